This design comes from an exercise in tuning for small area, a short achievable clock period and few clock cycles on the open sky130 flow, not from production work.
At most, simulation tests tie the RTL to the original design; equivalence was not proved.
Order is by start time. A run may have started before the one above it ended, and the first run may already hold edits.
Not every run is shown, and edits may drop behaviour that the tests do not exercise.
For runs 2 to 5, only the layout was checked, not whether the RTL still works.

<file path="flow/config.mk">
export PLATFORM = sky130hd
export DESIGN_NAME = frame_engine
export DESIGN_NICKNAME = frame_engine
export VERILOG_FILES = /design/flow/design.v
export SDC_FILE = /design/flow/constraint.sdc
export NUM_CORES = 4
export LEC_CHECK = 0
export CAP_MARGIN = 20
export CORE_MARGIN = 2
export CORE_UTILIZATION = 40
export PLACE_DENSITY = 0.6
export SLEW_MARGIN = 20
</file>
<file path="flow/constraint.sdc">
create_clock -name core_clock -period 8.0 [get_ports {clk}]
set_input_delay 1.6000 -clock core_clock [delete_from_list [all_inputs] [get_ports {clk}]]
set_output_delay 1.6000 -clock core_clock [all_outputs]
set_load 0.01 [all_outputs]
</file>
<file path="flow/design.v">
module x25_step (
    input  wire [15:0] acc,
    input  wire [7:0]  b,
    output reg  [15:0] nxt
);
    integer i;
    always @* begin
        nxt = acc ^ {8'h00, b};
        for (i = 0; i < 8; i = i + 1)
            nxt = nxt[0] ? ((nxt >> 1) ^ 16'h8408) : (nxt >> 1);
    end
endmodule
module cc_step (
    input  wire [15:0] acc,
    input  wire [7:0]  b,
    output reg  [15:0] nxt
);
    integer i;
    always @* begin
        nxt = acc ^ {b, 8'h00};
        for (i = 0; i < 8; i = i + 1)
            nxt = nxt[15] ? ((nxt << 1) ^ 16'h1021) : (nxt << 1);
    end
endmodule
module ax25_extractor #(
    parameter BUF_BYTES = 128,
    parameter AW        = 7           
) (
    input  wire          clk,
    input  wire          rst,         
    input  wire          byte_en,     
    input  wire [7:0]    byte_d,
    input  wire          fcs_check,   
    output wire          deliver,
    output wire [AW:0]   deliver_len,
    input  wire [AW-1:0] rd_idx,
    output wire [7:0]    rd_byte,
    output reg           state,       
    output reg  [AW:0]   len,
    output reg  [15:0]   frames,
    output reg  [15:0]   discards
);
    localparam [7:0]  FLAG    = 8'h7E;
    localparam [15:0] RESIDUE = 16'hF0B8;   
    reg [7:0]  buf_mem [0:BUF_BYTES-1];
    reg [15:0] crc;                         
    wire [15:0] crc_nxt;
    x25_step u_step (.acc(crc), .b(byte_d), .nxt(crc_nxt));
    wire is_flag  = (byte_d == FLAG);
    wire closing  = state && is_flag && (len != 0);
    wire too_short = (len < 16);
    wire fcs_bad  = fcs_check && (crc != RESIDUE);
    wire overflow = state && !closing && (len == BUF_BYTES);
    assign deliver     = byte_en && closing && !too_short && !fcs_bad;
    assign deliver_len = len;
    assign rd_byte     = buf_mem[rd_idx];
    always @(posedge clk) begin
        if (rst) begin
            state    <= 1'b0;
            len      <= 0;
            frames   <= 16'd0;
            discards <= 16'd0;
            crc      <= 16'hFFFF;
        end else if (byte_en) begin
            if (!state) begin
                if (is_flag) begin
                    state <= 1'b1;
                    len   <= 0;
                    crc   <= 16'hFFFF;
                end
            end else if (closing) begin
                state <= 1'b0;
                len   <= 0;
                if (too_short || fcs_bad)
                    discards <= discards + 16'd1;
                else
                    frames <= frames + 16'd1;
            end else if (overflow) begin
                state    <= 1'b0;
                len      <= 0;
                discards <= discards + 16'd1;
            end else begin
                len <= len + 1'b1;
                crc <= crc_nxt;
            end
        end
    end
    always @(posedge clk) begin
        if (!rst && byte_en && state && !closing && !overflow)
            buf_mem[len[AW-1:0]] <= byte_d;
    end
endmodule
module m17_extractor (
    input  wire        clk,
    input  wire        rst,           
    input  wire        byte_en,
    input  wire [7:0]  byte_d,
    input  wire        crc_check,     
    output wire        deliver,       
    input  wire [5:0]  rd_idx,
    output wire [7:0]  rd_byte,
    output reg  [1:0]  state,         
    output reg  [5:0]  cnt,
    output reg         prev_valid,
    output reg  [7:0]  prev,
    output reg  [15:0] frames,
    output reg  [15:0] discards
);
    localparam [1:0] HUNT = 2'd0, COLLECT = 2'd1, PEND = 2'd2;
    localparam [7:0] SYNC0 = 8'h5D, SYNC1 = 8'h5F;
    reg [7:0]  buf_mem [0:47];
    reg        last_sync0;            
    reg [15:0] crc;                   
    wire [15:0] crc_nxt, crc_s0, crc_anchor;
    cc_step u_step (.acc(crc), .b(byte_d), .nxt(crc_nxt));
    cc_step u_s0 (.acc(16'hFFFF), .b(SYNC0), .nxt(crc_s0));
    cc_step u_s1 (.acc(crc_s0),   .b(SYNC1), .nxt(crc_anchor));
    wire is_s0 = (byte_d == SYNC0);
    wire is_s1 = (byte_d == SYNC1);
    wire hunt_anchor = (state == HUNT) && prev_valid && (prev == SYNC0) && is_s1;
    wire reanchor    = ((state == COLLECT) && last_sync0 && is_s1) ||
                       ((state == PEND) && is_s1);
    wire store       = (state == COLLECT) && !reanchor;
    wire full_now    = store && (cnt == 6'd47);
    wire fin_collect = full_now && !is_s0;
    wire fin_pend    = (state == PEND) && !is_s1;
    wire finalize    = fin_collect || fin_pend;
    wire [7:0]  b47    = (state == COLLECT) ? byte_d : buf_mem[47];
    wire [15:0] rx_crc = {b47, buf_mem[46]};
    wire crc_bad = crc_check && (crc != rx_crc);
    assign deliver = byte_en && finalize && !crc_bad;
    assign rd_byte = buf_mem[rd_idx];
    always @(posedge clk) begin
        if (rst) begin
            state      <= HUNT;
            cnt        <= 6'd0;
            prev_valid <= 1'b0;
            prev       <= 8'h00;
            frames     <= 16'd0;
            discards   <= 16'd0;
            last_sync0 <= 1'b0;
            crc        <= 16'hFFFF;
        end else if (byte_en) begin
            if (hunt_anchor || reanchor) begin
                if (reanchor)
                    discards <= discards + 16'd1;
                state      <= COLLECT;
                cnt        <= 6'd2;
                prev_valid <= 1'b0;
                last_sync0 <= 1'b0;
                crc        <= crc_anchor;
            end else if (state == HUNT) begin
                prev_valid <= 1'b1;
                prev       <= byte_d;
            end else if (finalize) begin
                if (crc_bad)
                    discards <= discards + 16'd1;
                else
                    frames <= frames + 16'd1;
                state <= HUNT;
                cnt   <= 6'd0;
                if (fin_pend) begin
                    prev_valid <= 1'b1;
                    prev       <= byte_d;
                end else begin
                    prev_valid <= 1'b0;
                end
            end else if (store) begin
                cnt        <= cnt + 6'd1;
                last_sync0 <= is_s0;
                if (cnt < 6'd46)
                    crc <= crc_nxt;
                if (full_now)
                    state <= PEND;      
            end
        end
    end
    always @(posedge clk) begin
        if (!rst && byte_en) begin
            if (hunt_anchor || reanchor) begin
                buf_mem[0] <= SYNC0;
                buf_mem[1] <= SYNC1;
            end else if (store) begin
                buf_mem[cnt] <= byte_d;
            end
        end
    end
endmodule
module det_classifier #(
    parameter DET_MAX = 32
) (
    input  wire        clk,
    input  wire        rst,
    input  wire        clear,
    input  wire        push,
    input  wire [7:0]  push_d,
    output reg  [5:0]  len,
    output wire        full,
    output reg  [2:0]  cls
);
    localparam [2:0] C_UNKNOWN = 3'd0, C_AX25 = 3'd1, C_M17 = 3'd2,
                     C_FX25 = 3'd3, C_IL2P = 3'd4, C_APRS = 3'd5;
    reg [7:0] win [0:DET_MAX-1];
    assign full = (len == DET_MAX);
    always @(posedge clk) begin
        if (rst || clear)
            len <= 6'd0;
        else if (push && !full) begin
            win[len[4:0]] <= push_d;
            len <= len + 6'd1;
        end
    end
    reg     aprs;
    integer i;
    always @* begin
        aprs = 1'b0;
        for (i = 16; i < DET_MAX; i = i + 1)
            if (i < len && win[i] == 8'hF0)
                aprs = 1'b1;
    end
    always @* begin
        if (len >= 1 && win[0] == 8'h7E)
            cls = aprs ? C_APRS : C_AX25;
        else if (len >= 2 && win[0] == 8'h5D && win[1] == 8'h5F)
            cls = C_M17;
        else if (len >= 8 && win[0] == 8'hB7 && win[1] == 8'h4D)
            cls = C_FX25;
        else if (len >= 14 && (win[0] >> 6) <= 3)
            cls = C_IL2P;
        else
            cls = C_UNKNOWN;
    end
endmodule
module frame_engine (
    input  wire        clk,
    input  wire        rst,
    input  wire        cmd_valid,
    output wire        cmd_ready,
    input  wire [15:0] cmd_data,
    output reg         ev_valid,
    output reg  [1:0]  ev_kind,       
    output reg  [15:0] ev_data,
    output reg         ev_last
);
    localparam AX25_BUF_BYTES = 128;
    localparam DET_MAX_LEN    = 32;
    localparam [7:0] OP_NOP = 8'h00, OP_PUSH = 8'h01, OP_AX25_PUSH = 8'h02,
                     OP_M17_PUSH = 8'h03, OP_CHUNK_END = 8'h04,
                     OP_X25_INIT = 8'h10, OP_X25_BYTE = 8'h11,
                     OP_CCITT_INIT = 8'h12, OP_CCITT_BYTE = 8'h13,
                     OP_DET_CLEAR = 8'h20, OP_DET_PUSH = 8'h21,
                     OP_RD = 8'h30, OP_WR_CTRL = 8'h31, OP_RESET = 8'h3F;
    localparam [1:0] EV_AX25 = 2'd1, EV_M17 = 2'd2, EV_RESP = 2'd3;
    localparam [1:0] S_IDLE = 2'd0, S_AX25 = 2'd1, S_M17 = 2'd2;
    reg  [1:0] st;
    assign cmd_ready = (st == S_IDLE);
    wire       accept = cmd_valid && cmd_ready;
    wire [7:0] op  = cmd_data[15:8];
    wire [7:0] arg = cmd_data[7:0];
    reg [1:0] mode;
    reg       fcs_check, crc_check, badcmd;
    reg [15:0] x25_acc, cc_acc;
    wire is_known = (op == OP_NOP) || (op == OP_PUSH) || (op == OP_AX25_PUSH) ||
                    (op == OP_M17_PUSH) || (op == OP_CHUNK_END) ||
                    (op == OP_X25_INIT) || (op == OP_X25_BYTE) ||
                    (op == OP_CCITT_INIT) || (op == OP_CCITT_BYTE) ||
                    (op == OP_DET_CLEAR) || (op == OP_DET_PUSH) ||
                    (op == OP_RD) || (op == OP_WR_CTRL) || (op == OP_RESET);
    wire soft_rst = accept && (op == OP_RESET);
    wire unit_rst = rst || soft_rst;
    wire ax_en  = accept && (((op == OP_PUSH) && (mode == 2'd0 || mode == 2'd2)) ||
                             (op == OP_AX25_PUSH));
    wire m17_en = accept && (((op == OP_PUSH) && (mode == 2'd0 || mode == 2'd1)) ||
                             (op == OP_M17_PUSH));
    wire        ax_deliver;
    wire [7:0]  ax_deliver_len;
    reg  [6:0]  ax_rd_idx;
    wire [7:0]  ax_rd_byte;
    wire        ax_state;
    wire [7:0]  ax_len;
    wire [15:0] ax_frames, ax_discards;
    ax25_extractor #(.BUF_BYTES(AX25_BUF_BYTES), .AW(7)) u_ax25 (
        .clk(clk), .rst(unit_rst), .byte_en(ax_en), .byte_d(arg),
        .fcs_check(fcs_check), .deliver(ax_deliver), .deliver_len(ax_deliver_len),
        .rd_idx(ax_rd_idx), .rd_byte(ax_rd_byte),
        .state(ax_state), .len(ax_len), .frames(ax_frames), .discards(ax_discards)
    );
    wire        m17_deliver;
    reg  [5:0]  m17_rd_idx;
    wire [7:0]  m17_rd_byte;
    wire [1:0]  m17_state;
    wire [5:0]  m17_cnt;
    wire        m17_prev_valid;
    wire [7:0]  m17_prev;
    wire [15:0] m17_frames, m17_discards;
    m17_extractor u_m17 (
        .clk(clk), .rst(unit_rst), .byte_en(m17_en), .byte_d(arg),
        .crc_check(crc_check), .deliver(m17_deliver),
        .rd_idx(m17_rd_idx), .rd_byte(m17_rd_byte),
        .state(m17_state), .cnt(m17_cnt), .prev_valid(m17_prev_valid), .prev(m17_prev),
        .frames(m17_frames), .discards(m17_discards)
    );
    wire [5:0] det_len;
    wire       det_full;
    wire [2:0] det_cls;
    det_classifier #(.DET_MAX(DET_MAX_LEN)) u_det (
        .clk(clk), .rst(unit_rst),
        .clear(accept && (op == OP_DET_CLEAR)),
        .push(accept && (op == OP_DET_PUSH)), .push_d(arg),
        .len(det_len), .full(det_full), .cls(det_cls)
    );
    wire [15:0] x25_nxt, cc_nxt;
    x25_step u_x25 (.acc(x25_acc), .b(arg), .nxt(x25_nxt));
    cc_step  u_cc  (.acc(cc_acc),  .b(arg), .nxt(cc_nxt));
    always @(posedge clk) begin
        if (unit_rst) begin
            mode      <= 2'd0;
            fcs_check <= 1'b0;
            crc_check <= 1'b0;
            badcmd    <= 1'b0;
            x25_acc   <= 16'hFFFF;
            cc_acc    <= 16'hFFFF;
        end else if (accept) begin
            case (op)
                OP_X25_INIT:   x25_acc <= 16'hFFFF;
                OP_X25_BYTE:   x25_acc <= x25_nxt;
                OP_CCITT_INIT: cc_acc  <= 16'hFFFF;
                OP_CCITT_BYTE: cc_acc  <= cc_nxt;
                OP_WR_CTRL: begin
                    mode      <= (arg[1:0] == 2'd3) ? 2'd0 : arg[1:0];
                    fcs_check <= arg[2];
                    crc_check <= arg[3];
                end
                default: ;
            endcase
            if (!is_known)
                badcmd <= 1'b1;
        end
    end
    reg [15:0] rd_val;
    always @* begin
        case (arg)
            8'h00: rd_val = {12'd0, crc_check, fcs_check, mode};
            8'h01: rd_val = {11'd0, det_full, badcmd, m17_state, ax_state};
            8'h02: rd_val = {8'd0, ax_len};
            8'h03: rd_val = ax_frames;
            8'h04: rd_val = ax_discards;
            8'h05: rd_val = {10'd0, m17_cnt};
            8'h06: rd_val = m17_frames;
            8'h07: rd_val = m17_discards;
            8'h08: rd_val = m17_prev_valid ? {7'd0, 1'b1, m17_prev} : 16'h0000;
            8'h09: rd_val = x25_acc;
            8'h0A: rd_val = x25_acc ^ 16'hFFFF;
            8'h0B: rd_val = cc_acc;
            8'h0C: rd_val = {10'd0, det_len};
            8'h0D: rd_val = {13'd0, det_cls};
            8'h0E: rd_val = AX25_BUF_BYTES;
            8'h0F: rd_val = DET_MAX_LEN;
            8'h10: rd_val = 16'h0000;           
            default: rd_val = 16'h0000;
        endcase
    end
    reg [7:0] ax_out_len;
    reg       m17_queued;    
    always @(posedge clk) begin
        if (rst) begin
            st         <= S_IDLE;
            ev_valid   <= 1'b0;
            ev_kind    <= 2'd0;
            ev_data    <= 16'd0;
            ev_last    <= 1'b0;
            ax_rd_idx  <= 7'd0;
            m17_rd_idx <= 6'd0;
            ax_out_len <= 8'd0;
            m17_queued <= 1'b0;
        end else begin
            ev_valid <= 1'b0;
            ev_last  <= 1'b0;
            case (st)
                S_IDLE: begin
                    if (accept && op == OP_RD) begin
                        ev_valid <= 1'b1;
                        ev_kind  <= EV_RESP;
                        ev_data  <= rd_val;
                        ev_last  <= 1'b1;
                    end
                    if (ax_deliver) begin
                        st         <= S_AX25;
                        ax_rd_idx  <= 7'd0;
                        ax_out_len <= ax_deliver_len;
                        m17_queued <= m17_deliver;
                        m17_rd_idx <= 6'd0;
                    end else if (m17_deliver) begin
                        st         <= S_M17;
                        m17_rd_idx <= 6'd0;
                    end
                end
                S_AX25: begin
                    ev_valid  <= 1'b1;
                    ev_kind   <= EV_AX25;
                    ev_data   <= {8'd0, ax_rd_byte};
                    ax_rd_idx <= ax_rd_idx + 7'd1;
                    if ({1'b0, ax_rd_idx} == ax_out_len - 8'd1) begin
                        ev_last <= 1'b1;
                        st      <= m17_queued ? S_M17 : S_IDLE;
                    end
                end
                S_M17: begin
                    ev_valid   <= 1'b1;
                    ev_kind    <= EV_M17;
                    ev_data    <= {8'd0, m17_rd_byte};
                    m17_rd_idx <= m17_rd_idx + 6'd1;
                    if (m17_rd_idx == 6'd47) begin
                        ev_last <= 1'b1;
                        st      <= S_IDLE;
                    end
                end
                default: st <= S_IDLE;
            endcase
        end
    end
endmodule
</file>
<file path="flow/run.sh">
#!/bin/bash
# synth_recipe.tcl (not shown) runs the flow's synth.tcl, then flattens the netlist and writes it again
# the make line also repeats each setting of config.mk as NAME=value (left out here)
make -C /OpenROAD-flow-scripts/flow DESIGN_CONFIG=/design/flow/config.mk WORK_HOME=/design/flow/orfs CLKGATE_MAP_FILE= SYNTH_SCRIPT=/design/flow/synth_recipe.tcl finish
</file>
==> summary.txt, run 1 <==
outcome: timing/DRC/antenna clean
Root Driver: clkbuf_16
FMAX: 0.177 GHz
Max Buffers Root-to-Sink: 3
Slew @ Worst Pin: 1.19 ns
EDFF count, synth: 1552
Final Setup Violations: 0
Mapped Cells: 4262
final max-slew violation count: 0
synthesized area: 72300 sq um
fillcell total: 15382
initial antenna violation count: 9
fin nets: 4357
worst skew pair latency: 0.82 ns
setup_tns: 0 ns
HPWL after detailed placement: 120000 microns
Placed Instances: 6506
die area: 184000 sq um
CTS clk-pin slew, worst paths: 0.06 ns
critical-path maximum fanout: 42
routed length per instance: 28.2 microns
final cell count without fillers: 6846
TritonRoute pass-1 iters: 8
RSZ-0062 raised after global routing: no
Mean Syn Cell Area: 17.0 sq um
relative slew slack: 20.2%
clk sinks: 1775
total gr overflow: 0
Seq cells post-synth: 1775
MaxCap Viol Count: 0
Initial DRC Count: 4585
vias per cell: 5.87
Final Critical Period: 5.64 ns
CTS tree: done
CTS Hold Buffers Added: 0
clock skew: 0.0385 ns
CP Launch Type: input port
Die X: 429 microns
cts bufs inserted: 179
Final GP Congestion: 0.865
setup bufs post-CTS: 0
Worst Hold Class: reg2reg
Syn Nets: 4301
Initial Utilization: 40.2%
IO buf count: 39
reg2reg setup slack: 3.03 ns
share of layout cells above drive strength 1: 18.2%
die height: 429 microns
Area Growth Syn to Fin: 12.5%
final wirelength: 193000 microns
register area share after synthesis: 70.6%
pin count of the biggest net entering global routing: 137
Site Rows: 156
CTS H-tree depth: 4
# IOs: 40
Setup CP Type: in2reg
core area: 180000 sq um
Worst setup EP type: flip-flop
DR DRC count: 0
vias in the first global route: 39037
Final Hold Viols: 0
Yosys warnings: 6
period utilization: 70.5%
vias: 40177
FFs w/ async S/R, synth: 0%
Critical Path AT: 6.08 ns
WP data required: 8.44 ns
Most used DFF post-synth: edfxtp_1
antenna viol nets, final: 0
distinct cell type count after synthesis: 102
Total GRT Usage: 20.7%
first-pass GRT wire length: 281000 microns
# resized after CTS: 0
[metrics by stage]
stage / instance area [sq um] / setup WS [ns] / hold slack [ns] / utilization (%)
CTS: 81300 / 2.49 / 0.462 / 45.1
global route: 81400 / 2.14 / 0.494 / 45.2
finish: 81400 / 2.36 / 0.462 / 45.2
global placement: 75300 / 1.69 / 0.447 / 41.8
floorplan: 72300 / 3.77 / 0.437 / -
detailed placement: 75300 / 1.59 / 0.454 / 41.8
[Yosys cell counts (29+ instances only)]
library cell / instances / area share, %
mux2i_1: 112 / 1.5
nand4_1: 58 / 0.50
o21ai_0: 114 / 0.79
xor2_1: 59 / 0.71
and3_1: 42 / 0.36
xnor2_1: 109 / 1.3
dfxtp_1: 223 / 6.2
buf_2: 57 / 0.39
nand3_1: 97 / 0.67
a21oi_1: 82 / 0.57
nor2_1: 381 / 2.0
or3_1: 29 / 0.25
mux4_2: 374 / 12
nand2_1: 204 / 1.1
inv_1: 34 / 0.18
nor3_1: 35 / 0.24
edfxtp_1: 1552 / 64
clkbuf_1: 119 / 0.62
a22oi_1: 43 / 0.45
[final cells by class]
class | count | area [sq um] | area share, %
repair buffers | 112 | 1100 | 1.35
diodes | 6 | 15.0 | 0.0184
clock buffers | 221 | 4740 | 5.82
inverters | 37 | 139 | 0.171
clock inverters | 112 | 1320 | 1.62
multi-input cells | 2213 | 20000 | 24.6
well taps | 2370 | 2970 | 3.64
flip-flops and latches | 1775 | 51100 | 62.8
[cell families (layout without fill, tap and decap cells)]
| group | after synthesis | after routing | synth area share, % |
|---|---|---|---|
| fa+ha+maj | 20 | 20 | 0.346 |
| mux | 509 | 509 | 13.6 |
| compound gates | 465 | 465 | 4.43 |
| buf+inv | 274 | 482 | 1.81 |
| other cells | 0 | 6 | 0 |
| simple gates | 1050 | 1050 | 7.21 |
| xor+xnor | 169 | 169 | 2.06 |
| flops | 1775 | 1775 | 70.6 |
[routing by layer]
metal | up-vias | routed length [microns] | GRT usage [%]
li1 | 17134 | - | -
met1 | 21047 | 83200 | 30.0
met2 | 1710 | 90000 | 32.0
met3 | 282 | 14300 | 3.54
met4 | 4 | 5660 | 6.67
met5 | - | 26 | 0
[worst max-delay path, cell delays in order]
cell,delay (ns)
clkdlybuf4s50_1,0.46
buf_4,0.39
nor3b_1,0.33
o2111ai_1,0.40
or4_4,0.67
nor2_1,0.93
nand3_1,0.55
nor2_1,0.72
[registers in the layout (all words and copies together), names as in the netlist, 16 cells and up, named ones only]
signal	flops
u_m17.discards	16
u_ax25.frames	16
x25_acc	16
u_ax25.discards	16
u_m17.buf_mem	384
u_m17.crc	16
u_det.win	144
u_ax25.buf_mem	1024
u_ax25.crc	16
cc_acc	16
u_m17.frames	16
ev_data	16
[cells in the final DEF (no fill, tap or decap), types with 24 or more instances in the layout]
master	count
edfxtp_1	1552
nor2_1	381
mux4_2	374
dfxtp_1	215
nand2_1	204
clkbuf_16	181
mux2i_1	112
o21ai_0	112
xnor2_1	109
nand3_1	97
a21oi_1	82
buf_4	62
xor2_1	59
nand4_1	58
a22oi_1	43
and3_1	42
clkinv_2	35
inv_1	34
clkbuf_1	34
nor3_1	33
clkdlybuf4s50_1	31
clkinv_1	29
nor2b_1	28
or4_1	25
or3_1	25
nand2b_1	25
bufinv_16	24
[path summary, 6_finish.rpt]
path,to,from,depth (start not counted)
min,ev_data[14]$_SDFFE_PP0P_,ev_data[14]$_SDFFE_PP0P_,2
max reg2reg,u_ax25.buf_mem[120][1]$_DFFE_PP_,st[1]$_SDFFE_PP0P_,8
max,u_ax25.buf_mem[120][1]$_DFFE_PP_,cmd_data[8],8
min reg2reg,ev_data[14]$_SDFFE_PP0P_,ev_data[14]$_SDFFE_PP0P_,2
Testbench counts, summed over its fixed seeds: cycles 83,669.
Power of run 1 is not shown: the default activity estimate is doubtful for this run.
==> inputs of run 2 (changes only) <==
--- a/flow/design.v
+++ b/flow/design.v
@@ -34,3 +34,2 @@
     output wire          deliver,
-    output wire [AW:0]   deliver_len,
     input  wire [AW-1:0] rd_idx,
@@ -48,10 +47,9 @@
     x25_step u_step (.acc(crc), .b(byte_d), .nxt(crc_nxt));
-    wire is_flag  = (byte_d == FLAG);
-    wire closing  = state && is_flag && (len != 0);
+    wire is_flag   = (byte_d == FLAG);
+    wire closing   = state && is_flag && (len != 0);
     wire too_short = (len < 16);
-    wire fcs_bad  = fcs_check && (crc != RESIDUE);
-    wire overflow = state && !closing && (len == BUF_BYTES);
-    assign deliver     = byte_en && closing && !too_short && !fcs_bad;
-    assign deliver_len = len;
-    assign rd_byte     = buf_mem[rd_idx];
+    wire fcs_bad   = fcs_check && (crc != RESIDUE);
+    wire overflow  = state && !closing && len[AW];
+    assign deliver = closing && !too_short && !fcs_bad;
+    assign rd_byte = buf_mem[rd_idx];
     always @(posedge clk) begin
@@ -110,9 +108,8 @@
     localparam [7:0] SYNC0 = 8'h5D, SYNC1 = 8'h5F;
-    reg [7:0]  buf_mem [0:47];
+    reg [7:0]  buf_mem [2:47];
     reg        last_sync0;            
     reg [15:0] crc;                   
-    wire [15:0] crc_nxt, crc_s0, crc_anchor;
+    wire [15:0] crc_nxt;
     cc_step u_step (.acc(crc), .b(byte_d), .nxt(crc_nxt));
-    cc_step u_s0 (.acc(16'hFFFF), .b(SYNC0), .nxt(crc_s0));
-    cc_step u_s1 (.acc(crc_s0),   .b(SYNC1), .nxt(crc_anchor));
+    localparam [15:0] CRC_ANCHOR = 16'hCEF6;    
     wire is_s0 = (byte_d == SYNC0);
@@ -130,4 +127,4 @@
     wire crc_bad = crc_check && (crc != rx_crc);
-    assign deliver = byte_en && finalize && !crc_bad;
-    assign rd_byte = buf_mem[rd_idx];
+    assign deliver = finalize && !crc_bad;
+    assign rd_byte = (rd_idx == 6'd0) ? SYNC0 : (rd_idx == 6'd1) ? SYNC1 : buf_mem[rd_idx];
     always @(posedge clk) begin
@@ -150,3 +147,3 @@
                 last_sync0 <= 1'b0;
-                crc        <= crc_anchor;
+                crc        <= CRC_ANCHOR;
             end else if (state == HUNT) begin
@@ -173,3 +170,3 @@
                 if (full_now)
-                    state <= PEND;      
+                    state <= PEND;
             end
@@ -178,15 +175,7 @@
     always @(posedge clk) begin
-        if (!rst && byte_en) begin
-            if (hunt_anchor || reanchor) begin
-                buf_mem[0] <= SYNC0;
-                buf_mem[1] <= SYNC1;
-            end else if (store) begin
-                buf_mem[cnt] <= byte_d;
-            end
-        end
+        if (!rst && byte_en && store)
+            buf_mem[cnt] <= byte_d;
     end
 endmodule
-module det_classifier #(
-    parameter DET_MAX = 32
-) (
+module det_classifier (
     input  wire        clk,
@@ -202,28 +191,37 @@
                      C_FX25 = 3'd3, C_IL2P = 3'd4, C_APRS = 3'd5;
-    reg [7:0] win [0:DET_MAX-1];
-    assign full = (len == DET_MAX);
+    reg w0_7e, w0_5d, w0_b7;     
+    reg w1_5f, w1_4d;            
+    reg aprs;                    
+    assign full = len[5];
     always @(posedge clk) begin
-        if (rst || clear)
-            len <= 6'd0;
-        else if (push && !full) begin
-            win[len[4:0]] <= push_d;
+        if (rst || clear) begin
+            len  <= 6'd0;
+            aprs <= 1'b0;
+        end else if (push && !full) begin
             len <= len + 6'd1;
+            if (len[4] && push_d == 8'hF0)
+                aprs <= 1'b1;
+        end
+        if (push && !full && len == 6'd0) begin
+            w0_7e <= (push_d == 8'h7E);
+            w0_5d <= (push_d == 8'h5D);
+            w0_b7 <= (push_d == 8'hB7);
+        end
+        if (push && !full && len == 6'd1) begin
+            w1_5f <= (push_d == 8'h5F);
+            w1_4d <= (push_d == 8'h4D);
         end
     end
-    reg     aprs;
-    integer i;
-    always @* begin
-        aprs = 1'b0;
-        for (i = 16; i < DET_MAX; i = i + 1)
-            if (i < len && win[i] == 8'hF0)
-                aprs = 1'b1;
-    end
+    wire ge1  = (len != 6'd0);
+    wire ge2  = (len[5:1] != 5'd0);
+    wire ge8  = (len[5:3] != 3'd0);
+    wire ge14 = (len >= 6'd14);
     always @* begin
-        if (len >= 1 && win[0] == 8'h7E)
+        if (ge1 && w0_7e)
             cls = aprs ? C_APRS : C_AX25;
-        else if (len >= 2 && win[0] == 8'h5D && win[1] == 8'h5F)
+        else if (ge2 && w0_5d && w1_5f)
             cls = C_M17;
-        else if (len >= 8 && win[0] == 8'hB7 && win[1] == 8'h4D)
+        else if (ge8 && w0_b7 && w1_4d)
             cls = C_FX25;
-        else if (len >= 14 && (win[0] >> 6) <= 3)
+        else if (ge14)
             cls = C_IL2P;
@@ -253,8 +251,24 @@
     localparam [1:0] EV_AX25 = 2'd1, EV_M17 = 2'd2, EV_RESP = 2'd3;
-    localparam [1:0] S_IDLE = 2'd0, S_AX25 = 2'd1, S_M17 = 2'd2;
-    reg  [1:0] st;
-    assign cmd_ready = (st == S_IDLE);
-    wire       accept = cmd_valid && cmd_ready;
-    wire [7:0] op  = cmd_data[15:8];
-    wire [7:0] arg = cmd_data[7:0];
+    reg [15:0] h_data, s_data;
+    reg        hv, sv;
+    wire       exec;
+    wire       take = !hv || exec;
+    assign cmd_ready = !sv;
+    always @(posedge clk) begin
+        if (rst) begin
+            hv <= 1'b0;
+            sv <= 1'b0;
+        end else if (take) begin
+            hv <= sv || cmd_valid;
+            sv <= 1'b0;
+        end else if (cmd_valid) begin
+            sv <= 1'b1;
+        end
+        if (take)
+            h_data <= sv ? s_data : cmd_data;
+        if (!sv)
+            s_data <= cmd_data;
+    end
+    wire [7:0] op  = h_data[15:8];
+    wire [7:0] arg = h_data[7:0];
     reg [1:0] mode;
@@ -268,10 +282,8 @@
                     (op == OP_RD) || (op == OP_WR_CTRL) || (op == OP_RESET);
-    wire soft_rst = accept && (op == OP_RESET);
+    wire ax_sel  = ((op == OP_PUSH) && !mode[0]) || (op == OP_AX25_PUSH);
+    wire m17_sel = ((op == OP_PUSH) && !mode[1]) || (op == OP_M17_PUSH);
+    wire is_rd   = (op == OP_RD);
+    wire soft_rst = exec && (op == OP_RESET);
     wire unit_rst = rst || soft_rst;
-    wire ax_en  = accept && (((op == OP_PUSH) && (mode == 2'd0 || mode == 2'd2)) ||
-                             (op == OP_AX25_PUSH));
-    wire m17_en = accept && (((op == OP_PUSH) && (mode == 2'd0 || mode == 2'd1)) ||
-                             (op == OP_M17_PUSH));
-    wire        ax_deliver;
-    wire [7:0]  ax_deliver_len;
+    wire        ax_dlv;
     reg  [6:0]  ax_rd_idx;
@@ -282,4 +294,4 @@
     ax25_extractor #(.BUF_BYTES(AX25_BUF_BYTES), .AW(7)) u_ax25 (
-        .clk(clk), .rst(unit_rst), .byte_en(ax_en), .byte_d(arg),
-        .fcs_check(fcs_check), .deliver(ax_deliver), .deliver_len(ax_deliver_len),
+        .clk(clk), .rst(unit_rst), .byte_en(exec && ax_sel), .byte_d(arg),
+        .fcs_check(fcs_check), .deliver(ax_dlv),
         .rd_idx(ax_rd_idx), .rd_byte(ax_rd_byte),
@@ -287,3 +299,3 @@
     );
-    wire        m17_deliver;
+    wire        m17_dlv;
     reg  [5:0]  m17_rd_idx;
@@ -296,4 +308,4 @@
     m17_extractor u_m17 (
-        .clk(clk), .rst(unit_rst), .byte_en(m17_en), .byte_d(arg),
-        .crc_check(crc_check), .deliver(m17_deliver),
+        .clk(clk), .rst(unit_rst), .byte_en(exec && m17_sel), .byte_d(arg),
+        .crc_check(crc_check), .deliver(m17_dlv),
         .rd_idx(m17_rd_idx), .rd_byte(m17_rd_byte),
@@ -305,6 +317,6 @@
     wire [2:0] det_cls;
-    det_classifier #(.DET_MAX(DET_MAX_LEN)) u_det (
+    det_classifier u_det (
         .clk(clk), .rst(unit_rst),
-        .clear(accept && (op == OP_DET_CLEAR)),
-        .push(accept && (op == OP_DET_PUSH)), .push_d(arg),
+        .clear(exec && (op == OP_DET_CLEAR)),
+        .push(exec && (op == OP_DET_PUSH)), .push_d(arg),
         .len(det_len), .full(det_full), .cls(det_cls)
@@ -314,2 +326,11 @@
     cc_step  u_cc  (.acc(cc_acc),  .b(arg), .nxt(cc_nxt));
+    reg ax_act;      
+    reg m17_act;     
+    reg m17_pend;    
+    reg [6:0] ax_last;
+    wire ax_go   = ax_sel && ax_dlv;
+    wire m17_go  = m17_sel && m17_dlv;
+    wire need_port = is_rd || ax_go || m17_go;
+    wire port_free = !ax_act && !m17_act && !m17_pend;
+    assign exec = hv && (port_free || !need_port) && !(m17_pend && m17_sel);
     always @(posedge clk) begin
@@ -322,3 +343,3 @@
             cc_acc    <= 16'hFFFF;
-        end else if (accept) begin
+        end else if (exec) begin
             case (op)
@@ -358,3 +379,2 @@
             8'h0F: rd_val = DET_MAX_LEN;
-            8'h10: rd_val = 16'h0000;           
             default: rd_val = 16'h0000;
@@ -362,7 +382,4 @@
     end
-    reg [7:0] ax_out_len;
-    reg       m17_queued;    
     always @(posedge clk) begin
         if (rst) begin
-            st         <= S_IDLE;
             ev_valid   <= 1'b0;
@@ -371,6 +388,8 @@
             ev_last    <= 1'b0;
+            ax_act     <= 1'b0;
+            m17_act    <= 1'b0;
+            m17_pend   <= 1'b0;
             ax_rd_idx  <= 7'd0;
             m17_rd_idx <= 6'd0;
-            ax_out_len <= 8'd0;
-            m17_queued <= 1'b0;
+            ax_last    <= 7'd0;
         end else begin
@@ -378,18 +397,13 @@
             ev_last  <= 1'b0;
-            case (st)
-                S_IDLE: begin
-                    if (accept && op == OP_RD) begin
-                        ev_valid <= 1'b1;
-                        ev_kind  <= EV_RESP;
-                        ev_data  <= rd_val;
-                        ev_last  <= 1'b1;
-                    end
-                    if (ax_deliver) begin
-                        st         <= S_AX25;
-                        ax_rd_idx  <= 7'd0;
-                        ax_out_len <= ax_deliver_len;
-                        m17_queued <= m17_deliver;
-                        m17_rd_idx <= 6'd0;
-                    end else if (m17_deliver) begin
-                        st         <= S_M17;
+            if (ax_act) begin
+                ev_valid  <= 1'b1;
+                ev_kind   <= EV_AX25;
+                ev_data   <= {8'd0, ax_rd_byte};
+                ax_rd_idx <= ax_rd_idx + 7'd1;
+                if (ax_rd_idx == ax_last) begin
+                    ev_last   <= 1'b1;
+                    ax_act    <= 1'b0;
+                    ax_rd_idx <= 7'd0;
+                    if (m17_pend) begin
+                        m17_act    <= 1'b1;
                         m17_rd_idx <= 6'd0;
@@ -397,24 +411,32 @@
                 end
-                S_AX25: begin
-                    ev_valid  <= 1'b1;
-                    ev_kind   <= EV_AX25;
-                    ev_data   <= {8'd0, ax_rd_byte};
-                    ax_rd_idx <= ax_rd_idx + 7'd1;
-                    if ({1'b0, ax_rd_idx} == ax_out_len - 8'd1) begin
-                        ev_last <= 1'b1;
-                        st      <= m17_queued ? S_M17 : S_IDLE;
-                    end
-                end
-                S_M17: begin
-                    ev_valid   <= 1'b1;
-                    ev_kind    <= EV_M17;
-                    ev_data    <= {8'd0, m17_rd_byte};
-                    m17_rd_idx <= m17_rd_idx + 6'd1;
-                    if (m17_rd_idx == 6'd47) begin
-                        ev_last <= 1'b1;
-                        st      <= S_IDLE;
-                    end
+            end else if (m17_act) begin
+                ev_valid   <= 1'b1;
+                ev_kind    <= EV_M17;
+                ev_data    <= {8'd0, m17_rd_byte};
+                m17_rd_idx <= m17_rd_idx + 6'd1;
+                m17_pend   <= 1'b0;
+                if (m17_rd_idx == 6'd47) begin
+                    ev_last <= 1'b1;
+                    m17_act <= 1'b0;
                 end
-                default: st <= S_IDLE;
-            endcase
+            end else if (exec && is_rd) begin
+                ev_valid <= 1'b1;
+                ev_kind  <= EV_RESP;
+                ev_data  <= rd_val;
+                ev_last  <= 1'b1;
+            end else if (exec && ax_go) begin
+                ev_valid   <= 1'b1;
+                ev_kind    <= EV_AX25;
+                ev_data    <= {8'd0, ax_rd_byte};
+                ax_act     <= 1'b1;
+                ax_rd_idx  <= 7'd1;
+                ax_last    <= ax_len[6:0] - 7'd1;
+                m17_pend   <= m17_go;
+            end else if (exec && m17_go) begin
+                ev_valid   <= 1'b1;
+                ev_kind    <= EV_M17;
+                ev_data    <= {8'd0, 8'h5D};
+                m17_act    <= 1'b1;
+                m17_rd_idx <= 6'd1;
+            end
         end
==> run 2 against run 1 <==
Net effect: setup slack got worse by 0.031 ns; still clean on timing, DRC and antenna; worst hold slack improved by 0.012 ns; critical path type is now reg2reg; highest routed layer is now met4; largest cell class unchanged; die area decreased by 5.2%; clock skew decreased by 0.018 ns.
==> summary.txt, run 2 <==
fin nets: 4199 (was 4357)
Syn Nets: 4172 (was 4301)
period utilization: 70.9% (was 70.5%)
DR DRC count: 0 (unchanged)
Final Critical Period: 5.67 ns (was 5.64 ns)
routed length per instance: 29.1 microns (was 28.2 microns)
FFs w/ async S/R, synth: 0% (unchanged)
fillcell total: 14369 (was 15382)
Slew @ Worst Pin: 1.13 ns (was 1.19 ns)
setup bufs post-CTS: 0 (unchanged)
reg2reg setup slack: 2.33 ns (was 3.03 ns)
total gr overflow: 0 (unchanged)
Yosys warnings: 6 (unchanged)
final wirelength: 190000 microns (was 193000 microns)
setup_tns: 0 ns (unchanged)
Area Growth Syn to Fin: 11.9% (was 12.5%)
Most common cell on crit path: buf_4 (was nor2_1)
most frequent cell after synthesis: edfxtp_1 (unchanged)
clk sinks: 1654 (was 1775)
commonest non-fill, non-tap cell in the layout: edfxtp_1 (unchanged)
clock skew: 0.0205 ns (was 0.0385 ns)
max reg flops: 1024 (unchanged)
IO buf count: 39 (unchanged)
top-area cell type share of the netlist area: 61.9% (was 64.4%)
worst skew pair latency: 0.80 ns (was 0.82 ns)
Max Buffers Root-to-Sink: 3 (unchanged)
# IOs: 40 (unchanged)
Mapped Cells: 4137 (was 4262)
Mean Syn Cell Area: 16.6 sq um (was 17.0 sq um)
r2r startpoint: h_data[7]$_DFFE_PP_ (was st[1]$_SDFFE_PP0P_)
vias: 39608 (was 40177)
die area: 175000 sq um (was 184000 sq um)
pin count of the biggest net entering global routing: 160 (was 137)
Die X: 418 microns (was 429 microns)
# resized after CTS: 0 (unchanged)
WP data required: 8.41 ns (was 8.44 ns)
TritonRoute pass-1 iters: 8 (unchanged)
most frequent cells in the layout: edfxtp_1 (1413), mux4_2 (376), dfxtp_1 (231), nand2_1 (210), nor2_1 (200) (was edfxtp_1 (1552), nor2_1 (381), mux4_2 (374), dfxtp_1 (215), nand2_1 (204))
Critical Path AT: 6.08 ns (about the same)
cts bufs inserted: 160 (was 179)
HP Start: u_ax25.discards[15]$_SDFFE_PP0P_ (was ev_data[14]$_SDFFE_PP0P_)
core area: 170000 sq um (was 180000 sq um)
die height: 418 microns (was 429 microns)
vias in the first global route: 37975 (was 39037)
CTS Hold Buffers Added: 0 (unchanged)
FMAX: 0.176 GHz (was 0.177 GHz)
Total GRT Usage: 21.5% (was 20.7%)
register area share after synthesis: 69.0% (was 70.6%)
Hold Path Sink: u_ax25.discards[15]$_SDFFE_PP0P_ (was ev_data[14]$_SDFFE_PP0P_)
initial antenna violation count: 2 (was 9)
MaxCap Viol Count: 0 (unchanged)
Seq cells post-synth: 1654 (was 1775)
Diodes inserted: 0 (was 6)
area leader, netlist: edfxtp_1 (unchanged)
Commonest cells post-synth: edfxtp_1 (1413), mux4_2 (376), dfxtp_1 (241) (was edfxtp_1 (1552), nor2_1 (381), mux4_2 (374))
crit path cell chain: buf_4 -> nand4b_1 -> or3_1 -> inv_2 -> nand3_2 -> o31ai_4 -> o21a_4 -> nand4_4 -> buf_4 -> nor3_1 (was clkdlybuf4s50_1 -> buf_4 -> nor3b_1 -> o2111ai_1 -> or4_4 -> nor2_1 -> nand3_1 -> nor2_1)
RSZ-0062 raised after global routing: no (unchanged)
Worst setup EP type: flip-flop (unchanged)
Initial DRC Count: 5224 (was 4585)
final max-slew violation count: 0 (unchanged)
share of layout cells above drive strength 1: 18.8% (was 18.2%)
Root Driver: clkbuf_16 (unchanged)
CTS clk-pin slew, worst paths: 0.06 ns (about the same)
Final Hold Viols: 0 (unchanged)
distinct cell type count after synthesis: 93 (was 102)
Worst Hold Class: reg2reg (unchanged)
Final GP Congestion: 0.915 (was 0.865)
relative slew slack: 24.3% (was 20.2%)
synthesized area: 68500 sq um (was 72300 sq um)
CP Launch Type: flip-flop (was input port)
Setup CP Type: reg2reg (was in2reg)
CTS tree: done (unchanged)
first-pass GRT wire length: 275000 microns (was 281000 microns)
Worst Reg-to-Reg Cells: 10 (was 8)
outcome: timing/DRC/antenna clean (unchanged)
synth top area cells: edfxtp_1 (62%), mux4_2 (12%), dfxtp_1 (7.0%) (was edfxtp_1 (64%), mux4_2 (12%), dfxtp_1 (6.2%))
vias per cell: 6.08 (was 5.87)
Site Rows: 151 (was 156)
Most used DFF post-synth: edfxtp_1 (unchanged)
Hold Path Depth: 2 (unchanged)
EDFF count, synth: 1413 (was 1552)
CTS H-tree depth: 4 (unchanged)
critical-path maximum fanout: 39 (was 42)
Final Setup Violations: 0 (unchanged)
HPWL after detailed placement: 117000 microns (was 120000 microns)
Initial Utilization: 40.3% (was 40.2%)
Max stage delay on crit path: 0.95 ns (was 0.93 ns)
Most flops, register: u_ax25.buf_mem (unchanged)
Worst R2R End: u_ax25.buf_mem[3][4]$_DFFE_PP_ (was u_ax25.buf_mem[120][1]$_DFFE_PP_)
slowest stage cell, crit path: nor3_1 (was nor2_1)
antenna viol nets, final: 0 (unchanged)
==> run 2: final cells by class <==
class	instances	area, sq um	share of cell area [%]
sequential	1654	47300	61.7
multi-input combinational	2170	20100	26.2
clock buffer	207	4360	5.68
tap	2218	2780	3.62
timing repair buffer	138	1240	1.61
clock inverter	88	729	0.952
inverter	40	150	0.196
==> run 2: kinds of logic (layout without fill, tap and decap cells) <==
family / count (synthesis) / after routing / share of synthesized area (%)
compound gates: 533 / 533 / 5.24
simple gates: 942 / 942 / 6.99
buf+inv: 313 / 473 / 1.94
xor+xnor: 145 / 145 / 1.85
flops: 1654 / 1654 / 69.0
mux: 534 / 534 / 14.7
fa+ha+maj: 16 / 16 / 0.292
==> run 2: worst max-delay path by stage <==
stage,startpoint,end,slack (ns)
2_1_floorplan,h_data[6]$_DFFE_PP_,u_ax25.buf_mem[69][0]$_DFFE_PP_,2.28
3_3_place_gp,rst,u_ax25.buf_mem[5][0]$_DFFE_PP_,2.25
3_5_place_dp,rst,u_ax25.buf_mem[9][1]$_DFFE_PP_,2.11
4_1_cts,h_data[7]$_DFFE_PP_,u_ax25.buf_mem[9][1]$_DFFE_PP_,2.40
5_1_grt,h_data[7]$_DFFE_PP_,u_ax25.buf_mem[59][3]$_DFFE_PP_,2.12
6_report,h_data[7]$_DFFE_PP_,u_ax25.buf_mem[3][4]$_DFFE_PP_,2.33
==> run 2: critical path, delay by kind of cell, from the launching register on <==
kind            cells  cell delay [ns]
simple gates        5             2.68
compound gates      2             1.12
buf+inv             3             1.01
flops               1             0.42
==> run 2: through the flow <==
stage	setup WS, ns	std cells	cell area [sq um]	hold WS (ns)	util, %
global route	2.12	6515	76600	0.500	45.1
detailed placement	2.11	6216	71400	0.454	42.0
finish	2.33	6515	76600	0.473	45.1
floorplan	2.28	4137	68500	0.431	-
global placement	2.25	6216	71400	0.441	42.0
CTS	2.40	6511	76500	0.469	45.0
==> run 2: metal layers <==
layer	global-route usage [%]	part of all wire, %	vias up
met1	31.9	43	20715
li1	-	-	16658
met3	3.66	8.6	262
met4	6.74	2.7	0
met5	0	0	-
met2	32.3	46	1973
Power of run 2 is not shown: the default activity estimate is doubtful for this run.
==> inputs of run 3 (changes only) <==
==> flow/design.v (replaced) <==
module x25_step (
    input  wire [15:0] acc,
    input  wire [7:0]  b,
    output reg  [15:0] nxt
);
    integer i;
    always @* begin
        nxt = acc ^ {8'h00, b};
        for (i = 0; i < 8; i = i + 1)
            nxt = nxt[0] ? ((nxt >> 1) ^ 16'h8408) : (nxt >> 1);
    end
endmodule
module cc_step (
    input  wire [15:0] acc,
    input  wire [7:0]  b,
    output reg  [15:0] nxt
);
    integer i;
    always @* begin
        nxt = acc ^ {b, 8'h00};
        for (i = 0; i < 8; i = i + 1)
            nxt = nxt[15] ? ((nxt << 1) ^ 16'h1021) : (nxt << 1);
    end
endmodule
module ax25_extractor (
    input  wire        clk,
    input  wire        rst,         
    input  wire        soft_rst,    
    input  wire        byte_cand,   
    input  wire        byte_en,     
    input  wire [7:0]  byte_d,
    input  wire        is_flag,     
    input  wire        fcs_check,   
    output wire        deliver,
    output wire        blocked,     
    output wire [6:0]  frame_last,  
    input  wire [6:0]  rd_idx,
    input  wire        rd_done,     
    output wire [7:0]  rd_byte,
    output reg         state,       
    output reg  [7:0]  len,
    output reg  [15:0] frames,
    output reg  [15:0] discards
);
    localparam [15:0] RESIDUE = 16'hF0B8;   
    reg [7:0]  buf_mem [0:127];
    reg [15:0] crc;                         
    reg        crc_ok;                      
    reg [6:0]  start;                       
    reg [6:0]  wp;                          
    reg [7:0]  room;                        
    wire [15:0] crc_nxt;
    x25_step u_step (.acc(crc), .b(byte_d), .nxt(crc_nxt));
    wire closing   = state && is_flag && (len != 8'd0);
    wire too_short = (len[7:4] == 4'd0);
    wire fcs_bad   = fcs_check && !crc_ok;
    wire overflow  = state && !is_flag && len[7];
    wire append    = state && !closing && !len[7];
    assign deliver    = closing && !too_short && !fcs_bad;
    assign blocked    = append && (room == 8'd0);
    assign frame_last = len[6:0] - 7'd1;
    assign rd_byte    = buf_mem[rd_idx];
    wire take   = byte_en && !rst && !soft_rst;
    wire drop   = soft_rst || (take && (closing ? !deliver : overflow));
    wire do_app = take && append;
    always @(posedge clk) begin
        if (rst) begin
            start <= 7'd0;
            wp    <= 7'd0;
            room  <= 8'd128;
        end else begin
            room <= room + {7'd0, rd_done} - {7'd0, do_app} + (drop ? len : 8'd0);
            if (drop)
                wp <= start;
            else if (do_app)
                wp <= wp + 7'd1;
            if (take && closing && deliver)
                start <= wp;
        end
    end
    always @(posedge clk) begin
        if (rst || soft_rst) begin
            state    <= 1'b0;
            len      <= 8'd0;
            frames   <= 16'd0;
            discards <= 16'd0;
            crc      <= 16'hFFFF;
            crc_ok   <= 1'b0;
        end else if (byte_en) begin
            if (!state) begin
                if (is_flag) begin
                    state  <= 1'b1;
                    len    <= 8'd0;
                    crc    <= 16'hFFFF;
                    crc_ok <= 1'b0;
                end
            end else if (closing) begin
                state <= 1'b0;
                len   <= 8'd0;
                if (too_short || fcs_bad)
                    discards <= discards + 16'd1;
                else
                    frames <= frames + 16'd1;
            end else if (overflow) begin
                state    <= 1'b0;
                len      <= 8'd0;
                discards <= discards + 16'd1;
            end else begin
                len    <= len + 8'd1;
                crc    <= crc_nxt;
                crc_ok <= (crc_nxt == RESIDUE);
            end
        end
    end
    always @(posedge clk) begin
        if (byte_cand && append && (room != 8'd0))
            buf_mem[wp] <= byte_d;
    end
endmodule
module m17_extractor (
    input  wire        clk,
    input  wire        rst,           
    input  wire        byte_cand,     
    input  wire        byte_en,       
    input  wire [7:0]  byte_d,
    input  wire        is_s0,         
    input  wire        is_s1,         
    input  wire        crc_check,     
    input  wire        lock,          
    output wire        deliver,       
    output wire        stores,        
    input  wire [5:0]  rd_idx,
    output wire [7:0]  rd_byte,
    output reg  [1:0]  state,         
    output reg  [5:0]  cnt,
    output reg         prev_valid,
    output reg  [7:0]  prev,
    output reg  [15:0] frames,
    output reg  [15:0] discards
);
    localparam [1:0] HUNT = 2'd0, COLLECT = 2'd1, PEND = 2'd2;
    localparam [7:0] SYNC0 = 8'h5D, SYNC1 = 8'h5F;
    localparam [15:0] CRC_ANCHOR = 16'hCEF6;    
    reg [7:0]  buf_mem [2:47];
    reg        last_sync0;            
    reg        prev_s0;               
    reg [15:0] crc;                   
    reg        lo_ok;                 
    reg        ok47;                  
    wire [15:0] crc_nxt;
    cc_step u_step (.acc(crc), .b(byte_d), .nxt(crc_nxt));
    wire hunt_anchor = (state == HUNT) && prev_s0 && is_s1;
    wire reanchor    = ((state == COLLECT) && last_sync0 && is_s1) ||
                       ((state == PEND) && is_s1);
    wire store       = (state == COLLECT) && !reanchor;
    wire at47        = (cnt == 6'd47);
    wire full_now    = store && at47;
    wire fin_collect = full_now && !is_s0;
    wire fin_pend    = (state == PEND) && !is_s1;
    wire finalize    = fin_collect || fin_pend;
    wire hi_ok       = (crc[15:8] == byte_d);
    wire crc_good    = (state == PEND) ? ok47 : (lo_ok && hi_ok);
    wire crc_bad     = crc_check && !crc_good;
    assign deliver = finalize && !crc_bad;
    assign stores  = store;
    assign rd_byte = (rd_idx == 6'd0) ? SYNC0 : (rd_idx == 6'd1) ? SYNC1 : buf_mem[rd_idx];
    always @(posedge clk) begin
        if (rst) begin
            state      <= HUNT;
            cnt        <= 6'd0;
            prev_valid <= 1'b0;
            prev       <= 8'h00;
            prev_s0    <= 1'b0;
            frames     <= 16'd0;
            discards   <= 16'd0;
            last_sync0 <= 1'b0;
            crc        <= 16'hFFFF;
        end else if (byte_en) begin
            if (hunt_anchor || reanchor) begin
                if (reanchor)
                    discards <= discards + 16'd1;
                state      <= COLLECT;
                cnt        <= 6'd2;
                prev_valid <= 1'b0;
                prev_s0    <= 1'b0;
                last_sync0 <= 1'b0;
                crc        <= CRC_ANCHOR;
            end else if (state == HUNT) begin
                prev_valid <= 1'b1;
                prev       <= byte_d;
                prev_s0    <= is_s0;
            end else if (finalize) begin
                if (crc_bad)
                    discards <= discards + 16'd1;
                else
                    frames <= frames + 16'd1;
                state <= HUNT;
                cnt   <= 6'd0;
                if (fin_pend) begin
                    prev_valid <= 1'b1;
                    prev       <= byte_d;
                    prev_s0    <= is_s0;
                end else begin
                    prev_valid <= 1'b0;
                    prev_s0    <= 1'b0;
                end
            end else if (store) begin
                cnt        <= cnt + 6'd1;
                last_sync0 <= is_s0;
                if (cnt < 6'd46)
                    crc <= crc_nxt;
                if (cnt == 6'd46)
                    lo_ok <= (crc[7:0] == byte_d);
                if (at47)
                    ok47 <= lo_ok && hi_ok;
                if (full_now)
                    state <= PEND;
            end
        end
    end
    always @(posedge clk) begin
        if (byte_cand && store && !lock)
            buf_mem[cnt] <= byte_d;
    end
endmodule
module det_classifier (
    input  wire        clk,
    input  wire        rst,
    input  wire        clear,
    input  wire        push,
    input  wire [7:0]  push_d,
    output reg  [5:0]  len,
    output wire        full,
    output reg  [2:0]  cls
);
    localparam [2:0] C_UNKNOWN = 3'd0, C_AX25 = 3'd1, C_M17 = 3'd2,
                     C_FX25 = 3'd3, C_IL2P = 3'd4, C_APRS = 3'd5;
    reg w0_7e, w0_5d, w0_b7;     
    reg w1_5f, w1_4d;            
    reg aprs;                    
    assign full = len[5];
    always @(posedge clk) begin
        if (rst || clear) begin
            len  <= 6'd0;
            aprs <= 1'b0;
        end else if (push && !full) begin
            len <= len + 6'd1;
            if (len[4] && push_d == 8'hF0)
                aprs <= 1'b1;
        end
        if (push && !full && len == 6'd0) begin
            w0_7e <= (push_d == 8'h7E);
            w0_5d <= (push_d == 8'h5D);
            w0_b7 <= (push_d == 8'hB7);
        end
        if (push && !full && len == 6'd1) begin
            w1_5f <= (push_d == 8'h5F);
            w1_4d <= (push_d == 8'h4D);
        end
    end
    wire ge1  = (len != 6'd0);
    wire ge2  = (len[5:1] != 5'd0);
    wire ge8  = (len[5:3] != 3'd0);
    wire ge14 = (len >= 6'd14);
    always @* begin
        if (ge1 && w0_7e)
            cls = aprs ? C_APRS : C_AX25;
        else if (ge2 && w0_5d && w1_5f)
            cls = C_M17;
        else if (ge8 && w0_b7 && w1_4d)
            cls = C_FX25;
        else if (ge14)
            cls = C_IL2P;
        else
            cls = C_UNKNOWN;
    end
endmodule
module frame_engine (
    input  wire        clk,
    input  wire        rst,
    input  wire        cmd_valid,
    output wire        cmd_ready,
    input  wire [15:0] cmd_data,
    output reg         ev_valid,
    output reg  [1:0]  ev_kind,       
    output reg  [15:0] ev_data,
    output reg         ev_last
);
    localparam AX25_BUF_BYTES = 128;
    localparam DET_MAX_LEN    = 32;
    localparam QD = 4;                
    localparam QW = 2;
    localparam [7:0] OP_NOP = 8'h00, OP_PUSH = 8'h01, OP_AX25_PUSH = 8'h02,
                     OP_M17_PUSH = 8'h03, OP_CHUNK_END = 8'h04,
                     OP_X25_INIT = 8'h10, OP_X25_BYTE = 8'h11,
                     OP_CCITT_INIT = 8'h12, OP_CCITT_BYTE = 8'h13,
                     OP_DET_CLEAR = 8'h20, OP_DET_PUSH = 8'h21,
                     OP_RD = 8'h30, OP_WR_CTRL = 8'h31, OP_RESET = 8'h3F;
    localparam [1:0] EV_AX25 = 2'd1, EV_M17 = 2'd2, EV_RESP = 2'd3;
    reg [15:0] s_data;
    reg        hv, sv;
    wire       exec;
    wire       take = !hv || exec;
    assign cmd_ready = !sv;
    wire [15:0] nc    = sv ? s_data : cmd_data;    
    wire [7:0]  nc_op = nc[15:8];
    reg [7:0] arg;
    reg h_push, h_axp, h_m17p, h_x25i, h_x25b, h_cci, h_ccb, h_detc, h_detp,
        h_rd, h_wr, h_rst, h_bad;
    reg a_7e, a_5d, a_5f;
    always @(posedge clk) begin
        if (rst) begin
            hv <= 1'b0;
            sv <= 1'b0;
        end else if (take) begin
            hv <= sv || cmd_valid;
            sv <= 1'b0;
        end else if (cmd_valid) begin
            sv <= 1'b1;
        end
        if (!sv)
            s_data <= cmd_data;
        if (take) begin
            arg    <= nc[7:0];
            h_push <= (nc_op == OP_PUSH);
            h_axp  <= (nc_op == OP_AX25_PUSH);
            h_m17p <= (nc_op == OP_M17_PUSH);
            h_x25i <= (nc_op == OP_X25_INIT);
            h_x25b <= (nc_op == OP_X25_BYTE);
            h_cci  <= (nc_op == OP_CCITT_INIT);
            h_ccb  <= (nc_op == OP_CCITT_BYTE);
            h_detc <= (nc_op == OP_DET_CLEAR);
            h_detp <= (nc_op == OP_DET_PUSH);
            h_rd   <= (nc_op == OP_RD);
            h_wr   <= (nc_op == OP_WR_CTRL);
            h_rst  <= (nc_op == OP_RESET);
            h_bad  <= !((nc_op == OP_NOP) || (nc_op == OP_PUSH) || (nc_op == OP_AX25_PUSH) ||
                        (nc_op == OP_M17_PUSH) || (nc_op == OP_CHUNK_END) ||
                        (nc_op == OP_X25_INIT) || (nc_op == OP_X25_BYTE) ||
                        (nc_op == OP_CCITT_INIT) || (nc_op == OP_CCITT_BYTE) ||
                        (nc_op == OP_DET_CLEAR) || (nc_op == OP_DET_PUSH) ||
                        (nc_op == OP_RD) || (nc_op == OP_WR_CTRL) || (nc_op == OP_RESET));
            a_7e   <= (nc[7:0] == 8'h7E);
            a_5d   <= (nc[7:0] == 8'h5D);
            a_5f   <= (nc[7:0] == 8'h5F);
        end
    end
    reg [1:0] mode;
    reg       fcs_check, crc_check, badcmd;
    reg [15:0] x25_acc, cc_acc;
    wire ax_sel  = (h_push && !mode[0]) || h_axp;
    wire m17_sel = (h_push && !mode[1]) || h_m17p;
    wire soft_rst = exec && h_rst;
    wire unit_rst = rst || soft_rst;
    reg [17:0]   q_mem [0:QD-1];
    reg [QW-1:0] q_wp, q_rp;
    reg [QW:0]   q_cnt;
    wire         q_full  = (q_cnt == QD);
    wire         q_empty = (q_cnt == 0);
    reg        s_ax;          
    reg        s_m17;         
    reg        s_then_m17;    
    reg        m17_waiting;   
    reg  [6:0] ax_rp, ax_rem;
    reg  [5:0] m17_rp;
    wire        ax_dlv, ax_blk;
    wire [6:0]  ax_flast;
    wire [7:0]  ax_rd_byte;
    wire        ax_state;
    wire [7:0]  ax_len;
    wire [15:0] ax_frames, ax_discards;
    wire        ax_rd_done;
    ax25_extractor u_ax25 (
        .clk(clk), .rst(rst), .soft_rst(soft_rst),
        .byte_cand(hv && ax_sel), .byte_en(exec && ax_sel), .byte_d(arg), .is_flag(a_7e),
        .fcs_check(fcs_check), .deliver(ax_dlv), .blocked(ax_blk), .frame_last(ax_flast),
        .rd_idx(ax_rp), .rd_done(ax_rd_done), .rd_byte(ax_rd_byte),
        .state(ax_state), .len(ax_len), .frames(ax_frames), .discards(ax_discards)
    );
    wire        m17_dlv, m17_stores;
    wire [7:0]  m17_rd_byte;
    wire [1:0]  m17_state;
    wire [5:0]  m17_cnt;
    wire        m17_prev_valid;
    wire [7:0]  m17_prev;
    wire [15:0] m17_frames, m17_discards;
    wire        m17_lock = m17_waiting || (s_m17 && (m17_cnt > m17_rp));
    m17_extractor u_m17 (
        .clk(clk), .rst(unit_rst),
        .byte_cand(hv && m17_sel), .byte_en(exec && m17_sel), .byte_d(arg),
        .is_s0(a_5d), .is_s1(a_5f), .crc_check(crc_check), .lock(m17_lock),
        .deliver(m17_dlv), .stores(m17_stores),
        .rd_idx(m17_rp), .rd_byte(m17_rd_byte),
        .state(m17_state), .cnt(m17_cnt), .prev_valid(m17_prev_valid), .prev(m17_prev),
        .frames(m17_frames), .discards(m17_discards)
    );
    wire [5:0] det_len;
    wire       det_full;
    wire [2:0] det_cls;
    det_classifier u_det (
        .clk(clk), .rst(unit_rst),
        .clear(exec && h_detc),
        .push(exec && h_detp), .push_d(arg),
        .len(det_len), .full(det_full), .cls(det_cls)
    );
    wire [15:0] x25_nxt, cc_nxt;
    x25_step u_x25 (.acc(x25_acc), .b(arg), .nxt(x25_nxt));
    cc_step  u_cc  (.acc(cc_acc),  .b(arg), .nxt(cc_nxt));
    wire ax_go  = ax_sel && ax_dlv;
    wire m17_go = m17_sel && m17_dlv;
    wire q_push = h_rd || ax_go || m17_go;
    assign exec = hv && !(q_push && q_full) && !(ax_sel && ax_blk) &&
                  !(m17_sel && m17_stores && m17_lock);
    always @(posedge clk) begin
        if (unit_rst) begin
            mode      <= 2'd0;
            fcs_check <= 1'b0;
            crc_check <= 1'b0;
            badcmd    <= 1'b0;
            x25_acc   <= 16'hFFFF;
            cc_acc    <= 16'hFFFF;
        end else if (exec) begin
            if (h_x25i) x25_acc <= 16'hFFFF;
            if (h_x25b) x25_acc <= x25_nxt;
            if (h_cci)  cc_acc  <= 16'hFFFF;
            if (h_ccb)  cc_acc  <= cc_nxt;
            if (h_wr) begin
                mode      <= (arg[1:0] == 2'd3) ? 2'd0 : arg[1:0];
                fcs_check <= arg[2];
                crc_check <= arg[3];
            end
            if (h_bad)
                badcmd <= 1'b1;
        end
    end
    reg [15:0] rd_val;
    always @* begin
        case (arg)
            8'h00: rd_val = {12'd0, crc_check, fcs_check, mode};
            8'h01: rd_val = {11'd0, det_full, badcmd, m17_state, ax_state};
            8'h02: rd_val = {8'd0, ax_len};
            8'h03: rd_val = ax_frames;
            8'h04: rd_val = ax_discards;
            8'h05: rd_val = {10'd0, m17_cnt};
            8'h06: rd_val = m17_frames;
            8'h07: rd_val = m17_discards;
            8'h08: rd_val = m17_prev_valid ? {7'd0, 1'b1, m17_prev} : 16'h0000;
            8'h09: rd_val = x25_acc;
            8'h0A: rd_val = x25_acc ^ 16'hFFFF;
            8'h0B: rd_val = cc_acc;
            8'h0C: rd_val = {10'd0, det_len};
            8'h0D: rd_val = {13'd0, det_cls};
            8'h0E: rd_val = AX25_BUF_BYTES;
            8'h0F: rd_val = DET_MAX_LEN;
            default: rd_val = 16'h0000;
        endcase
    end
    wire [17:0] q_in = h_rd  ? {EV_RESP, rd_val} :
                       ax_go ? {EV_AX25, m17_go, 8'd0, ax_flast} : {EV_M17, 16'd0};
    wire        do_push = exec && q_push;
    wire        busy   = s_ax || s_m17;
    wire        do_pop = !busy && !q_empty;
    wire [17:0] q_head = q_mem[q_rp];
    assign ax_rd_done = s_ax || (do_pop && q_head[17:16] == EV_AX25);
    always @(posedge clk) begin
        if (do_push)
            q_mem[q_wp] <= q_in;
    end
    always @(posedge clk) begin
        if (rst) begin
            q_wp        <= 0;
            q_rp        <= 0;
            q_cnt       <= 0;
            ev_valid    <= 1'b0;
            ev_kind     <= 2'd0;
            ev_data     <= 16'd0;
            ev_last     <= 1'b0;
            s_ax        <= 1'b0;
            s_m17       <= 1'b0;
            s_then_m17  <= 1'b0;
            m17_waiting <= 1'b0;
            ax_rp       <= 7'd0;
            ax_rem      <= 7'd0;
            m17_rp      <= 6'd0;
        end else begin
            if (do_push)
                q_wp <= q_wp + 1'b1;
            if (do_pop)
                q_rp <= q_rp + 1'b1;
            q_cnt <= q_cnt + {{QW{1'b0}}, do_push} - {{QW{1'b0}}, do_pop};
            if (do_push && m17_go)
                m17_waiting <= 1'b1;
            ev_valid <= 1'b0;
            ev_last  <= 1'b0;
            if (s_ax) begin
                ev_valid <= 1'b1;
                ev_kind  <= EV_AX25;
                ev_data  <= {8'd0, ax_rd_byte};
                ax_rp    <= ax_rp + 7'd1;
                ax_rem   <= ax_rem - 7'd1;
                if (ax_rem == 7'd0) begin
                    ev_last <= 1'b1;
                    s_ax    <= 1'b0;
                    if (s_then_m17) begin
                        s_m17       <= 1'b1;
                        m17_rp      <= 6'd0;
                        m17_waiting <= 1'b0;
                    end
                end
            end else if (s_m17) begin
                ev_valid <= 1'b1;
                ev_kind  <= EV_M17;
                ev_data  <= {8'd0, m17_rd_byte};
                m17_rp   <= m17_rp + 6'd1;
                if (m17_rp == 6'd47) begin
                    ev_last <= 1'b1;
                    s_m17   <= 1'b0;
                end
            end else if (do_pop) begin
                case (q_head[17:16])
                    EV_RESP: begin
                        ev_valid <= 1'b1;
                        ev_kind  <= EV_RESP;
                        ev_data  <= q_head[15:0];
                        ev_last  <= 1'b1;
                    end
                    EV_AX25: begin
                        ev_valid   <= 1'b1;
                        ev_kind    <= EV_AX25;
                        ev_data    <= {8'd0, ax_rd_byte};
                        ax_rp      <= ax_rp + 7'd1;
                        ax_rem     <= q_head[6:0] - 7'd1;
                        s_ax       <= 1'b1;
                        s_then_m17 <= q_head[15];
                    end
                    default: begin
                        ev_valid    <= 1'b1;
                        ev_kind     <= EV_M17;
                        ev_data     <= {8'd0, 8'h5D};
                        s_m17       <= 1'b1;
                        m17_rp      <= 6'd1;
                        m17_waiting <= 1'b0;
                    end
                endcase
            end
        end
    end
endmodule
==> run 3 against run 2 <==
Net effect: clock skew grew 0.018 ns; design area is 7.8% higher; core utilization grew 0.051 points; maximum frequency up 12%; flip-flop and latch count is 116 higher; critical path depth rose by 6; cell count up 14%; first-iteration DRC count shrank 14%; critical path type unchanged; via count rose by 6.8%; non-clock buffer count shrank 16; setup slack gained 0.61 ns.
==> summary.txt, run 3 <==
TritonRoute pass-1 iters: 6 (was 8)
area leader, netlist: edfxtp_1 (unchanged)
die area: 187000 sq um (was 175000 sq um)
DR DRC count: 0 (unchanged)
vias per cell: 5.70 (was 6.08)
# resized after CTS: 0 (unchanged)
Syn Nets: 4842 (was 4172)
Worst setup EP type: flip-flop (unchanged)
CP Launch Type: flip-flop (unchanged)
IO buf count: 39 (unchanged)
Die X: 433 microns (was 418 microns)
relative slew slack: 7.89% (was 24.3%)
Most flops, register: u_ax25.buf_mem (unchanged)
Site Rows: 157 (was 151)
Worst Hold Class: reg2reg (unchanged)
Setup CP Type: reg2reg (unchanged)
Final GP Congestion: 0.872 (was 0.915)
critical-path maximum fanout: 29 (was 39)
MaxCap Viol Count: 0 (unchanged)
share of layout cells above drive strength 1: 14.6% (was 18.8%)
die height: 433 microns (was 418 microns)
most frequent cells in the layout: edfxtp_1 (1495), nor2_1 (418), mux2i_1 (288), mux4_2 (267), dfxtp_1 (265) (was edfxtp_1 (1413), mux4_2 (376), dfxtp_1 (231), nand2_1 (210), nor2_1 (200))
antenna viol nets, final: 0 (unchanged)
FFs w/ async S/R, synth: 0% (unchanged)
Initial DRC Count: 4513 (was 5224)
Most used DFF post-synth: edfxtp_1 (unchanged)
synthesized area: 73500 sq um (was 68500 sq um)
CTS Hold Buffers Added: 0 (unchanged)
Slew @ Worst Pin: 1.38 ns (was 1.13 ns)
distinct cell type count after synthesis: 97 (was 93)
register area share after synthesis: 68.5% (was 69.0%)
CTS clk-pin slew, worst paths: 0.06 ns (about the same)
Mean Syn Cell Area: 15.4 sq um (was 16.6 sq um)
final max-slew violation count: 0 (unchanged)
top-area cell type share of the netlist area: 61.1% (was 61.9%)
routed length per instance: 26.6 microns (was 29.1 microns)
Root Driver: clkbuf_16 (unchanged)
core area: 183000 sq um (was 170000 sq um)
Seq cells post-synth: 1770 (was 1654)
Diodes inserted: 0 (unchanged)
most frequent cell after synthesis: edfxtp_1 (unchanged)
fin nets: 4873 (was 4199)
Worst Reg-to-Reg Cells: 16 (was 10)
Hold Path Depth: 2 (unchanged)
final wirelength: 198000 microns (was 190000 microns)
total gr overflow: 0 (unchanged)
Yosys warnings: 6 (unchanged)
outcome: timing/DRC/antenna clean (unchanged)
setup_tns: 0 ns (unchanged)
FMAX: 0.198 GHz (was 0.176 GHz)
vias: 42290 (was 39608)
cts bufs inserted: 181 (was 160)
Mapped Cells: 4776 (was 4137)
HPWL after detailed placement: 125000 microns (was 117000 microns)
Max Buffers Root-to-Sink: 3 (unchanged)
RSZ-0062 raised after global routing: no (unchanged)
pin count of the biggest net entering global routing: 222 (was 160)
initial antenna violation count: 4 (was 2)
worst skew pair latency: 0.83 ns (was 0.80 ns)
Critical Path AT: 5.76 ns (was 6.08 ns)
first-pass GRT wire length: 288000 microns (was 275000 microns)
WP data required: 8.70 ns (was 8.41 ns)
Total GRT Usage: 20.9% (was 21.5%)
vias in the first global route: 41563 (was 37975)
clk sinks: 1770 (was 1654)
synth top area cells: edfxtp_1 (61%), mux4_2 (8.2%), dfxtp_1 (7.5%) (was edfxtp_1 (62%), mux4_2 (12%), dfxtp_1 (7.0%))
CTS H-tree depth: 4 (unchanged)
clock skew: 0.0380 ns (was 0.0205 ns)
Final Critical Period: 5.06 ns (was 5.67 ns)
Final Hold Viols: 0 (unchanged)
Critical Path Start: u_m17.cnt[4]$_SDFFE_PP0P_ (was h_data[7]$_DFFE_PP_)
r2r startpoint: u_m17.cnt[4]$_SDFFE_PP0P_ (was h_data[7]$_DFFE_PP_)
commonest non-fill, non-tap cell in the layout: edfxtp_1 (unchanged)
Commonest cells post-synth: edfxtp_1 (1495), nor2_1 (423), mux2i_1 (288) (was edfxtp_1 (1413), mux4_2 (376), dfxtp_1 (241))
Final Setup Violations: 0 (unchanged)
CTS tree: done (unchanged)
HP Start: u_ax25.crc_ok$_SDFFE_PP0P_ (was u_ax25.discards[15]$_SDFFE_PP0P_)
period utilization: 63.3% (was 70.9%)
# IOs: 40 (unchanged)
Area Growth Syn to Fin: 12.4% (was 11.9%)
max reg flops: 1024 (unchanged)
Initial Utilization: 40.2% (was 40.3%)
setup bufs post-CTS: 0 (unchanged)
EDFF count, synth: 1495 (was 1413)
==> run 3: cell types whose count changed after synthesis, sizes merged, moves of 28 or more <==
cell    before   now
nor2       200   423
mux2i      129   288
mux4       376   267
edfxtp    1413  1495
nor3       149    82
a22oi       34   100
xnor2       81   131
nor2b       26    68
nand2      210   251
o22ai       16    56
inv         38    75
dfxtp      241   275
ha          16    44
==> run 3: routing by layer <==
metal / vias up / part of all wire (%) / GRT usage [%]
li1: 18654 / - / -
met3: 327 / 6.6 / 3.49
met5: - / 0.011 / 0
met1: 21794 / 42 / 28.5
met4: 4 / 2.9 / 6.31
met2: 1511 / 48 / 34.3
==> run 3: logic make-up (layout without fill, tap and decap cells) <==
kind of cell | count (synthesis) | after routing | synth area share [%]
AO/OA/AOI/OAI | 584 | 584 | 5.32
XOR/XNOR | 184 | 184 | 2.22
adder cells (fa/ha/maj) | 47 | 47 | 0.830
buffers and inverters | 349 | 532 | 2.06
flip-flops | 1770 | 1770 | 68.5
multiplexers | 592 | 592 | 12.7
AND/OR/NAND/NOR | 1250 | 1250 | 8.35
==> run 3: path summary, 6_finish.rpt <==
check / endpoint / slack, ns
min reg2reg: u_ax25.crc_ok$_SDFFE_PP0P_ / 0.45
max: u_ax25.room[7]$_SDFF_PP1_ / 2.94
max reg2reg: u_ax25.room[7]$_SDFF_PP1_ / 2.94
min: u_ax25.crc_ok$_SDFFE_PP0P_ / 0.45
==> run 3: area by class of cell <==
type	count	area [sq um]
fill	15888	100000
tap	2464	3080
sequential	1770	50400
inverter	75	282
multi-input combinational	2657	21700
clock inverter	87	980
clock buffer	248	4980
timing repair buffer	122	1150
==> run 3: per-stage QoR <==
stage	std cells	util, %	instance area, sq um	setup slack [ns]	hold WS (ns)
global placement	7086	41.9	76600	2.98	0.445
floorplan	4776	-	73500	1.82	0.431
detailed placement	7086	41.9	76600	2.95	0.450
CTS	7421	45.2	82600	3.00	0.457
global route	7423	45.2	82600	2.63	0.487
finish	7423	45.2	82600	2.94	0.453
==> run 3: worst max-delay path: stages (launching register included) <==
cell and delay, ns:
dfxtp_1 0.57, ha_1 0.32, a21o_1 0.18, a211o_1 0.29, o22ai_1 0.35, o211a_2 0.82, nand3_2 0.36, inv_1 0.14
ha_1 0.25, fa_1 0.41, nor2b_1 0.12, o21ai_0 0.11, a21boi_0 0.27, o21ai_0 0.17, a21oi_1 0.17, xnor3_1 0.23
or2_1 0.20
Power of run 3 is not shown: the default activity estimate is doubtful for this run.
==> inputs of run 4 (changes only) <==
--- a/flow/config.mk
+++ b/flow/config.mk
@@ -7,2 +7,3 @@
 export LEC_CHECK = 0
+export ABC_CLOCK_PERIOD_IN_PS = 3000
 export CAP_MARGIN = 20
@@ -11,2 +12,3 @@
 export PLACE_DENSITY = 0.6
+export SETUP_SLACK_MARGIN = 5
 export SLEW_MARGIN = 20
==> run 4 against run 3 <==
Net effect: still clean on timing, DRC and antenna; worst hold slack better by 0.0031 ns; area after synthesis did not move; clock skew up 0.0096 ns; sequential share of layout area is 4.6 points lower; cell count rose by 4.3%; design area increased by 8.4%; via count rose by 5.8%; register-to-register slack better by 1.5 ns; synthesized cell count unchanged; non-clock buffer count is 315 higher; maximum frequency rose by 42%; critical path type unchanged; highest routed layer unchanged.
==> summary.txt, run 4 <==
CP Launch Type: flip-flop (unchanged)
routed length per instance: 27.6 microns (was 26.6 microns)
Hold Path Depth: 2 (unchanged)
FFs w/ async S/R, synth: 0% (unchanged)
synthesized area: 73500 sq um (unchanged)
WP data required: 8.69 ns (was 8.70 ns)
clock skew: 0.0476 ns (was 0.0380 ns)
total gr overflow: 0 (unchanged)
CTS Hold Buffers Added: 0 (unchanged)
Critical Path AT: 4.26 ns (was 5.76 ns)
FMAX: 0.280 GHz (was 0.198 GHz)
Mean Syn Cell Area: 15.4 sq um (unchanged)
worst skew pair latency: 0.83 ns (about the same)
Final GP Congestion: 0.862 (was 0.872)
RSZ-0062 raised after global routing: yes (was no)
area leader, netlist: edfxtp_1 (unchanged)
Mapped Cells: 4776 (unchanged)
Root Driver: clkbuf_16 (unchanged)
CTS tree: done (unchanged)
top-area cell type share of the netlist area: 61.1% (unchanged)
Die X: 433 microns (unchanged)
Final Hold Viols: 0 (unchanged)
relative slew slack: 9.53% (was 7.89%)
setup_tns: 0 ns (unchanged)
cts bufs inserted: 180 (was 181)
Most flops, register: u_ax25.buf_mem (unchanged)
critical-path maximum fanout: 5 (was 29)
Worst Reg-to-Reg Cells: 16 (unchanged)
final max-slew violation count: 0 (unchanged)
Worst setup EP type: flip-flop (unchanged)
period utilization: 44.6% (was 63.3%)
first-pass GRT wire length: 302000 microns (was 288000 microns)
vias per cell: 5.78 (was 5.70)
commonest non-fill, non-tap cell in the layout: edfxtp_1 (unchanged)
Worst Hold Class: reg2reg (unchanged)
Hold Slack: 0.456 ns (was 0.453 ns)
Max Buffers Root-to-Sink: 3 (unchanged)
Final Setup Violations: 0 (unchanged)
CTS clk-pin slew, worst paths: 0.06 ns (about the same)
vias: 44733 (was 42290)
Site Rows: 157 (unchanged)
# IOs: 40 (unchanged)
pre-CTS WS: 3.13 ns (was 2.95 ns)
Commonest cells post-synth: edfxtp_1 (1495), nor2_1 (423), mux2i_1 (288) (unchanged)
max reg flops: 1024 (unchanged)
TritonRoute pass-1 iters: 6 (unchanged)
vias in the first global route: 43104 (was 41563)
most frequent cell after synthesis: edfxtp_1 (unchanged)
final worst slack: 4.43 ns (was 2.94 ns)
Syn Nets: 4842 (unchanged)
outcome: timing/DRC/antenna clean (unchanged)
register area share after synthesis: 68.5% (unchanged)
Setup CP Type: reg2reg (unchanged)
final wirelength: 214000 microns (was 198000 microns)
HPWL after detailed placement: 125000 microns (about the same)
most frequent cells in the layout: edfxtp_1 (1495), mux2i_1 (283), mux4_2 (267), nor2_1 (252), nand2_1 (238) (was edfxtp_1 (1495), nor2_1 (418), mux2i_1 (288), mux4_2 (267), dfxtp_1 (265))
DR DRC count: 0 (unchanged)
Worst R2R End: u_ax25.room[7]$_SDFF_PP1_ (unchanged)
Yosys warnings: 6 (unchanged)
synth top area cells: edfxtp_1 (61%), mux4_2 (8.2%), dfxtp_1 (7.5%) (unchanged)
Most used DFF post-synth: edfxtp_1 (unchanged)
IO buf count: 39 (unchanged)
share of layout cells above drive strength 1: 26.8% (was 14.6%)
Slew @ Worst Pin: 1.36 ns (was 1.38 ns)
clk sinks: 1770 (unchanged)
HP Start: ev_data[10]$_SDFFE_PP0P_ (was u_ax25.crc_ok$_SDFFE_PP0P_)
MaxCap Viol Count: 0 (unchanged)
Hold Path Sink: ev_data[10]$_SDFFE_PP0P_ (was u_ax25.crc_ok$_SDFFE_PP0P_)
fin nets: 5191 (was 4873)
distinct cell type count after synthesis: 97 (unchanged)
core area: 183000 sq um (unchanged)
die height: 433 microns (unchanged)
Seq cells post-synth: 1770 (unchanged)
Area Growth Syn to Fin: 21.9% (was 12.4%)
Final Critical Period: 3.57 ns (was 5.06 ns)
Total GRT Usage: 21.9% (was 20.9%)
antenna viol nets, final: 0 (unchanged)
Initial Utilization: 40.2% (unchanged)
r2r startpoint: u_ax25.len[4]$_SDFFE_PP0P_ (was u_m17.cnt[4]$_SDFFE_PP0P_)
pin count of the biggest net entering global routing: 184 (was 222)
EDFF count, synth: 1495 (unchanged)
CTS H-tree depth: 4 (unchanged)
die area: 187000 sq um (unchanged)
initial antenna violation count: 2 (was 4)
Initial DRC Count: 4881 (was 4513)
reg2reg setup slack: 4.43 ns (was 2.94 ns)
## run 4: repair_timing
item / CTS / global route
pin swaps: 81 / 100
endpoints found under the setup margin: 1792 / 1267
cloned: 17 / 22
gates resized for setup: 574 / 175
setup buffers: 161 / 117
## run 4: critical path, cell delays in order, from the launching register on
cell and delay (ns):
dfxtp_4 0.36, nor4_4 0.35, a31oi_4 0.19, or4b_4 0.60
buf_6 0.14, o211ai_4 0.09, nor3_4 0.10, buf_6 0.13
nand2_1 0.06, ha_1 0.22, inv_1 0.09, ha_4 0.22
or3_1 0.33, o21ai_0 0.11, a21oi_2 0.06, xnor3_1 0.17
or2_1 0.22
## run 4: worst max-delay path by stage
stage / from / end / slack, ns / cells after the start
after global routing: u_ax25.len[0]$_SDFFE_PP0P_ / u_ax25.room[7]$_SDFF_PP1_ / 4.28 / 18
after detailed placement: rst / u_ax25.room[6]$_SDFF_PP0_ / 3.13 / 15
after global placement: rst / u_ax25.room[6]$_SDFF_PP0_ / 3.19 / 15
after floorplan: arg[0]$_DFFE_PP_ / u_ax25.room[7]$_SDFF_PP1_ / 2.32 / 19
final: u_ax25.len[4]$_SDFFE_PP0P_ / u_ax25.room[7]$_SDFF_PP1_ / 4.43 / 16
after CTS: u_m17.cnt[4]$_SDFFE_PP0P_ / u_ax25.room[7]$_SDFF_PP1_ / 4.47 / 17
## run 4: cells by family after synthesis
logic type	synth area share (%)
flops	68.5
simple gates	8.35
fa+ha+maj	0.830
compound gates	5.32
buf+inv	2.06
mux	12.7
xor+xnor	2.22
## run 4: final cells by class
cell class	count	area (sq um)
inverter	75	290
tap	2464	3080
multi-input combinational	2661	24400
sequential	1770	50500
clock buffer	249	4830
fill	15055	93300
timing repair buffer	437	5700
antenna	2	5.00
clock inverter	81	779
## run 4: metal layers
| layer | vias to the layer above | GRT usage, % | part of all wire (%) |
|---|---|---|---|
| met5 | - | 0 | 0.0061 |
| met4 | 2 | 6.47 | 3.5 |
| met3 | 380 | 3.82 | 7.4 |
| met2 | 1847 | 35.9 | 48 |
| met1 | 23147 | 30.0 | 41 |
| li1 | 19357 | - | - |
## run 4: per-stage QoR
stage               area (sq um)  util [%]  instances
floorplan                  74400         -       4776
global placement           77200      42.2       7089
detailed placement         77200      42.2       7090
CTS                        86800      47.5       7598
global route               89600      49.0       7737
finish                     89600      49.0       7739
Power of run 4 is not shown: the default activity estimate is doubtful for this run.
==> inputs of run 5 (changes only) <==
--- a/flow/design.v
+++ b/flow/design.v
@@ -63,2 +63,5 @@
     wire take   = byte_en && !rst && !soft_rst;
+    wire [7:0] room_rd = room + {7'd0, rd_done};
+    wire [7:0] room_tk = append ? room_rd - 8'd1 :
+                         ((closing && !deliver) || overflow) ? room_rd + len : room_rd;
     wire drop   = soft_rst || (take && (closing ? !deliver : overflow));
@@ -71,3 +74,8 @@
         end else begin
-            room <= room + {7'd0, rd_done} - {7'd0, do_app} + (drop ? len : 8'd0);
+            if (soft_rst)
+                room <= room_rd + len;
+            else if (byte_en)
+                room <= room_tk;
+            else
+                room <= room_rd;
             if (drop)
@@ -114,5 +122,11 @@
     end
+    reg       w_en;
+    reg [6:0] w_at;
+    reg [7:0] w_d;
     always @(posedge clk) begin
-        if (byte_cand && append && (room != 8'd0))
-            buf_mem[wp] <= byte_d;
+        w_en <= byte_cand && append && (room != 8'd0);
+        w_at <= wp;
+        w_d  <= byte_d;
+        if (w_en)
+            buf_mem[w_at] <= w_d;
     end
@@ -127,2 +141,3 @@
     input  wire        is_s1,         
+    input  wire        hi_ok,         
     input  wire        crc_check,     
@@ -138,3 +153,4 @@
     output reg  [15:0] frames,
-    output reg  [15:0] discards
+    output reg  [15:0] discards,
+    output wire [7:0]  crc_hi         
 );
@@ -160,3 +176,3 @@
     wire finalize    = fin_collect || fin_pend;
-    wire hi_ok       = (crc[15:8] == byte_d);
+    assign crc_hi    = crc[15:8];
     wire crc_good    = (state == PEND) ? ok47 : (lo_ok && hi_ok);
@@ -220,5 +236,11 @@
     end
+    reg       w_en;
+    reg [5:0] w_at;
+    reg [7:0] w_d;
     always @(posedge clk) begin
-        if (byte_cand && store && !lock)
-            buf_mem[cnt] <= byte_d;
+        w_en <= byte_cand && store && !lock;
+        w_at <= cnt;
+        w_d  <= byte_d;
+        if (w_en)
+            buf_mem[w_at] <= w_d;
     end
@@ -310,2 +332,4 @@
     reg a_7e, a_5d, a_5f;
+    reg a_hiok;           
+    wire [7:0] m17_crc_hi;
     always @(posedge clk) begin
@@ -345,2 +369,3 @@
             a_5f   <= (nc[7:0] == 8'h5F);
+            a_hiok <= (nc[7:0] == m17_crc_hi);
         end
@@ -386,3 +411,3 @@
     wire [15:0] m17_frames, m17_discards;
-    wire        m17_lock = m17_waiting || (s_m17 && (m17_cnt > m17_rp));
+    wire        m17_lock = m17_waiting || (s_m17 && (m17_rp[5:1] == 5'd0));
     m17_extractor u_m17 (
@@ -390,3 +415,3 @@
         .byte_cand(hv && m17_sel), .byte_en(exec && m17_sel), .byte_d(arg),
-        .is_s0(a_5d), .is_s1(a_5f), .crc_check(crc_check), .lock(m17_lock),
+        .is_s0(a_5d), .is_s1(a_5f), .hi_ok(a_hiok), .crc_check(crc_check), .lock(m17_lock),
         .deliver(m17_dlv), .stores(m17_stores),
@@ -394,3 +419,3 @@
         .state(m17_state), .cnt(m17_cnt), .prev_valid(m17_prev_valid), .prev(m17_prev),
-        .frames(m17_frames), .discards(m17_discards)
+        .frames(m17_frames), .discards(m17_discards), .crc_hi(m17_crc_hi)
     );
@@ -463,5 +488,7 @@
     wire [17:0] q_head = q_mem[q_rp];
+    wire [QW:0] q_cnt_hold = do_pop ? q_cnt - 1'b1 : q_cnt;
+    wire [QW:0] q_cnt_push = do_pop ? q_cnt : q_cnt + 1'b1;
     assign ax_rd_done = s_ax || (do_pop && q_head[17:16] == EV_AX25);
     always @(posedge clk) begin
-        if (do_push)
+        if (!q_full)
             q_mem[q_wp] <= q_in;
@@ -489,3 +516,6 @@
                 q_rp <= q_rp + 1'b1;
-            q_cnt <= q_cnt + {{QW{1'b0}}, do_push} - {{QW{1'b0}}, do_pop};
+            if (do_push)
+                q_cnt <= q_cnt_push;
+            else
+                q_cnt <= q_cnt_hold;
             if (do_push && m17_go)
==> run 5 against run 4 <==
Net effect: still clean; first-iteration DRC count fell by 5.6%; register-to-register slack improved by 0.20 ns; global-route usage down 1.7 points; cell count shrank 5.2%; non-clock buffer count fell by 210; synthesized cell count decreased by 3.1%; via count is 6.3% lower; area after synthesis down 0.26%; die area is 0.26% lower; maximum frequency up 5.9%; count of clock-buffer cells in the layout decreased by 8; critical path type unchanged; largest cell class unchanged.
==> summary.txt, run 5 <==
Final GP Congestion: 0.870 (was 0.862)
FMAX: 0.297 GHz (was 0.280 GHz)
Syn Nets: 4682 (was 4842)
die area: 187000 sq um (about the same)
register area share after synthesis: 69.4% (was 68.5%)
commonest non-fill, non-tap cell in the layout: edfxtp_1 (unchanged)
Worst setup EP type: flip-flop (unchanged)
Critical Path AT: 4.06 ns (was 4.26 ns)
final max-slew violation count: 0 (unchanged)
top-area cell type share of the netlist area: 61.3% (was 61.1%)
Die X: 432 microns (was 433 microns)
FFs w/ async S/R, synth: 0% (unchanged)
Placed Instances: 6882 (was 7090)
Max Buffers Root-to-Sink: 3 (unchanged)
RSZ-0062 raised after global routing: yes (unchanged)
relative slew slack: 24.8% (was 9.53%)
fillcell total: 15582 (was 15055)
Commonest cells post-synth: edfxtp_1 (1496), nor2_1 (417), mux4_2 (306) (was edfxtp_1 (1495), nor2_1 (423), mux2i_1 (288))
Final Critical Period: 3.37 ns (was 3.57 ns)
final cell count without fillers: 7340 (was 7739)
final wirelength: 192000 microns (was 214000 microns)
Slew @ Worst Pin: 1.13 ns (was 1.36 ns)
CTS H-tree depth: 4 (unchanged)
total gr overflow: 0 (unchanged)
simple logic cell fraction of the synthesized area: 7.36% (was 8.35%)
GR met3 Demand/Resource: 3.38% (was 3.82%)
critical-path maximum fanout: 3 (was 5)
Setup CP Type: reg2reg (unchanged)
Final Hold Viols: 0 (unchanged)
Mapped Cells: 4628 (was 4776)
crit path cell chain: mux4_2 -> nor2b_4 -> and2_4 -> nor2_4 -> inv_6 -> ha_4 -> ha_4 -> ha_4 -> a21o_1 -> a21oi_4 -> o21bai_1 -> a21oi_2 -> o21ai_2 -> xnor2_1 -> a221oi_1 -> o21ai_1 (was nor4_4 -> a31oi_4 -> or4b_4 -> buf_6 -> o211ai_4 -> nor3_4 -> buf_6 -> nand2_1 -> ha_1 -> inv_1 -> ha_4 -> or3_1 -> o21ai_0 -> a21oi_2 -> xnor3_1 -> or2_1)
Critical path buffers and inverters: 1 (was 3)
gr busiest metal: met2 (unchanged)
Most used DFF post-synth: edfxtp_1 (unchanged)
synth top area cells: edfxtp_1 (61%), mux4_2 (9.4%), dfxtp_1 (8.1%) (was edfxtp_1 (61%), mux4_2 (8.2%), dfxtp_1 (7.5%))
CP Launch Type: flip-flop (unchanged)
Compound-Gate Fraction of Synth Area: 5.11% (was 5.32%)
vias in the first global route: 40862 (was 43104)
area leader, netlist: edfxtp_1 (unchanged)
initial antenna violation count: 3 (was 2)
max reg flops: 1024 (unchanged)
CTS clk-pin slew, worst paths: 0.06 ns (about the same)
period utilization: 42.1% (was 44.6%)
most frequent cells in the layout: edfxtp_1 (1496), nor2_1 (361), mux4_2 (306), nand2_1 (269), dfxtp_1 (253) (was edfxtp_1 (1495), mux2i_1 (283), mux4_2 (267), nor2_1 (252), nand2_1 (238))
outcome: timing/DRC/antenna clean (unchanged)
HP Start: u_ax25.wp[6]$_SDFFE_PP0P_ (was ev_data[10]$_SDFFE_PP0P_)
vias per cell: 5.71 (was 5.78)
Most common cell on crit path: ha_4 (was buf_6)
Max stage delay on crit path: 0.51 ns (was 0.60 ns)
clock skew: 0.0426 ns (was 0.0476 ns)
IO buf count: 39 (unchanged)
Root Driver: clkbuf_16 (unchanged)
MaxCap Viol Count: 0 (unchanged)
Most flops, register: u_ax25.buf_mem (unchanged)
die height: 432 microns (was 433 microns)
Yosys warnings: 6 (unchanged)
share of layout cells above drive strength 1: 20.9% (was 26.8%)
combinational family with the most area after synthesis: multiplexers (unchanged)
setup_tns: 0 ns (unchanged)
cts bufs inserted: 184 (was 180)
TritonRoute pass-1 iters: 6 (unchanged)
worst skew pair latency: 0.82 ns (was 0.83 ns)
clk sinks: 1794 (was 1770)
pin count of the biggest net entering global routing: 107 (was 184)
Worst Hold Class: reg2reg (unchanged)
slowest stage cell, crit path: mux4_2 (was or4b_4)
delay-heaviest family, CP: compound AO/OA/AOI/OAI gates (was simple AND/OR/NAND/NOR gates)
Final Setup Violations: 0 (unchanged)
GRT met2 Usage: 31.9% (was 35.9%)
CTS Hold Buffers Added: 0 (unchanged)
xor and xnor area share after synthesis: 2.58% (was 2.22%)
most frequent cell after synthesis: edfxtp_1 (unchanged)
fin nets: 4855 (was 5191)
Area Growth Syn to Fin: 15.4% (was 21.9%)
WP data required: 8.68 ns (was 8.69 ns)
synthesized area: 73300 sq um (was 73500 sq um)
vias: 41927 (was 44733)
Adder-Cell Fraction of Synth Area: 0.618% (was 0.830%)
Initial Utilization: 40.1% (was 40.2%)
HPWL after detailed placement: 116000 microns (was 125000 microns)
EDFF count, synth: 1496 (was 1495)
core area: 183000 sq um (about the same)
Initial DRC Count: 4609 (was 4881)
first-pass GRT wire length: 280000 microns (was 302000 microns)
# IOs: 40 (unchanged)
Seq cells post-synth: 1794 (was 1770)
Site Rows: 157 (unchanged)
DR DRC count: 0 (unchanged)
Mean Syn Cell Area: 15.8 sq um (was 15.4 sq um)
antenna viol nets, final: 0 (unchanged)
mux cell area share after synthesis: 13.1% (was 12.7%)
CTS tree: done (unchanged)
Total GRT Usage: 20.2% (was 21.9%)
distinct cell type count after synthesis: 93 (was 97)
routed length per instance: 26.2 microns (was 27.6 microns)
met1 Use GR: 28.6% (was 30.0%)
Diodes inserted: 0 (was 2)
-- run 5: per-layer routing --
| metal | routed length [microns] | vias to the layer above | part of all wire (%) |
|---|---|---|---|
| li1 | - | 18384 | - |
| met1 | 82800 | 21573 | 43 |
| met2 | 91000 | 1655 | 47 |
| met3 | 12900 | 315 | 6.7 |
| met4 | 5420 | 0 | 2.8 |
| met5 | 0 | - | 0 |
-- run 5: worst reg2reg max path, stage by stage, from the launching register on --
cell,delay [ns]
dfxtp_4,0.37
mux4_2,0.51
nor2b_4,0.14
and2_4,0.17
nor2_4,0.14
inv_6,0.05
ha_4,0.17
ha_4,0.28
ha_4,0.19
a21o_1,0.18
a21oi_4,0.17
o21bai_1,0.11
a21oi_2,0.19
o21ai_2,0.08
xnor2_1,0.12
a221oi_1,0.26
o21ai_1,0.11
-- run 5: final timing paths --
path / to / slack (ns) / depth (start not counted)
worst max-delay path: u_ax25.room[7]$_SDFF_PP1_ / 4.63 / 16
worst min-delay path: u_ax25.w_at[6]$_DFF_P_ / 0.39 / 0
worst max register to register: u_ax25.room[7]$_SDFF_PP1_ / 4.63 / 16
worst min register to register: u_ax25.w_at[6]$_DFF_P_ / 0.39 / 0
-- run 5: timing repair --
action,CTS,global route
pin swaps,31,32
gates resized for setup,243,100
endpoints found under the setup margin,691,498
setup buffers,60,39
cloned,13,3
-- run 5: cell type report --
cell class / instances / area [sq um] / share of cell area (%)
clock buffers: 241 / 4960 / 5.87
clock inverters: 99 / 983 / 1.16
inverters: 54 / 211 / 0.250
multi-input cells: 2540 / 22000 / 26.0
flip-flops and latches: 1794 / 51000 / 60.3
well taps: 2385 / 2980 / 3.53
repair buffers: 227 / 2500 / 2.95
-- run 5: cell families after synthesis --
logic type,Yosys count
AO/OA/AOI/OAI,563
XOR/XNOR,216
adder cells (fa/ha/maj),35
buffers and inverters,298
flip-flops,1794
multiplexers,574
AND/OR/NAND/NOR,1148
-- run 5: stage by stage --
step / setup slack, ns / hold WS (ns) / utilization, % / area (sq um)
after global placement: 3.70 / 0.382 / 41.8 / 76400
after CTS: 4.62 / 0.389 / 45.9 / 83800
after global routing: 4.50 / 0.396 / 46.3 / 84600
after floorplan: 4.47 / 0.346 / - / 73400
final: 4.63 / 0.386 / 46.3 / 84600
after detailed placement: 3.67 / 0.381 / 41.8 / 76400
Power of run 5 is not shown: the default activity estimate is doubtful for this run.
==> inputs of run 6 (changes only) <==
--- a/flow/design.v
+++ b/flow/design.v
@@ -63,3 +63,4 @@
     wire take   = byte_en && !rst && !soft_rst;
-    wire [7:0] room_rd = room + {7'd0, rd_done};
+    reg        rd_done_r;
+    wire [7:0] room_rd = room + {7'd0, rd_done_r};
     wire [7:0] room_tk = append ? room_rd - 8'd1 :
@@ -69,2 +70,3 @@
     always @(posedge clk) begin
+        rd_done_r <= rd_done && !rst;
         if (rst) begin
--- a/flow/config.mk
+++ b/flow/config.mk
@@ -11,2 +11,4 @@
 export CORE_UTILIZATION = 40
+export CTS_CLUSTER_DIAMETER = 80
+export CTS_CLUSTER_SIZE = 30
 export PLACE_DENSITY = 0.6
==> run 6 against run 5 <==
Net effect: cell count decreased by 2.3%; count of clock-buffer cells in the layout decreased by 138; synthesized cell count decreased by 1.5%; register-to-register slack improved by 0.29 ns.
==> summary.txt, run 6 <==
initial antenna violation count: 2 (was 3)
pre-CTS WS: 3.90 ns (was 3.67 ns)
fin nets: 4679 (was 4855)
RSZ-0062 raised after global routing: yes (unchanged)
Worst setup EP type: flip-flop (unchanged)
fillcell total: 15940 (was 15582)
reg2reg setup slack: 4.91 ns (was 4.63 ns)
setup_tns: 0 ns (unchanged)
Most used DFF post-synth: edfxtp_1 (unchanged)
die area: 188000 sq um (was 187000 sq um)
CP Depth: 3 (was 16)
FMAX: 0.324 GHz (was 0.297 GHz)
r2r startpoint: u_ax25.w_at[3]$_DFF_P_
Critical path buffers and inverters: 0 (was 1)
max reg flops: 1024 (unchanged)
Max Buffers Root-to-Sink: 3 (unchanged)
DR DRC count: 0 (unchanged)
Worst Reg-to-Reg Cells: 3 (was 16)
Root Driver: clkbuf_16 (unchanged)
Seq cells post-synth: 1795 (was 1794)
CTS H-tree depth: 3 (was 4)
area leader, netlist: edfxtp_1 (unchanged)
Slew @ Worst Pin: 1.12 ns (was 1.13 ns)
Max stage delay on crit path: 0.80 ns (was 0.51 ns)
distinct cell type count after synthesis: 89 (was 93)
most frequent cells in the layout: edfxtp_1 (1496), mux4_2 (383), nor2_1 (381), nand2_1 (259), dfxtp_1 (257) (was edfxtp_1 (1496), nor2_1 (361), mux4_2 (306), nand2_1 (269), dfxtp_1 (253))
clock skew: 0.0540 ns (was 0.0426 ns)
Final Critical Period: 3.09 ns (was 3.37 ns)
Initial DRC Count: 4966 (was 4609)
HPWL after detailed placement: 117000 microns (was 116000 microns)
met1 Use GR: 27.9% (was 28.6%)
vias: 41570 (was 41927)
core area: 183000 sq um (about the same)
Yosys warnings: 6 (unchanged)
Initial Utilization: 40.2% (was 40.1%)
FFs w/ async S/R, synth: 0% (unchanged)
GRT met2 Usage: 32.9% (was 31.9%)
Commonest cells post-synth: edfxtp_1 (1496), nor2_1 (416), mux4_2 (383) (was edfxtp_1 (1496), nor2_1 (417), mux4_2 (306))
share of layout cells above drive strength 1: 20.8% (was 20.9%)
top-area cell type share of the netlist area: 61.0% (was 61.3%)
# IOs: 40 (unchanged)
synthesized area: 73700 sq um (was 73300 sq um)
Worst setup endpoint: u_ax25.buf_mem[15][2]$_DFFE_PP_ (was u_ax25.room[7]$_SDFF_PP1_)
Mapped Cells: 4557 (was 4628)
CTS clk-pin slew, worst paths: 0.11 ns (was 0.06 ns)
slowest stage cell, crit path: nor2_1 (was mux4_2)
Mean Syn Cell Area: 16.2 sq um (was 15.8 sq um)
Setup CP Type: reg2reg (unchanged)
critical-path maximum fanout: 8 (was 3)
delay-heaviest family, CP: simple AND/OR/NAND/NOR gates (was compound AO/OA/AOI/OAI gates)
Critical Path AT: 3.47 ns (was 4.06 ns)
die height: 433 microns (was 432 microns)
Worst Hold Class: reg2reg (unchanged)
antenna viol nets, final: 0 (unchanged)
clk sinks: 1795 (was 1794)
Final Hold Viols: 0 (unchanged)
vias in the first global route: 40110 (was 40862)
period utilization: 38.6% (was 42.1%)
relative slew slack: 24.8% (about the same)
commonest non-fill, non-tap cell in the layout: edfxtp_1 (unchanged)
CP Launch Type: flip-flop (unchanged)
final worst slack: 4.91 ns (was 4.63 ns)
Syn Nets: 4610 (was 4682)
IO buf count: 39 (unchanged)
Critical Path Start: u_ax25.w_at[3]$_DFF_P_
Area Growth Syn to Fin: 12.1% (was 15.4%)
MaxCap Viol Count: 0 (unchanged)
Total GRT Usage: 19.9% (was 20.2%)
TritonRoute pass-1 iters: 6 (unchanged)
CTS tree: done (unchanged)
outcome: timing/DRC/antenna clean (unchanged)
Worst R2R End: u_ax25.buf_mem[15][2]$_DFFE_PP_ (was u_ax25.room[7]$_SDFF_PP1_)
gr busiest metal: met2 (unchanged)
Most flops, register: u_ax25.buf_mem (unchanged)
final max-slew violation count: 0 (unchanged)
WP data required: 8.39 ns (was 8.68 ns)
total gr overflow: 0 (unchanged)
worst skew pair latency: 0.78 ns (was 0.82 ns)
pin count of the biggest net entering global routing: 113 (was 107)
cts bufs inserted: 100 (was 184)
Final Setup Violations: 0 (unchanged)
EDFF count, synth: 1496 (unchanged)
Site Rows: 157 (unchanged)
Final GP Congestion: 0.886 (was 0.870)
final wirelength: 192000 microns (about the same)
crit path cell chain: nor2b_1 -> nand2_1 -> nor2_1 (was mux4_2 -> nor2b_4 -> and2_4 -> nor2_4 -> inv_6 -> ha_4 -> ha_4 -> ha_4 -> a21o_1 -> a21oi_4 -> o21bai_1 -> a21oi_2 -> o21ai_2 -> xnor2_1 -> a221oi_1 -> o21ai_1)
GR met3 Demand/Resource: 2.32% (was 3.38%)
synth top area cells: edfxtp_1 (61%), mux4_2 (12%), dfxtp_1 (8.1%) (was edfxtp_1 (61%), mux4_2 (9.4%), dfxtp_1 (8.1%))
most frequent cell after synthesis: edfxtp_1 (unchanged)
vias per cell: 5.80 (was 5.71)
first-pass GRT wire length: 277000 microns (was 280000 microns)
register area share after synthesis: 69.1% (was 69.4%)
Die X: 433 microns (was 432 microns)
routed length per instance: 26.8 microns (was 26.2 microns)
-- run 6: cell count changes in the layout (fill, tap and decap cells not counted), sizes merged, moves of 26 or more --
| cell | change |
|---|---|
| o22ai | +43 |
| a22oi | -52 |
| clkbuf | -129 |
| mux4 | +77 |
| clkinv | -43 |
| inv | +32 |
| nor4 | +26 |
| mux2i | -120 |
-- run 6: stage by stage --
stage	hold slack [ns]	instances	instance area, sq um	utilization, %
after detailed placement	0.400	6880	76700	41.9
after CTS	0.398	7111	81500	44.5
final	0.407	7173	82600	45.1
after global placement	0.400	6879	76700	41.9
after global routing	0.412	7172	82600	45.1
after floorplan	0.329	4557	73700	-
-- run 6: logic make-up after synthesis --
kind of cell | after synthesis | synth area share, %
DFF | 1795 | 69.1
and+or+nand+nor | 1146 | 7.41
AOI/OAI and AO/OA | 543 | 4.85
muxes | 537 | 13.8
buffers and inverters | 308 | 1.89
xor gates and xnor gates | 194 | 2.31
adders and majority gates | 34 | 0.598
-- run 6: timing repair --
| item | 4_1_cts | 5_1_grt |
|---|---|---|
| gates resized for setup | 209 | 97 |
| pin swaps | 12 | 16 |
| setup buffers | 35 | 46 |
| hold buffers | 0 | 0 |
| endpoints found under the setup margin | 384 | 432 |
| gates cloned | 12 | 11 |
-- run 6: worst min-delay path by stage --
| stage | startpoint | to | slack [ns] | depth (start not counted) |
|---|---|---|---|---|
| after floorplan | u_m17.cnt[2]$_SDFFE_PP0P_ | u_m17.w_at[2]$_DFF_P_ | 0.33 | 0 |
| after global placement | u_ax25.wp[6]$_SDFFE_PP0P_ | u_ax25.w_at[6]$_DFF_P_ | 0.40 | 0 |
| after detailed placement | u_ax25.wp[6]$_SDFFE_PP0P_ | u_ax25.w_at[6]$_DFF_P_ | 0.40 | 0 |
| after CTS | u_ax25.wp[6]$_SDFFE_PP0P_ | u_ax25.w_at[6]$_DFF_P_ | 0.40 | 0 |
| after global routing | u_ax25.wp[6]$_SDFFE_PP0P_ | u_ax25.w_at[6]$_DFF_P_ | 0.41 | 0 |
| final | u_ax25.wp[6]$_SDFFE_PP0P_ | u_ax25.w_at[6]$_DFF_P_ | 0.41 | 0 |
-- run 6: layer usage --
layer  routed length (microns)  share of wire [%]
met1                     80800                 42
met3                     11900                6.2
met4                      5640                2.9
met5                        11             0.0057
met2                     94100                 49
-- run 6: final cells by class --
| class | count | area (sq um) | area share (%) |
|---|---|---|---|
| repair buffers | 220 | 2530 | 3.06 |
| diodes | 1 | 2.50 | 0.00303 |
| multi-input cells | 2458 | 22100 | 26.7 |
| inverters | 51 | 191 | 0.232 |
| flip-flops and latches | 1795 | 51000 | 61.8 |
| clock inverters | 81 | 1130 | 1.37 |
| well taps | 2464 | 3080 | 3.73 |
| clock buffers | 103 | 2530 | 3.07 |
-- run 6: worst register-to-register path: cells and delay by family (launching register included) --
kind	cells	cell delay (ns)
DFF	1	0.72
and+or+nand+nor	3	2.01
Testbench counts for the RTL of run 6, summed over its fixed seeds: cycles 51,011.
Power of run 6 is not shown: the default activity estimate is doubtful for this run.
==> inputs of run 7 (changes only) <==
--- a/flow/design.v
+++ b/flow/design.v
@@ -37,2 +37,3 @@
     input  wire [6:0]  rd_idx,
+    input  wire [7:0]  rd_lo,       
     input  wire        rd_done,     
@@ -61,3 +62,12 @@
     assign frame_last = len[6:0] - 7'd1;
-    assign rd_byte    = buf_mem[rd_idx];
+    reg [7:0] rd_grp [0:15];
+    integer gi, gj;
+    always @* begin
+        for (gi = 0; gi < 16; gi = gi + 1) begin
+            rd_grp[gi] = 8'd0;
+            for (gj = 0; gj < 8; gj = gj + 1)
+                rd_grp[gi] = rd_grp[gi] | ({8{rd_lo[gj]}} & buf_mem[gi*8 + gj]);
+        end
+    end
+    assign rd_byte    = rd_grp[rd_idx[6:3]];
     wire take   = byte_en && !rst && !soft_rst;
@@ -149,2 +159,3 @@
     input  wire [5:0]  rd_idx,
+    input  wire [7:0]  rd_lo,         
     output wire [7:0]  rd_byte,
@@ -183,3 +194,17 @@
     assign stores  = store;
-    assign rd_byte = (rd_idx == 6'd0) ? SYNC0 : (rd_idx == 6'd1) ? SYNC1 : buf_mem[rd_idx];
+    reg [7:0] rd_grp [0:5];
+    integer gi, gj;
+    always @* begin
+        for (gi = 0; gi < 6; gi = gi + 1) begin
+            rd_grp[gi] = 8'd0;
+            for (gj = 0; gj < 8; gj = gj + 1)
+                if (gi*8 + gj == 0)
+                    rd_grp[gi] = rd_grp[gi] | ({8{rd_lo[gj]}} & SYNC0);
+                else if (gi*8 + gj == 1)
+                    rd_grp[gi] = rd_grp[gi] | ({8{rd_lo[gj]}} & SYNC1);
+                else
+                    rd_grp[gi] = rd_grp[gi] | ({8{rd_lo[gj]}} & buf_mem[gi*8 + gj]);
+        end
+    end
+    assign rd_byte = rd_grp[rd_idx[5:3]];
     always @(posedge clk) begin
@@ -392,2 +417,3 @@
     reg  [5:0] m17_rp;
+    reg  [7:0] ax_lo, m17_lo;    
     wire        ax_dlv, ax_blk;
@@ -403,3 +429,3 @@
         .fcs_check(fcs_check), .deliver(ax_dlv), .blocked(ax_blk), .frame_last(ax_flast),
-        .rd_idx(ax_rp), .rd_done(ax_rd_done), .rd_byte(ax_rd_byte),
+        .rd_idx(ax_rp), .rd_lo(ax_lo), .rd_done(ax_rd_done), .rd_byte(ax_rd_byte),
         .state(ax_state), .len(ax_len), .frames(ax_frames), .discards(ax_discards)
@@ -419,3 +445,3 @@
         .deliver(m17_dlv), .stores(m17_stores),
-        .rd_idx(m17_rp), .rd_byte(m17_rd_byte),
+        .rd_idx(m17_rp), .rd_lo(m17_lo), .rd_byte(m17_rd_byte),
         .state(m17_state), .cnt(m17_cnt), .prev_valid(m17_prev_valid), .prev(m17_prev),
@@ -511,2 +537,4 @@
             ax_rp       <= 7'd0;
+            ax_lo       <= 8'd1;
+            m17_lo      <= 8'd1;
             ax_rem      <= 7'd0;
@@ -531,2 +559,3 @@
                 ax_rp    <= ax_rp + 7'd1;
+                ax_lo    <= {ax_lo[6:0], ax_lo[7]};
                 ax_rem   <= ax_rem - 7'd1;
@@ -538,2 +567,3 @@
                         m17_rp      <= 6'd0;
+                        m17_lo      <= 8'd1;
                         m17_waiting <= 1'b0;
@@ -546,2 +576,3 @@
                 m17_rp   <= m17_rp + 6'd1;
+                m17_lo   <= {m17_lo[6:0], m17_lo[7]};
                 if (m17_rp == 6'd47) begin
@@ -563,2 +594,3 @@
                         ax_rp      <= ax_rp + 7'd1;
+                        ax_lo      <= {ax_lo[6:0], ax_lo[7]};
                         ax_rem     <= q_head[6:0] - 7'd1;
@@ -573,2 +605,3 @@
                         m17_rp      <= 6'd1;
+                        m17_lo      <= 8'd2;
                         m17_waiting <= 1'b0;
--- a/flow/config.mk
+++ b/flow/config.mk
@@ -10,6 +10,6 @@
 export CORE_MARGIN = 2
-export CORE_UTILIZATION = 40
+export CORE_UTILIZATION = 60
 export CTS_CLUSTER_DIAMETER = 80
 export CTS_CLUSTER_SIZE = 30
-export PLACE_DENSITY = 0.6
+export PLACE_DENSITY = 0.75
 export SETUP_SLACK_MARGIN = 5
==> run 7 against run 6 <==
Net effect: design area down 7.7%; still clean; via count is 7.3% higher; worst hold slack got worse by 0.0095 ns; core utilization is 20 points higher; wire length is 4.1% lower.
==> summary.txt, run 7 <==
pin count of the biggest net entering global routing: 119 (was 113)
antenna viol nets, final: 0 (unchanged)
die height: 347 microns (was 433 microns)
Setup CP Type: reg2reg (unchanged)
total gr overflow: 0 (unchanged)
Yosys warnings: 8 (was 6)
area leader, netlist: edfxtp_1 (unchanged)
HP Start: u_ax25.wp[6]$_SDFFE_PP0P_ (unchanged)
worst skew pair latency: 0.69 ns (was 0.78 ns)
period utilization: 38.5% (was 38.6%)
CTS clk-pin slew, worst paths: 0.11 ns (about the same)
Top Layer Used: met5 (unchanged)
vias per cell: 6.99 (was 5.80)
relative slew slack: 26.9% (was 24.8%)
Final GP Congestion: 0.929 (was 0.886)
clk sinks: 1798 (was 1795)
cts bufs inserted: 75 (was 100)
Total GRT Usage: 29.9% (was 19.9%)
Most used DFF post-synth: edfxtp_1 (unchanged)
met2 wire length: 85600 microns (was 94100 microns)
CTS H-tree depth: 3 (unchanged)
Commonest cells post-synth: edfxtp_1 (1496), a22oi_1 (646), nor2_1 (395) (was edfxtp_1 (1496), nor2_1 (416), mux4_2 (383))
Final Critical Period: 3.08 ns (was 3.09 ns)
critical-path maximum fanout: 15 (was 8)
Met1 Wirelength: 70700 microns (was 80800 microns)
max reg flops: 1024 (unchanged)
HPWL after detailed placement: 109000 microns (was 117000 microns)
outcome: timing/DRC/antenna clean (unchanged)
RSZ-0062 raised after global routing: yes (unchanged)
most frequent cell after synthesis: edfxtp_1 (unchanged)
FFs w/ async S/R, synth: 0% (unchanged)
initial antenna violation count: 3 (was 2)
fin nets: 4856 (was 4679)
share of layout cells above drive strength 1: 9.39% (was 20.8%)
IO buf count: 39 (unchanged)
r2r startpoint: u_ax25.w_en$_DFF_P_ (was u_ax25.w_at[3]$_DFF_P_)
EDFF count, synth: 1496 (unchanged)
die area: 120000 sq um (was 188000 sq um)
WP data required: 8.33 ns (was 8.39 ns)
Slew @ Worst Pin: 1.09 ns (was 1.12 ns)
vias in the first global route: 42001 (was 40110)
CTS tree: done (unchanged)
CP Launch Type: flip-flop (unchanged)
top-area cell type share of the netlist area: 63.6% (was 61.0%)
Adder-Cell Fraction of Synth Area: 0.588% (was 0.598%)
Syn Nets: 4928 (was 4610)
Worst Hold Class: reg2reg (unchanged)
register area share after synthesis: 72.2% (was 69.1%)
Final Hold Viols: 0 (unchanged)
Initial Utilization: 60.6% (was 40.2%)
clock skew: 0.0419 ns (was 0.0540 ns)
Die X: 347 microns (was 433 microns)
fillcell total: 7926 (was 15940)
synth top area cells: edfxtp_1 (64%), dfxtp_1 (8.6%), a22oi_1 (6.9%) (was edfxtp_1 (61%), mux4_2 (12%), dfxtp_1 (8.1%))
first-pass GRT wire length: 271000 microns (was 277000 microns)
commonest non-fill, non-tap cell in the layout: edfxtp_1 (unchanged)
Seq cells post-synth: 1798 (was 1795)
Most flops, register: u_ax25.buf_mem (unchanged)
Site Rows: 125 (was 157)
Routed met3 length: 22200 microns (was 11900 microns)
final max-slew violation count: 0 (unchanged)
routed length per instance: 28.9 microns (was 26.8 microns)
combinational family with the most area after synthesis: compound AO/OA/AOI/OAI gates (was multiplexers)
Worst setup EP type: flip-flop (unchanged)
DR DRC count: 0 (unchanged)
Area Growth Syn to Fin: 7.96% (was 12.1%)
Compound-Gate Fraction of Synth Area: 12.6% (was 4.85%)
Critical Path Start: u_ax25.w_en$_DFF_P_ (was u_ax25.w_at[3]$_DFF_P_)
Hold Slack: 0.398 ns (was 0.407 ns)
MaxCap Viol Count: 0 (unchanged)
Root Driver: clkbuf_16 (unchanged)
# IOs: 40 (unchanged)
distinct cell type count after synthesis: 84 (was 89)
Initial DRC Count: 6920 (was 4966)
most frequent cells in the layout: edfxtp_1 (1496), a22oi_1 (646), nor2_1 (366), nand2_1 (259), dfxtp_1 (259) (was edfxtp_1 (1496), mux4_2 (383), nor2_1 (381), nand2_1 (259), dfxtp_1 (257))
vias: 44608 (was 41570)
TritonRoute pass-1 iters: 9 (was 6)
simple logic cell fraction of the synthesized area: 7.97% (was 7.41%)
synthesized area: 70600 sq um (was 73700 sq um)
Critical Path AT: 3.41 ns (was 3.47 ns)
core area: 117000 sq um (was 183000 sq um)
Mapped Cells: 4877 (was 4557)
final wirelength: 185000 microns (was 192000 microns)
Final Setup Violations: 0 (unchanged)
setup_tns: 0 ns (unchanged)
Mean Syn Cell Area: 14.5 sq um (was 16.2 sq um)
mux cell area share after synthesis: 2.14% (was 13.8%)
Diodes inserted: 0 (was 1)
Max Buffers Root-to-Sink: 3 (unchanged)
FMAX: 0.324 GHz (about the same)
xor and xnor area share after synthesis: 2.56% (was 2.31%)
## run 7: cell families after synthesis
| group | count (synthesis) |
|---|---|
| XOR/XNOR | 206 |
| AO/OA/AOI/OAI | 1215 |
| AND/OR/NAND/NOR | 1162 |
| multiplexers | 115 |
| buffers and inverters | 349 |
| adder cells (fa/ha/maj) | 32 |
| flip-flops | 1798 |
## run 7: worst max-delay path: stages (launching register included)
cell     delay (ns)
dfxtp_1        0.49
nor2b_1        0.32
nand3_2        0.85
nor2_1         1.04
## run 7: final cells by class
type / count / area (sq um) / area share (%)
clock buffer: 106 / 2040 / 2.67
tap: 1524 / 1910 / 2.50
multi-input combinational: 2732 / 19100 / 25.1
timing repair buffer: 159 / 1630 / 2.14
clock inverter: 20 / 275 / 0.361
sequential: 1798 / 51100 / 67.0
inverter: 39 / 146 / 0.192
## run 7: worst paths after layout
kind / end / slack [ns] / cells after the start
worst max-delay path: u_ax25.buf_mem[13][0]$_DFFE_PP_ / 4.92 / 3
worst min-delay path: u_ax25.w_at[6]$_DFF_P_ / 0.40 / 0
worst max register to register: u_ax25.buf_mem[13][0]$_DFFE_PP_ / 4.92 / 3
worst min register to register: u_ax25.w_at[6]$_DFF_P_ / 0.40 / 0
## run 7: per-layer routing
metal / up-vias / track usage (%)
li1: 19129 / -
met4: 2 / 9.88
met5: - / 0
met1: 22211 / 43.0
met3: 381 / 5.73
met2: 2885 / 46.3
## run 7: timing repair
item,in CTS,in global routing
gates cloned,6,3
setup endpoints to repair,337,419
resized for setup,119,92
hold buffers,0,0
pin swaps,6,14
setup buffers,17,21
## run 7: per-stage QoR
step	cells	worst slack, ns	area [sq um]	util, %
4_1_cts	6352	4.99	75500	64.8
3_5_place_dp	6203	4.01	72500	62.2
6_report	6378	4.92	76200	65.4
3_3_place_gp	6203	4.09	72500	62.2
2_1_floorplan	4877	5.02	70600	-
5_1_grt	6378	4.85	76200	65.4
Testbench counts for the RTL of run 7, summed over its fixed seeds: cycles 51,011.
Power of run 7 is not shown: the default activity estimate is doubtful for this run.
==> inputs of run 8 (changes only) <==
--- a/flow/design.v
+++ b/flow/design.v
@@ -339,3 +339,3 @@
     localparam DET_MAX_LEN    = 32;
-    localparam QD = 4;                
+    localparam QD = 3;                
     localparam QW = 2;
@@ -543,5 +543,5 @@
             if (do_push)
-                q_wp <= q_wp + 1'b1;
+                q_wp <= (q_wp == QD - 1) ? 0 : q_wp + 1'b1;
             if (do_pop)
-                q_rp <= q_rp + 1'b1;
+                q_rp <= (q_rp == QD - 1) ? 0 : q_rp + 1'b1;
             if (do_push)
--- a/flow/config.mk
+++ b/flow/config.mk
@@ -11,4 +11,4 @@
 export CORE_UTILIZATION = 60
-export CTS_CLUSTER_DIAMETER = 80
-export CTS_CLUSTER_SIZE = 30
+export CTS_CLUSTER_DIAMETER = 70
+export CTS_CLUSTER_SIZE = 27
 export PLACE_DENSITY = 0.75
==> run 8 against run 7 <==
Net effect: still clean; count of clock-buffer cells in the layout fell by 10; global-route usage is 0.48 points higher; non-clock buffer count up 21; clock skew grew 0.0080 ns; critical path depth up 5; synthesized cell count down 0.74%; die area fell by 1.4%; first-iteration DRC count increased by 4.0%; sequential share of layout area decreased by 0.14 points; via count is 0.37% lower; critical path type unchanged.
==> summary.txt, run 8 <==
RSZ-0062 raised after global routing: yes (unchanged)
Most used DFF post-synth: edfxtp_1 (unchanged)
reg2reg setup slack: 4.91 ns (was 4.92 ns)
final max-slew violation count: 0 (unchanged)
r2r startpoint: ax_lo[0]$_SDFFE_PP1P_ (was u_ax25.w_en$_DFF_P_)
Setup CP Type: reg2reg (unchanged)
DR DRC count: 0 (unchanged)
HP Start: u_ax25.wp[6]$_SDFFE_PP0P_ (unchanged)
Mean Syn Cell Area: 14.4 sq um (was 14.5 sq um)
CTS tree: done (unchanged)
most frequent cell after synthesis: edfxtp_1 (unchanged)
Final Setup Violations: 0 (unchanged)
Worst setup EP type: flip-flop (unchanged)
Area Growth Syn to Fin: 8.68% (was 7.96%)
FFs w/ async S/R, synth: 0% (unchanged)
top-area cell type share of the netlist area: 63.7% (was 63.6%)
final wirelength: 185000 microns (about the same)
IO buf count: 39 (unchanged)
Yosys warnings: 8 (unchanged)
WP data required: 8.59 ns (was 8.33 ns)
Critical Path Start: ax_lo[0]$_SDFFE_PP1P_ (was u_ax25.w_en$_DFF_P_)
CTS clk-pin slew, worst paths: 0.10 ns (was 0.11 ns)
HPWL after detailed placement: 110000 microns (was 109000 microns)
fillcell total: 7791 (was 7926)
CP Launch Type: flip-flop (unchanged)
Commonest cells post-synth: edfxtp_1 (1478), a22oi_1 (517), nor2_1 (448) (was edfxtp_1 (1496), a22oi_1 (646), nor2_1 (395))
Final Hold Viols: 0 (unchanged)
Initial Utilization: 60.7% (was 60.6%)
vias: 44442 (was 44608)
critical-path maximum fanout: 39 (was 15)
fin nets: 4861 (was 4856)
routed length per instance: 29.0 microns (was 28.9 microns)
Most flops, register: u_ax25.buf_mem (unchanged)
die height: 345 microns (was 347 microns)
Total GRT Usage: 30.3% (was 29.9%)
area leader, netlist: edfxtp_1 (unchanged)
Root Driver: clkbuf_16 (unchanged)
Mapped Cells: 4841 (was 4877)
initial antenna violation count: 0 (was 3)
Worst Reg-to-Reg Cells: 8 (was 3)
total gr overflow: 0 (unchanged)
Worst R2R End: ev_data[2]$_SDFFE_PP0N_ (was u_ax25.buf_mem[13][0]$_DFFE_PP_)
Worst Hold Class: reg2reg (unchanged)
setup_tns: 0 ns (unchanged)
die area: 119000 sq um (was 120000 sq um)
worst skew pair latency: 0.73 ns (was 0.69 ns)
clock skew: 0.0499 ns (was 0.0419 ns)
Final Critical Period: 3.09 ns (was 3.08 ns)
FMAX: 0.324 GHz (about the same)
core area: 115000 sq um (was 117000 sq um)
# IOs: 40 (unchanged)
period utilization: 38.6% (was 38.5%)
clk sinks: 1780 (was 1798)
EDFF count, synth: 1478 (was 1496)
CTS H-tree depth: 3 (unchanged)
Die X: 345 microns (was 347 microns)
relative slew slack: 9.94% (was 26.9%)
vias in the first global route: 41445 (was 42001)
outcome: timing/DRC/antenna clean (unchanged)
Final GP Congestion: 0.965 (was 0.929)
most frequent cells in the layout: edfxtp_1 (1478), a22oi_1 (516), nor2_1 (437), dfxtp_1 (242), nand2_1 (220) (was edfxtp_1 (1496), a22oi_1 (646), nor2_1 (366), nand2_1 (259), dfxtp_1 (259))
register area share after synthesis: 72.4% (was 72.2%)
Max Buffers Root-to-Sink: 3 (unchanged)
Critical Path AT: 3.68 ns (was 3.41 ns)
Worst setup endpoint: ev_data[2]$_SDFFE_PP0N_ (was u_ax25.buf_mem[13][0]$_DFFE_PP_)
distinct cell type count after synthesis: 91 (was 84)
synth top area cells: edfxtp_1 (64%), dfxtp_1 (8.7%), a22oi_1 (5.6%) (was edfxtp_1 (64%), dfxtp_1 (8.6%), a22oi_1 (6.9%))
commonest non-fill, non-tap cell in the layout: edfxtp_1 (unchanged)
antenna viol nets, final: 0 (unchanged)
share of layout cells above drive strength 1: 10.1% (was 9.39%)
first-pass GRT wire length: 269000 microns (was 271000 microns)
Initial DRC Count: 7196 (was 6920)
max reg flops: 1024 (unchanged)
synthesized area: 69600 sq um (was 70600 sq um)
Syn Nets: 4889 (was 4928)
Seq cells post-synth: 1780 (was 1798)
Site Rows: 124 (was 125)
MaxCap Viol Count: 0 (unchanged)
Slew @ Worst Pin: 1.33 ns (was 1.09 ns)
cts bufs inserted: 86 (was 75)
pin count of the biggest net entering global routing: 111 (was 119)
TritonRoute pass-1 iters: 8 (was 9)
vias per cell: 6.97 (was 6.99)
run 8: cell types whose count changed in the layout (fill, tap and decap cells not counted), sizes merged, moves of 27 or more:
cell | before | now
a41oi | 134 | 69
a22oi | 646 | 517
nand3 | 89 | 122
a221oi | 35 | 101
a31oi | 9 | 75
mux4 | 27 | 0
nand2 | 261 | 222
nor2 | 395 | 448
buf | 115 | 143
a22o | 22 | 86
run 8: cell families after synthesis:
family                   count (synthesis)  share of synthesized area, %
buffers and inverters                  346                          1.94
multiplexers                            85                          1.26
AO/OA/AOI/OAI                         1218                          13.1
adder cells (fa/ha/maj)                 29                         0.543
AND/OR/NAND/NOR                       1160                          7.90
XOR/XNOR                               223                          2.81
flip-flops                            1780                          72.4
run 8: worst min-delay path by stage:
stage                        endpoint  slack (ns)  cells past startpoint
2_1_floorplan    u_m17.w_d[0]$_DFF_P_        0.35                      0
3_3_place_gp   u_ax25.w_at[6]$_DFF_P_        0.37                      0
3_5_place_dp   u_ax25.w_at[6]$_DFF_P_        0.38                      0
5_1_grt        u_ax25.w_at[6]$_DFF_P_        0.40                      0
4_1_cts        u_ax25.w_at[6]$_DFF_P_        0.39                      0
6_report       u_ax25.w_at[6]$_DFF_P_        0.39                      0
run 8: area by class of cell:
class,instances,area [sq um],area share (%)
Multi-Input combinational cell,2717,18500,24.5
Antenna cell,1,2.50,0.00331
Clock inverter,40,490,0.648
Inverter,48,180,0.238
Clock buffer,96,2230,2.95
Sequential cell,1780,50600,66.9
Timing Repair Buffer,180,1720,2.27
Tap cell,1512,1890,2.50
run 8: per-layer routing:
metal,vias up,part of all wire (%),GRT usage [%]
met5,-,0,0
li1,19010,-,-
met3,358,13,6.21
met1,22032,38,44.3
met4,0,3.0,9.28
met2,3042,46,46.5
run 8: per-stage QoR:
stage                     cell area [sq um]  utilization (%)  std cells  hold slack, ns  setup WS [ns]
after global placement                71500             62.4       6175           0.375           4.05
final                                 75700             66.0       6374           0.392           4.91
after detailed placement              71600             62.4       6176           0.376           3.87
after floorplan                       69600                -       4841           0.346           4.96
after CTS                             75000             65.4       6335           0.392           4.99
after global routing                  75700             66.0       6373           0.404           4.87
run 8: worst max-delay path, stage by stage (launching register included):
cell	delay (ns)
dfxtp_4	0.45
buf_4	0.35
a22o_1	0.31
a221oi_1	0.27
a31oi_1	0.19
nor4_1	0.76
nand4_1	0.30
nand3_1	0.18
a211oi_1	0.08
run 8: timing repair:
item                                    CTS  global route
endpoints found under the setup margin  321           208
pin swaps                                 9            16
hold buffers                              0             0
gates cloned                              2             4
setup buffers                            21            33
resized for setup                       177            78
Testbench counts for the RTL of run 8, summed over its fixed seeds: cycles 51,199.
Power of run 8 is not shown: the default activity estimate is doubtful for this run.
==> inputs of run 9 (changes only) <==
==> flow/flow/run.sh (new file) <==
#!/bin/bash
set -u
cd "$(dirname "$0")/.."
# keep a copy of what the flow was given, for the record
cp standard.sh flow_standard_sh.log 2>/dev/null
cp config.mk flow_config_in.log 2>/dev/null
# the margin ORFS's repair_timing uses (scripts/util.tcl reads SETUP_SLACK_MARGIN)
echo "export SETUP_SLACK_MARGIN = 5.2" >> config.mk
export SETUP_SLACK_MARGIN=5.2
bash standard.sh > flow_standard.log 2>&1
rc=$?
# record which margin the repair steps actually used
grep -h "repair_timing" orfs/logs/*/*/*/*.log > flow_repair_cmds.log 2>/dev/null
exit $rc
==> flow/standard.sh (new file) <==
#!/bin/bash
# synth_recipe.tcl (not shown) runs the flow's synth.tcl, then flattens the netlist and writes it again
# the make line also repeats each setting of config.mk as NAME=value (left out here)
make -C /OpenROAD-flow-scripts/flow DESIGN_CONFIG=/design/flow/config.mk WORK_HOME=/design/flow/orfs CLKGATE_MAP_FILE= SYNTH_SCRIPT=/design/flow/synth_recipe.tcl "${@:-finish}"
--- a/flow/config.mk
+++ b/flow/config.mk
@@ -14,3 +14,3 @@
 export PLACE_DENSITY = 0.75
-export SETUP_SLACK_MARGIN = 5
 export SLEW_MARGIN = 20
+export SETUP_SLACK_MARGIN = 5.2
removed: flow/run.sh
==> run 9 against run 8 <==
Net effect: maximum frequency up 5.3%; core utilization up 2.0 points; area after synthesis unchanged; synthesized cell count unchanged; first-iteration DRC count up 2.8%; sequential share of layout area down 1.9 points; critical endpoint is now u_m17.crc[3]$_SDFFE_PP1P_.
==> summary.txt, run 9 <==
most frequent cell after synthesis: edfxtp_1 (unchanged)
Final Hold Viols: 0 (unchanged)
MaxCap Viol Count: 0 (unchanged)
Final GP Congestion: 0.958 (was 0.965)
WP data required: 8.58 ns (was 8.59 ns)
CTS H-tree depth: 3 (unchanged)
Worst Hold Class: reg2reg (unchanged)
Critical Path AT: 3.51 ns (was 3.68 ns)
core area: 115000 sq um (unchanged)
Max stage delay on crit path: 0.55 ns (was 0.76 ns)
Slew @ Worst Pin: 1.10 ns (was 1.33 ns)
die height: 345 microns (unchanged)
vias per cell: 7.09 (was 6.97)
vias in the first global route: 42256 (was 41445)
top-area cell type share of the netlist area: 63.7% (unchanged)
synth top area cells: edfxtp_1 (64%), dfxtp_1 (8.7%), a22oi_1 (5.6%) (unchanged)
share of layout cells above drive strength 1: 13.6% (was 10.1%)
Mapped Cells: 4841 (unchanged)
Syn Nets: 4889 (unchanged)
IO buf count: 39 (unchanged)
area leader, netlist: edfxtp_1 (unchanged)
FFs w/ async S/R, synth: 0% (unchanged)
Most common cell on crit path: buf_12
clk sinks: 1780 (unchanged)
TritonRoute pass-1 iters: 9 (was 8)
period utilization: 36.7% (was 38.6%)
synthesized area: 69600 sq um (unchanged)
clock skew: 0.0392 ns (was 0.0499 ns)
# IOs: 40 (unchanged)
vias: 45887 (was 44442)
HPWL after detailed placement: 110000 microns (about the same)
CP Launch Type: flip-flop (unchanged)
DR DRC count: 0 (unchanged)
Yosys warnings: 8 (unchanged)
worst skew pair latency: 0.71 ns (was 0.73 ns)
Initial DRC Count: 7400 (was 7196)
Mean Syn Cell Area: 14.4 sq um (unchanged)
first-pass GRT wire length: 285000 microns (was 269000 microns)
most frequent cells in the layout: edfxtp_1 (1478), a22oi_1 (514), nor2_1 (427), dfxtp_1 (234), nand2_1 (211) (was edfxtp_1 (1478), a22oi_1 (516), nor2_1 (437), dfxtp_1 (242), nand2_1 (220))
max reg flops: 1024 (unchanged)
EDFF count, synth: 1478 (unchanged)
Initial Utilization: 60.7% (unchanged)
Worst setup EP type: flip-flop (unchanged)
Final Setup Violations: 0 (unchanged)
Final Critical Period: 2.93 ns (was 3.09 ns)
distinct cell type count after synthesis: 91 (unchanged)
die area: 119000 sq um (unchanged)
final wirelength: 199000 microns (was 185000 microns)
Setup CP Type: reg2reg (unchanged)
pin count of the biggest net entering global routing: 109 (was 111)
RSZ-0062 raised after global routing: yes (unchanged)
Die X: 345 microns (unchanged)
Commonest cells post-synth: edfxtp_1 (1478), a22oi_1 (517), nor2_1 (448) (unchanged)
FMAX: 0.341 GHz (was 0.324 GHz)
register area share after synthesis: 72.4% (unchanged)
Root Driver: clkbuf_16 (unchanged)
total gr overflow: 0 (unchanged)
antenna viol nets, final: 0 (unchanged)
Seq cells post-synth: 1780 (unchanged)
crit path cell chain: or4_4 -> o2111ai_4 -> o311ai_4 -> buf_4 -> a211o_4 -> a2111oi_4 -> buf_6 -> buf_12 -> buf_12 -> nand2b_1 -> nand3_1 (was buf_4 -> a22o_1 -> a221oi_1 -> a31oi_1 -> nor4_1 -> nand4_1 -> nand3_1 -> a211oi_1)
fin nets: 4947 (was 4861)
relative slew slack: 27.0% (was 9.94%)
Total GRT Usage: 32.7% (was 30.3%)
CTS tree: done (unchanged)
fillcell total: 7377 (was 7791)
setup_tns: 0 ns (unchanged)
Most flops, register: u_ax25.buf_mem (unchanged)
initial antenna violation count: 5 (was 0)
Site Rows: 124 (unchanged)
commonest non-fill, non-tap cell in the layout: edfxtp_1 (unchanged)
slowest stage cell, crit path: or4_4 (was nor4_1)
cts bufs inserted: 85 (was 86)
CTS clk-pin slew, worst paths: 0.10 ns (about the same)
routed length per instance: 30.8 microns (was 29.0 microns)
outcome: timing/DRC/antenna clean (unchanged)
CTS Hold Buffers Added: 0 (unchanged)
Area Growth Syn to Fin: 11.9% (was 8.68%)
Max Buffers Root-to-Sink: 3 (unchanged)
final max-slew violation count: 0 (unchanged)
critical-path maximum fanout: 8 (was 39)
Most used DFF post-synth: edfxtp_1 (unchanged)
[run 9: cell counts after synthesis]
No cell type changed its count.
[run 9: cells by family after synthesis]
kind of cell	synth area share (%)
muxes	1.26
xor gates and xnor gates	2.81
AOI/OAI and AO/OA	13.1
buffers and inverters	1.94
DFF	72.4
and+or+nand+nor	7.90
adders and majority gates	0.543
[run 9: final timing paths]
kind	startpoint	endpoint	slack [ns]	cells past startpoint
hold reg to reg	u_m17.cnt[3]$_SDFFE_PP0P_	u_m17.w_at[3]$_DFF_P_	0.40	0
hold / removal	u_m17.cnt[3]$_SDFFE_PP0P_	u_m17.w_at[3]$_DFF_P_	0.40	0
setup / recovery	u_ax25.len[7]$_SDFFE_PP0P_	u_m17.crc[3]$_SDFFE_PP1P_	5.07	11
setup reg to reg	u_ax25.len[7]$_SDFFE_PP0P_	u_m17.crc[3]$_SDFFE_PP1P_	5.07	11
[run 9: cell type report]
type	count	area [sq um]	share of cell area, %
sequential	1780	50600	65.0
multi-input combinational	2716	19200	24.6
timing repair buffer	268	3280	4.21
clock buffer	109	2280	2.93
tap	1512	1890	2.43
clock inverter	37	452	0.580
inverter	48	180	0.231
antenna	1	2.50	0.00321
[run 9: layer usage]
| layer | GRT usage (%) | vias to the layer above | part of all wire (%) |
|---|---|---|---|
| met2 | 48.9 | 3433 | 44 |
| met5 | 0 | - | 0.056 |
| met1 | 48.2 | 22686 | 38 |
| met3 | 7.27 | 546 | 14 |
| li1 | - | 19210 | - |
| met4 | 10.9 | 12 | 4.2 |
[run 9: per-stage QoR]
step	instance area, sq um	hold WS, ns	worst slack [ns]	cells	utilization [%]
6_report	77900	0.399	5.07	6471	68.0
2_1_floorplan	69700	0.346	5.03	4841	-
3_5_place_dp	71500	0.388	3.75	6162	62.4
3_3_place_gp	71500	0.389	3.88	6162	62.4
5_1_grt	77900	0.405	5.00	6470	68.0
4_1_cts	76500	0.407	5.10	6398	66.7
[run 9: repair_timing]
item | CTS | global route
setup endpoints to repair | 341 | 336
pin swaps | 26 | 31
setup buffers | 76 | 59
cloned | 14 | 10
resized for setup | 336 | 152
[run 9: worst max-delay path: cells and delay by family (launching register included)]
kind            cells  cell delay [ns]
compound gates      4             1.10
buf+inv             4             0.61
flops               1             0.36
simple gates        3             0.72
Power of run 9 is not shown: the default activity estimate is doubtful for this run.

separate check: timing with driven ports:
No port has a modelled driver above. Below, the same layouts with a new extraction and two added sets of constraints. Step 1 sets driving cells, clkbuf_16 on the clock port and buf_2 on the other inputs (assumed; they add their load-dependent delay and slew). Step 2 adds t to the input delays and takes it off the output delays; t is the mean of the earliest and latest rising clock arrival at the registers after step 1. Input paths then give back, and output paths get back, about the clock's delay inside the block. a / b / c = no drivers / after step 1 / after step 2; a / b = the first two.
| run | t (ns) | setup WS [ns] | worst setup path after step 2 | slew at the worst register clock pin (ns) | worst slew at a driven data input, ns |
|---|---|---|---|---|---|
| run 1 | 0.895 | 2.362 / 2.411 / 1.516 | input to register | 0.07 / 0.07 | 0.14 |
| run 2 | 0.876 | 2.331 / 2.331 / 2.047 | input to register | 0.07 / 0.07 | 0.04 |
| run 3 | 0.893 | 2.938 / 2.938 / 2.938 | register to register | 0.07 / 0.07 | 0.04 |
| run 4 | 0.893 | 4.429 / 4.429 / 3.631 | input to register | 0.07 / 0.07 | 0.05 |
| run 5 | 0.892 | 4.629 / 4.629 / 4.353 | input to register | 0.07 / 0.07 | 0.11 |
| run 6 | 0.829 | 4.914 / 4.914 / 4.391 | input to register | 0.11 / 0.11 | 0.03 |
| run 7 | 0.758 | 4.917 / 4.917 / 4.493 | input to register | 0.12 / 0.12 | 0.04 |
| run 8 | 0.784 | 4.912 / 4.912 / 4.550 | input to register | 0.10 / 0.10 | 0.03 |
| run 9 | 0.774 | 5.068 / 5.052 / 4.646 | input to register | 0.11 / 0.11 | 0.03 |
After both steps setup and hold are still met in every run listed. For run 1, which loses most, drivers alone change the setup slack by +0.049 ns; drivers and shift together by -0.846 ns.
